Context: an optimization exercise on an open-source flow, tuned for small area. The choices shown serve that exercise and are no tape-out recipe. RTL that was checked went through simulation tests only; none was proved equivalent to the original. The runs stand in the order in which they began. Some may have run side by side, so a run need not build on the results above it, and the first need not be the original design. The series may have gaps, and a smaller design here may also do less where the tests do not look. The RTL of run 7 was laid out without a check of its function.

===== design/flow/design.v =====
module xge (
    input  wire         clk,
    input  wire         rst,             
    input  wire         cmd_valid,
    output wire         cmd_ready,
    input  wire [95:0]  cmd,
    input  wire         tp_connected,    
    input  wire         rx_avail,        
    output wire         resp_valid,
    output reg  [31:0]  resp,
    output wire         tx_valid,
    input  wire         tx_ready,
    output wire [159:0] tx_data,         
    input  wire [31:0]  tx_status,       
    output wire         rx_req,
    input  wire         rx_ack,
    input  wire [3:0]   rx_len,          
    input  wire [63:0]  rx_data,         
    output reg          fb_valid,
    output reg  [7:0]   fb_tag
);
    localparam [7:0] OP_SETBTN    = 8'h01, OP_SETDPAD  = 8'h02, OP_SETDPAD4 = 8'h03,
                     OP_SETTRIG   = 8'h04, OP_SETJOY   = 8'h05, OP_SETJOYD  = 8'h06,
                     OP_SETJOYX   = 8'h07, OP_SETJOYY  = 8'h08, OP_SETJOYDIG= 8'h09,
                     OP_RELALL    = 8'h0A, OP_RESET    = 8'h0B, OP_SETRANGE = 8'h0C,
                     OP_SETAUTO   = 8'h0D, OP_SETCB    = 8'h0E, OP_SEND     = 8'h0F,
                     OP_RECV      = 8'h10, OP_RDRPT    = 8'h11, OP_RDFB     = 8'h12,
                     OP_RDSTAT    = 8'h13, OP_RDRANGE  = 8'h14;
    localparam [3:0] ST_IDLE = 4'd0,  ST_INIT = 4'd1,  ST_P0  = 4'd2,  ST_CMP  = 4'd3,
                     ST_PRE  = 4'd4,  ST_LG   = 4'd5,  ST_ADJ = 4'd6,  ST_DIV  = 4'd7,
                     ST_ROT  = 4'd8,  ST_WT   = 4'd9,  ST_TX  = 4'd10, ST_RX   = 4'd11,
                     ST_RESP = 4'd12;
    localparam [3:0] C_NONE = 4'd0, C_BTN  = 4'd1, C_RELALL = 4'd2, C_RESET = 4'd3,
                     C_TRIG = 4'd4, C_STKX = 4'd5, C_STKY   = 4'd6, C_STKXY = 4'd7,
                     C_STKD = 4'd8, C_RDRPT = 4'd9;
    reg  [3:0]   st;
    reg  [4:0]   ph;             
    reg  [1:0]   pc;             
    reg  [4:0]   it;             
    reg  [3:0]   cls;
    reg  [1:0]   rk;             
    reg          inv;            
    reg          ay;             
    reg  [127:0] rmn, rmx;       
    reg  [95:0]  ch;             
    reg  [31:0]  d0, d1;         
    reg          rd;             
    reg          cs, cd, cr, cc; 
    reg          sgn;            
    reg          zf;             
    reg          clox, chix, cloy, chiy;   
    reg          vld;            
    reg          sn;             
    reg          lb;             
    reg          qv;             
    reg          chg;            
    reg  [2:0]   player;
    reg  [7:0]   rumble_l, rumble_s;
    reg  [3:0]   ledpat;
    reg          dirty, autosend, cb_en;
    assign tx_data    = {48'd0, ch, 8'h14, 8'h00};
    assign tx_valid   = (st == ST_TX);
    assign rx_req     = (st == ST_RX);
    assign resp_valid = (st == ST_RESP);
    wire [7:0]  op   = cmd[31:24];
    wire [7:0]  ctrl = cmd[23:16];
    wire        p    = cmd[0];
    wire [31:0] opa  = cmd[63:32];
    wire [31:0] opb  = cmd[95:64];
    wire [4:0]  rb   = cmd[4:0];         
    wire ph0  = (ph == 5'd0);
    wire ph31 = (ph == 5'd31);
    wire is_trig = (ctrl == 8'd15) || (ctrl == 8'd16);
    wire is_joy  = (ctrl == 8'd17) || (ctrl == 8'd18);
    wire is_rng  = is_trig || is_joy;
    wire is_dpad = (ctrl >= 8'd11) && (ctrl <= 8'd14);
    wire [1:0] kk = ctrl[1:0] + 2'd1;    
    reg        btn_ok;
    reg  [3:0] bidx;
    always @(*) begin
        btn_ok = 1'b1; bidx = 4'd0;
        case (ctrl)
            8'd0:  bidx = 4'd12;
            8'd1:  bidx = 4'd13;
            8'd2:  bidx = 4'd14;
            8'd3:  bidx = 4'd15;
            8'd4:  bidx = 4'd8;
            8'd5:  bidx = 4'd9;
            8'd6:  bidx = 4'd5;
            8'd7:  bidx = 4'd4;
            8'd8:  bidx = 4'd6;
            8'd9:  bidx = 4'd7;
            8'd10: bidx = 4'd10;
            8'd11: bidx = 4'd0;
            8'd12: bidx = 4'd1;
            8'd13: bidx = 4'd2;
            8'd14: bidx = 4'd3;
            8'd17: bidx = 4'd6;
            8'd18: bidx = 4'd7;
            default: btn_ok = 1'b0;
        endcase
    end
    wire btn_wr   = ((op == OP_SETBTN) && btn_ok) || ((op == OP_SETDPAD) && is_dpad);
    wire btn_trig = (op == OP_SETBTN) && is_trig;
    wire rd_rot   = (op == OP_RDRPT) && (rb >= 5'd2) && (rb <= 5'd13);
    reg [3:0] dcls;
    always @(*) begin
        dcls = C_NONE;
        case (op)
            OP_SETBTN:    if (btn_ok) dcls = C_BTN; else if (is_trig) dcls = C_TRIG;
            OP_SETDPAD:   if (is_dpad) dcls = C_BTN;
            OP_SETDPAD4:  dcls = C_BTN;
            OP_SETTRIG:   if (is_trig) dcls = C_TRIG;
            OP_SETJOY:    if (is_joy) dcls = C_STKXY;
            OP_SETJOYX:   if (is_joy) dcls = C_STKX;
            OP_SETJOYY:   if (is_joy) dcls = C_STKY;
            OP_SETJOYD, OP_SETJOYDIG: if (is_joy) dcls = C_STKD;
            OP_RELALL:    dcls = C_RELALL;
            OP_RESET:     dcls = C_RESET;
            OP_RDRPT:     if (rd_rot) dcls = C_RDRPT;
            default: ;
        endcase
    end
    wire c_trig  = (cls == C_TRIG);
    wire c_resc  = c_trig || (cls == C_STKX) || (cls == C_STKY) || (cls == C_STKXY);
    wire c_xy    = (cls == C_STKXY);
    wire c_clr   = (st == ST_INIT) || (cls == C_RESET);
    wire [4:0] idx = {ph[4] & (op != OP_SETJOYD), ph[3:0]};
    wire mA = opa[idx];
    wire mB = opb[idx];
    wire vb = (ay && c_xy) ? mB : mA;
    wire [3:0] mins = {rmn[96], rmn[64], rmn[32], rmn[0]};
    wire [3:0] maxs = {rmx[96], rmx[64], rmx[32], rmx[0]};
    wire cmin = mins[rk];
    wire cmax = maxs[rk];
    wire sd   = rk[0];            
    wire [4:0] off  = c_trig ? {1'b1, sd, 3'b000} : {ay, 4'b0000};
    wire [4:0] base = c_trig ? {~sd, ~sd, 3'b000} : {~ay, 4'b0000};    
    wire fld  = c_trig ? (ph[4] && (ph[3] == sd)) : (ph[4] == ay);
    wire ffst = c_trig ? (ph[2:0] == 3'd0) : (ph[3:0] == 4'd0);
    wire flst = c_trig ? (ph[2:0] == 3'd7) : (ph[3:0] == 4'd15);
    wire clmp_x = clox | chix;
    wire clmp_y = cloy | chiy;
    wire more_y = c_xy && !ay && !clmp_y;    
    wire csi  = ph0 ? 1'b1 : cs;
    wire span = cmax ^ ~cmin ^ csi;
    wire cso  = (cmax & ~cmin) | (cmax & csi) | (~cmin & csi);
    wire in_p0 = (st == ST_P0);
    wire tapk  = c_trig ? (d0[8] & ~(ph[4] & ph[3])) : (d0[16] & ~ph[4]);
    wire nz    = c_trig ? (|d0[7:0]) : (|d0[15:0]);
    wire ad    = in_p0 ? vb : d0[0];
    wire bd    = in_p0 ? cmin : tapk;
    wire cdi   = ph0 ? (in_p0 | ~nz) : cd;
    wire dif   = ad ^ ~bd ^ cdi;
    wire cdo   = (ad & ~bd) | (ad & cdi) | (~bd & cdi);
    wire sub  = ~sgn;
    wire ar   = ph0 ? lb : rd;
    wire br   = span ^ sub;
    wire cri  = ph0 ? sub : cr;
    wire rs   = ar ^ br ^ cri;
    wire cro  = (ar & br) | (ar & cri) | (br & cri);
    wire ac   = in_p0 ? vb : mA;
    wire bc   = in_p0 ? cmax : mB;
    wire cci  = ph0 ? 1'b1 : cc;
    wire cco  = (ac & ~bc) | (ac & cci) | (~bc & cci);
    wire sgc  = ac ^ ~bc ^ cco;         
    wire sgd  = vb ^ ~cmin ^ cdo;       
    wire zer  = (ph0 | zf) & ~dif;      
    wire q0   = resp[0];
    wire ins  = qv && (ph == it);       
    wire dtap = c_trig ? (sd ? d0[8] : d0[16]) : (ay ? d0[16] : d0[0]);
    wire snc  = ffst ? 1'b0 : sn;
    wire lgb  = dtap ^ snc;
    wire       f_up = cmd[0], f_dn = cmd[1], f_lt = cmd[2], f_rt = cmd[3], f_socd = cmd[4];
    wire [3:0] dc   = {f_socd ? (f_rt & ~f_lt) : f_rt,
                       f_socd ? (f_lt & ~f_rt) : f_lt,
                       f_socd ? (f_dn & ~f_up) : f_dn,
                       f_up};
    wire top = (ph[3:0] == 4'd15);
    wire dgx = (f_lt ^ f_rt) & (f_rt ^ top);
    wire dgy = (f_up ^ f_dn) & (f_up ^ top);
    wire [3:0] rbm2 = rb[3:0] - 4'd2;
    reg  [7:0] fbv;
    always @(*) begin
        case (cmd[1:0])
            2'd0: fbv = {5'd0, player};
            2'd1: fbv = rumble_l;
            2'd2: fbv = rumble_s;
            default: fbv = {4'd0, ledpat};
        endcase
    end
    reg pbit;
    always @(*) begin
        case (op)
            OP_SETBTN, OP_SETDPAD: pbit = btn_wr && (ph[4] ? (ph[3:0] == bidx) : p);
            OP_SETDPAD4: pbit = (ph[3:2] == 2'd0) && (ph[4] || dc[ph[1:0]]);
            OP_SETJOYD:  pbit = is_joy && ((ph[4] ? mB : mA) ^ top);
            OP_SETJOYDIG: pbit = is_joy && ((ph[4] ? dgy : dgx) ^ top);
            OP_RDRANGE: pbit = is_rng && (p ? cmax : cmin);
            OP_RDFB:    pbit = (ph[4:3] == 2'd0) && fbv[ph[2:0]];
            OP_RDSTAT:  pbit = (ph[4:2] == 3'd0) && (ph[1] ? (ph[0] ? tp_connected : cb_en)
                                                          : (ph[0] ? autosend : dirty));
            OP_RDRPT:   pbit = rd_rot ? (ph[4:3] == rbm2[1:0]) : ((rb == 5'd1) && ((ph == 5'd2) || (ph == 5'd4)));
            default:    pbit = 1'b0;
        endcase
    end
    wire cho  = ch[0];
    wire stk  = !c_trig;
    wire sv   = (ins && (pc == 2'd0)) ? ~sgn : q0;
    wire ya   = stk && ph[4];
    wire rv   = ((ya ? cloy : clox) ? 1'b0 : ((ya ? chiy : chix) ? 1'b1 : sv))
                ^ (stk && top) ^ (stk && inv);
    wire wx   = (cls != C_STKY);
    wire wy   = (cls != C_STKX);
    reg  wm, wv;
    always @(*) begin
        wm = 1'b0; wv = 1'b0;
        if (c_clr || (cls == C_RELALL)) begin
            wm = 1'b1;
        end else if (cls == C_BTN) begin
            wm = (pc == 2'd0) && !ph[4] && resp[16]; wv = q0;
        end else if (c_trig) begin
            wm = (pc == 2'd0) && ph[4] && (ph[3] == sd); wv = rv;
        end else if (c_resc || (cls == C_STKD)) begin
            wm = (pc == (sd ? 2'd2 : 2'd1)) && (ph[4] ? wy : wx); wv = rv;
        end
    end
    wire chg_n = chg | (wm & (wv ^ cho)) | (cls == C_RELALL);
    reg sin;
    always @(*) begin
        sin = q0;
        case (st)
            ST_INIT: sin = 1'b0;
            ST_PRE:  sin = pbit;
            ST_LG:   sin = fld ? lgb : (ins ? ~sgn : q0);
            ST_DIV:  sin = ins ? ~sgn : q0;
            ST_ROT: begin
                if (c_clr) sin = 1'b0;
                else if (cls == C_RDRPT) sin = (pc == it[3:2]) ? (q0 & cho) : q0;
                else if (pc == 2'd2) sin = 1'b0;
                else if (ins) sin = ~sgn;
            end
            default: ;
        endcase
    end
    wire rot   = (st == ST_ROT) || (st == ST_INIT);
    wire rinit = rot && c_clr;
    wire rwr   = (st == ST_PRE) && (op == OP_SETRANGE) && vld;
    wire dtmin_j = (ph >= 5'd15);
    wire dtmax_t = (ph < 5'd8);
    wire dtmax_j = (ph < 5'd15);
    reg  [3:0] nmin, nmax;
    always @(*) begin
        nmin = mins; nmax = maxs;
        if (rinit) begin
            nmin = {dtmin_j, dtmin_j, 1'b0, 1'b0};
            nmax = {dtmax_j, dtmax_j, dtmax_t, dtmax_t};
        end else if (rwr) begin
            nmin[rk] = mA;
            nmax[rk] = mB;
        end
    end
    wire swap = (st == ST_LG) && c_xy && ay;
    reg  d0i;
    always @(*) begin
        case (st)
            ST_P0, ST_ADJ: d0i = dif;
            ST_DIV:        d0i = rs;
            ST_LG:         d0i = swap ? d1[0] : d0[0];
            default:       d0i = d0[0];
        endcase
    end
    wire d1ld = (in_p0 && c_xy && !ay) || swap;
    wire last_pre = (st == ST_PRE) || (in_p0 && !(c_xy && ay));
    wire acc = last_pre && ph31;
    assign cmd_ready = acc;
    always @(posedge clk) begin
        rmn <= {nmin[3], rmn[127:97], nmin[2], rmn[95:65], nmin[1], rmn[63:33], nmin[0], rmn[31:1]};
        rmx <= {nmax[3], rmx[127:97], nmax[2], rmx[95:65], nmax[1], rmx[63:33], nmax[0], rmx[31:1]};
        d0  <= {d0i, d0[31:1]};
        d1  <= {d1ld ? d0[0] : d1[0], d1[31:1]};
        rd  <= d0[0];
        cs  <= cso;
        cd  <= cdo;
        cr  <= cro;
        cc  <= cco;
        fb_tag <= rx_data[7:0];
        if (rot) ch <= {wm ? wv : cho, ch[95:1]};
        if ((st == ST_TX) && tx_ready && (cls == C_NONE)) resp <= tx_status;
        else begin
            resp <= {sin, resp[31:1]};
            if ((st == ST_RX) && rx_ack) resp[3:0] <= rx_len;
        end
    end
    always @(posedge clk) begin
        if (rst) begin
            st       <= ST_INIT;
            ph       <= 5'd0;
            pc       <= 2'd0;
            cls      <= C_NONE;
            fb_valid <= 1'b0;
        end else begin
            ph       <= ph + 5'd1;
            fb_valid <= 1'b0;
            if (in_p0) zf <= zer;
            if (st == ST_LG) sn <= snc | dtap;
            if (st == ST_ROT && !c_clr && (cls != C_RDRPT)) chg <= chg_n;
            case (st)
            ST_IDLE: begin
                if (cmd_valid && ph31) begin
                    cls  <= dcls;
                    rk   <= kk;
                    qv   <= 1'b0;
                    inv  <= ((op == OP_SETJOYX) || (op == OP_SETJOYY)) && p;
                    ay   <= (op == OP_SETJOY) || (op == OP_SETJOYY);
                    chg  <= 1'b0;
                    pc   <= 2'd0;
                    it   <= {1'b0, rbm2};
                    clox <= btn_trig && !p;
                    chix <= btn_trig && p;
                    cloy <= 1'b0;
                    chiy <= 1'b0;
                    if ((op == OP_SETTRIG && is_trig) ||
                        ((op == OP_SETJOY || op == OP_SETJOYX || op == OP_SETJOYY) && is_joy))
                        st <= ST_P0;
                    else if (op == OP_SETRANGE)
                        st <= ST_CMP;
                    else
                        st <= ST_PRE;
                end
            end
            ST_CMP: begin
                if (ph31) begin
                    vld <= is_rng && sgc;
                    st  <= ST_PRE;
                end
            end
            ST_P0, ST_PRE: begin
                if (ph31) begin
                    if (in_p0) begin
                        if (ay) begin cloy <= sgd | zer; chiy <= ~sgc; end
                        else    begin clox <= sgd | zer; chix <= ~sgc; end
                    end
                    if (!acc) begin
                        ay <= 1'b0;                  
                    end else if (c_resc) begin
                        if (!(ay ? ((in_p0 & (sgd | zer | ~sgc)) | clmp_y)
                                 : ((in_p0 & (sgd | zer | ~sgc)) | clmp_x)))
                            st <= ST_LG;
                        else if (c_xy && !ay && !clmp_y) begin
                            ay <= 1'b1;
                            st <= ST_LG;
                        end else
                            st <= ST_ROT;
                    end else if (cls != C_NONE)
                        st <= ST_ROT;
                    else if ((op == OP_SEND) && dirty)
                        st <= ST_TX;
                    else if ((op == OP_RECV) && rx_avail)
                        st <= ST_RX;
                    else
                        st <= ST_RESP;
                end
            end
            ST_LG: begin
                if (flst && fld) lb <= lgb;
                if (ph31) begin
                    qv <= 1'b0;
                    it <= base;
                    st <= ST_ADJ;
                end
            end
            ST_ADJ: begin
                if (ph31) begin
                    sgn <= 1'b0;
                    st  <= ST_DIV;
                end
            end
            ST_DIV: begin
                if (ph == it) lb <= resp[30];
                if (ph31) begin
                    sgn <= d0[0] ^ sub ^ cro;
                    qv  <= 1'b1;
                    it  <= it - 5'd1;
                    if ((it - 5'd1) == off) begin
                        if (more_y) begin
                            ay <= 1'b1;
                            st <= ST_LG;
                        end else
                            st <= ST_ROT;
                    end
                end
            end
            ST_ROT, ST_INIT: begin
                if (ph31) begin
                    pc <= pc + 2'd1;
                    if (pc == 2'd2) begin
                        if (st == ST_INIT) st <= ST_IDLE;
                        else if (cls == C_RDRPT) st <= ST_WT;
                        else if (chg_n && autosend && !c_clr) st <= ST_TX;
                        else st <= ST_RESP;
                    end
                end
            end
            ST_WT: begin
                if (ph == {it[1:0] - 2'd1, 3'b111}) st <= ST_RESP;
            end
            ST_TX: begin
                if (tx_ready) st <= ST_RESP;
            end
            ST_RX: begin
                if (rx_ack) begin
                    fb_valid <= (rx_len >= 4'd3) && cb_en;
                    st <= ST_RESP;
                end
            end
            default: st <= ST_IDLE;      
            endcase
        end
    end
    wire srst = acc && (op == OP_RESET);
    always @(posedge clk) begin
        if (rst || srst) begin
            dirty    <= 1'b1;
            autosend <= 1'b1;
            cb_en    <= 1'b0;
            player   <= 3'd0;
            rumble_l <= 8'h00;
            rumble_s <= 8'h00;
            ledpat   <= 4'h0;
        end else begin
            if (acc && (op == OP_SETAUTO)) autosend <= p;
            if (acc && (op == OP_SETCB)) cb_en <= p;
            if ((st == ST_ROT) && ph31 && (pc == 2'd2) && chg_n && !c_clr && (cls != C_RDRPT))
                dirty <= 1'b1;
            if ((st == ST_TX) && tx_ready && !tx_status[31]) dirty <= 1'b0;
            if ((st == ST_RX) && rx_ack && (rx_len >= 4'd3)) begin
                if (rx_data[7:0] == 8'h00) begin
                    rumble_l <= rx_data[31:24];
                    rumble_s <= rx_data[39:32];
                end else if (rx_data[7:0] == 8'h01 && rx_data[23:16] <= 8'h0D) begin
                    ledpat <= rx_data[19:16];
                    if (rx_data[23:16] <= 8'h01)      player <= 3'd0;
                    else if (rx_data[23:16] <= 8'h05) player <= rx_data[18:16] - 3'd1;
                    else if (rx_data[23:16] <= 8'h09) player <= rx_data[18:16] + 3'd3;
                end
            end
        end
    end
endmodule

===== design/flow/run.sh =====
#!/bin/bash
# synth_recipe.tcl (not shown) runs the flow's synth.tcl, then flattens the netlist and writes it again
# the make line also repeats each setting of config.mk as NAME=value (left out here)
make -C /OpenROAD-flow-scripts/flow DESIGN_CONFIG=/design/flow/config.mk WORK_HOME=/design/flow/orfs CLKGATE_MAP_FILE= SYNTH_SCRIPT=/design/flow/synth_recipe.tcl finish

===== design/flow/config.mk =====
export PLATFORM = sky130hd
export DESIGN_NAME = xge
export DESIGN_NICKNAME = xge
export VERILOG_FILES = /design/flow/design.v
export SDC_FILE = /design/flow/constraint.sdc
export NUM_CORES = 4
export LEC_CHECK = 0
export CAP_MARGIN = 20
export CORE_MARGIN = 2
export CORE_UTILIZATION = 40
export SLEW_MARGIN = 20

===== design/flow/constraint.sdc =====
create_clock -name core_clock -period 11.0 [get_ports {clk}]
set_input_delay 2.2000 -clock core_clock [delete_from_list [all_inputs] [get_ports {clk}]]
set_output_delay 2.2000 -clock core_clock [all_outputs]
set_load 0.01 [all_outputs]

==> run summary, run 1 <==
most common cell after layout, fill and taps aside=dfxtp_1; largest net degree at the start of global routing=54; core area=approximately 43,000 um2; met3 WL=3.02 mm; Worst-path clk slew=roughly 0.060 ns; unrepaired setup endpoints after global routing=no; wl on met1=18.8 mm; hold_ws=0.323 ns; R2R Setup Slk=between 6 and 7 ns; ANT nets after route=0; GP Congestion=0.932; maximum clock path buffer count=3; Final Critical Period=5.78 ns; insertion delay to the later sink of the worst-skew pair=0.58 ns; Final Hold Violating Endpoints=0; Worst EP required=roughly 11 ns; DR iter-0 viols=884; GR Util All Layers=0.181; most frequent cells in the layout=dfxtp_1 (407), clkdlybuf4s50_1 (300), edfxtp_1 (116); dpl cells=2,227; row cnt=76; H-tree depth=2; Peak Freq=~170 MHz; fin cells=2,322; clk_skew=0.0163 ns; Synth warnings=1; Synth Flop Type=dfxtp_1; Cell variety after synth=between 80 and 90; die area=45,600 um2; # Post-CTS Setup Buffers=0; Syn Area/Cell=12.6 um2; critical path capture point type=flip-flop; global-route wire length before repair=63.5 mm; GRT overflow=0; highest layer used for signal routing=met4; vias in the first global route=between 10,000 and 15,000; final WL=42.1 mm; Die Ht=214 um; layout cell share with drive strength beyond 1=0.0996; Pre-antenna DRT Iters=7; CP Max Fanout=7; TritonCTS clock tree=done; clock root cell=clkbuf_16; clock sinks=523; die width=roughly 210 um; Placed Area=between 20,000 and 25,000 um2; register bit total from synthesis=523; Avg WL per Cell=18.1 um; Critical Path AT=6.07 ns; Vias=around 11,000; antenna cell count=0; IO Pins=~410; Initial Utilization=0.406; CTS-repair resized insts=0; Crit Path Class=input pin to flip-flop; sequential area share after synthesis=0.662; number of synthesized flops with an enable pin=116; initial antenna violation count=0; DP HPWL=30.6 mm; Gate Count Post-Synth=between 1,000 and 1,500; total negative slack=0 ns; final setup fails=0; DRC=0; Port Buffers=300; Critical Path Start Type=input pin; fillcell total=3,799; period utilisation layout=0.525; Area Overhead vs Synth=29.0%; DR vias/cell=4.88; status=timing/DRC/antenna clean; cts-stage hold buffer count=0; Slew @ Worst Pin=1.06 ns; asr flop ratio synth=0; Final nets=between 1,500 and 2,000; Finished Cell Area=22,700 um2; max-slew violations=0; Num CTS Buffers=51; Hold Path Class=flip-flop to flip-flop; number of max-cap violations=0; Max-slew headroom=0.292; Syn Std Cell Area=17,600 um2; met2 routed WL=between 15 and 20 mm
cell families after synthesis:
kind of cell | after synthesis | synth area share
DFF | 523 | 0.662
and+or+nand+nor | 338 | 0.0946
AOI/OAI and AO/OA | 207 | 0.0799
buffers and inverters | 157 | 0.0492
muxes | 98 | 0.0714
adders and majority gates | 36 | 0.0269
xor gates and xnor gates | 30 | 0.0160
other | 2 | 0.000427
sequential cells by signal (all words and copies together), names as in the netlist, 2 cells and up:
name and count:
resp 32, ph 5, ch 96, st 4, rmx 128, fb_tag 8, player 3, rmn 128
rk 2, pc 2, rumble_s 8, ledpat 4, rumble_l 8, it 5, d0 32, d1 32
cls 4
cell type report:
cell class | instances | area [um2] | area share
Multi-Input combinational cell | 773 | 5340 | 0.235
Clock buffer | 77 | 1580 | 0.0696
Timing Repair Buffer | 308 | 3060 | 0.135
Clock inverter | 18 | 200 | 0.00883
Sequential cell | 523 | 11600 | 0.513
Inverter | 38 | 144 | 0.00634
Tap cell | 585 | 732 | 0.0323
stage by stage:
step / worst slack, ns / util
3_3_place_gp: 4.69 / 0.483
3_5_place_dp: 4.65 / 0.483
6_report: 5.22 / 0.524
4_1_cts: 5.28 / 0.524
5_1_grt: 5.04 / 0.524
2_1_floorplan: 5.60 / -
routing by layer:
layer  vias to the layer above  global-route usage
met5                         -                   0
met4                         0              0.0668
met3                        76              0.0438
met2                       392               0.288
met1                      5454               0.242
li1                       5412                   -
critical path, cell delays in order:
cell and delay, ns:
clkdlybuf4s50_1 0.50, or4_4 0.63, o31ai_4 0.37, nor2_2 0.12
nor3_4 0.37, a22oi_2 0.17, nor2_1 0.11, a21oi_1 0.07
fa_1 0.62, o21a_1 0.18, nor2_1 0.05, mux2_2 0.29
inv_1 0.09, o211ai_1 0.11, a21oi_1 0.17
path summary, 6_finish.rpt:
| kind | to | cells past startpoint | start |
|---|---|---|---|
| hold reg to reg | rmx[64] | 0 | rmx[65] |
| hold / removal | rmx[64] | 0 | rmx[65] |
| setup / recovery | ay | 15 | cmd[28] |
| setup reg to reg | d0[31] | 13 | ph[4] |
synth_stat cells, drive strengths merged (14+ instances only):
cell type  instances  area, um2
a21oi             61        305
a22oi             14        110
buf               84        591
clkbuf            35        131
dfxtp            407       8150
edfxtp           116       3480
ha                33        413
inv               35        131
mux2              39        439
mux2i             41        410
mux4              18        405
nand2             66        248
nand2b            16        100
nand3             23        115
nor2             116        438
nor2b             18        113
nor3              32        176
nor4              17        106
o21ai             35        175
o22ai             14       87.6
xnor2             19        185
Power of run 1 is not shown: the default activity estimate is doubtful for this run.
==> inputs of run 2 (changes only) <==
--- a/design/flow/config.mk
+++ b/design/flow/config.mk
@@ -10,2 +10,3 @@
 export CORE_UTILIZATION = 40
+export CTS_BUF_LIST = sky130_fd_sc_hd__clkbuf_4
 export SLEW_MARGIN = 20
==> run 2 against run 1 <==
  * Global-route usage grew 0.44 points
  * Clock-buffer cell count grew 97
  * Critical path depth shrank 8
  * Final area shrank 0.58%
  * Clock skew grew 0.038 ns
  * Cell count grew 5.6%
  * Register-to-register slack lost 0.04 ns
  * Sequential share of layout area grew 0.30 points
  * Critical endpoint is now cmd_ready
==> run summary, run 2 <==
GR Util All Layers=0.186; Hold Startpoint=rmx[5]; Final nets=2,004; sequential area share after synthesis=0.662; largest cells by area after synthesis=dfxtp_1 (46%), edfxtp_1 (20%), buf_4 (2.9%), nor2_1 (2.5%), mux2_2 (2.4%); Worst-path clk slew=0.07 ns; R2R Setup Slk=6.41 ns; Critical Path AT=roughly 3.6 ns; Area Overhead vs Synth=28.3%; worst path bufs/invs=2; H-tree depth=3; largest family of logic cells by synthesized area=simple AND/OR/NAND/NOR gates; vias in the first global route=about 12,000; clock sinks=around 520; asr flop ratio synth=0; most frequent cell after synthesis=dfxtp_1; worst r2r dst=d0[31]; Initial Utilization=0.406; Die Ht=between 200 and 250 um; DR iter-0 viols=862; Commonest cells post-synth=dfxtp_1 (407), edfxtp_1 (116), nor2_1 (115), buf_4 (67), nand2_1 (66); CTS-repair resized insts=0; ANT nets after route=0; status=timing/DRC/antenna clean; # Post-CTS Setup Buffers=0; number of synthesized flops with an enable pin=116; row cnt=between 70 and 80; area occupied by multi-input gates=around 5300 um2; final setup fails=0; most frequent cells in the layout=dfxtp_1 (407), clkdlybuf4s50_1 (300), clkbuf_4 (174); Port Buffers=300; WHS Endpoint=rmx[4]; IO Pins=approximately 410; core area=43,300 um2; global-route wire length before repair=approximately 65 mm; cell mode on critical path=nor2_1; Critical-path top delay cell=clkdlybuf4s50_1; Pre-antenna DRT Iters=5; final WL=42.5 mm; clock root cell=clkbuf_4; post-synthesis mux area share=0.0714; Max-slew headroom=0.284; Storage cell area=~12,000 um2; initial antenna violation count=1; CP cell instances=nor2b_1 > nand3_1 > nor2_1 > nor2_1 > o21ai_1 > inv_1 > clkdlybuf4s50_1; cts-stage hold buffer count=0; TritonCTS clock tree=done; Synth warnings=1; DR vias/cell=around 4.8; Peak Freq=173 MHz; insertion delay to the later sink of the worst-skew pair=0.86 ns; Crit Path Class=flip-flop to output port; post-synthesis compound-gate area fraction=0.0799; Final Critical Period=a little under 6 ns; fin util=0.521; Syn Std Cell Area=17,600 um2; Avg WL per Cell=17.3 um; Num CTS Buffers=121; area leader, netlist=dfxtp_1; CP Max Fanout=9; unrepaired setup endpoints after global routing=no; Adder-Cell Fraction of Synth Area=0.0269; most common cell after layout, fill and taps aside=dfxtp_1; clk_skew=0.0541 ns; fillcell total=3,850; Synth Flop Type=dfxtp_1; reg2reg path depth=13; die width=214 um; maximum clock path buffer count=3; GP Congestion=just over 0.9; max incr delay on CP=0.55 ns; Vias=11,700; DP HPWL=30.6 mm; largest net degree at the start of global routing=54; Syn Area/Cell=around 13 um2; critical path capture point type=output port; Final Hold Violating Endpoints=0; XOR/XNOR share of the synthesized area=0.0160; top-area cell type share of the netlist area=0.463; crit-path leading delay family=simple AND/OR/NAND/NOR gates; GRT overflow=0; number of max-cap violations=0; die area=45,600 um2; total negative slack=0 ns; post-synthesis simple-gate area fraction=0.0946; Hold Crit Depth=0; period utilisation layout=0.525; Cell variety after synth=88; register bit total from synthesis=523; layout cell share with drive strength beyond 1=0.149; Hold Path Class=flip-flop to flip-flop; max-slew violations=0; Critical Path Start Type=flip-flop; DRC=0; Worst EP required=8.80 ns; Largest regs=rmn (128), rmx (128), ch (96); worst flop-to-flop path startpoint=ph[4]; Slew @ Worst Pin=1.06 ns; Gate Count Post-Synth=1,391
## run 2: cells by family after synthesis
group,Yosys count
compound gates,207
xor+xnor,30
fa+ha+maj,36
buf+inv,157
flops,523
mux,98
other cells,2
simple gates,338
## run 2: cell type report
cell class / count / area share
Sequential cell: 523 / 0.516
Multi-Input combinational cell: 773 / 0.237
Timing Repair Buffer: 308 / 0.136
Clock buffer: 174 / 0.0579
Tap cell: 585 / 0.0325
Clock inverter: 49 / 0.0150
Inverter: 38 / 0.00638
Antenna cell: 1 / 0.000111
## run 2: worst max-delay path by stage
stage                  from        end  slack, ns  cells past startpoint
CTS                  cls[2]  cmd_ready       5.11                      7
finish               cls[2]  cmd_ready       5.23                      7
global placement    cmd[28]         ay       4.69                     15
global route          st[2]  cmd_ready       4.93                      5
floorplan           cmd[29]         ay       5.60                     15
detailed placement  cmd[28]         ay       4.65                     15
## run 2: worst register-to-register path, cell delays in order, from the launching register on
cell and delay [ns]:
dfxtp_1 0.97, clkinv_1 0.57, nand2_1 0.47, nor2_1 0.28, nor2_1 0.18, fa_1 0.51
xor2_1 0.21, fa_1 0.52, nand2_1 0.05, a32oi_1 0.20, nor2_1 0.08, a221oi_1 0.27
nor2_1 0.07, a21oi_1 0.15
## run 2: through the flow
stage	std cells	cell area (um2)	hold WS [ns]	setup WS [ns]
global route	2451	22600	0.272	4.93
floorplan	1453	17800	0.310	5.60
detailed placement	2227	20900	0.312	4.65
global placement	2227	20900	0.312	4.69
CTS	2450	22500	0.269	5.11
finish	2451	22600	0.278	5.23
## run 2: routing by layer
metal | vias up | track usage | share of wire
met5 | - | 0 | 0
met4 | 0 | 0.0807 | 0.025
met3 | 76 | 0.0549 | 0.073
met2 | 409 | 0.291 | 0.46
met1 | 5573 | 0.239 | 0.44
li1 | 5634 | - | -
Power of run 2 is not shown: the default activity estimate is doubtful for this run.
==> inputs of run 3 (changes only) <==
==> design/flow/flow/run.sh (new file) <==
#!/bin/bash
# Standard layout, with plain buf_1 cells as the port buffers.
set -euo pipefail
bash standard.sh 'BUFFER_PORTS_ARGS=-buffer_cell sky130_fd_sc_hd__buf_1' finish > make_finish.log 2>&1
==> design/flow/standard.sh (new file) <==
#!/bin/bash
# synth_recipe.tcl (not shown) runs the flow's synth.tcl, then flattens the netlist and writes it again
# the make line also repeats each setting of config.mk as NAME=value (left out here)
make -C /OpenROAD-flow-scripts/flow DESIGN_CONFIG=/design/flow/config.mk WORK_HOME=/design/flow/orfs CLKGATE_MAP_FILE= SYNTH_SCRIPT=/design/flow/synth_recipe.tcl "${@:-finish}"
removed: design/flow/run.sh
==> run 3 against run 2 <==
  * Sequential share of layout area grew 4.8 points
  * Critical endpoint unchanged
  * Register-to-register slack is essentially flat
  * Still clean on timing, DRC and antenna
  * Die area is the same
  * Cell count shrank 0.49%
  * Critical path depth shrank 1
==> run summary, run 3 <==
status=timing/DRC/antenna clean; post-synthesis mux area share=0.0714; clock sinks=523; cts-stage hold buffer count=0; Largest regs=rmn (128), rmx (128), ch (96); most frequent cells in the layout=dfxtp_1 (407), buf_1 (300), clkbuf_4 (180); DR vias/cell=4.82; Worst EP required=between 8 and 9 ns; core area=about 43,000 um2; unrepaired setup endpoints after global routing=no; Final Critical Period=5.75 ns; maximum clock path buffer count=3; Adder-Cell Fraction of Synth Area=0.0269; Crit Path Class=flip-flop to output port; Avg WL per Cell=16.6 um; Peak Freq=174 MHz; DRC=0; XOR/XNOR share of the synthesized area=0.0160; Area Overhead vs Synth=17.4%; largest cells by area after synthesis=dfxtp_1 (46%), edfxtp_1 (20%), buf_4 (2.9%), nor2_1 (2.5%), mux2_2 (2.4%); max-slew violations=0; GR Util All Layers=0.173; largest family of logic cells by synthesized area=simple AND/OR/NAND/NOR gates; Final Hold Violating Endpoints=0; DP HPWL=just under 30 mm; final setup fails=0; clk_skew=0.0678 ns; ANT nets after route=0; area leader, netlist=dfxtp_1; CP Max Fanout=24; Initial Utilization=0.406; Port Buffers=300; top-area cell type share of the netlist area=0.463; post-synthesis simple-gate area fraction=0.0946; Critical Path AT=3.55 ns; fillcell total=3,993; TritonCTS clock tree=done; Hold Path Class=flip-flop to flip-flop; number of synthesized flops with an enable pin=between 100 and 150; Slew @ Worst Pin=1.08 ns; Critical Path Start Type=flip-flop; largest net degree at the start of global routing=88; final WL=approximately 40 mm; period utilisation layout=0.523; DR iter-0 viols=744; GRT overflow=0; IO Pins=408; Vias=roughly 12,000; most common cell after layout, fill and taps aside=dfxtp_1; Synth Flop Type=dfxtp_1; R2R Setup Slk=6.40 ns; Gate Count Post-Synth=1,391; global-route wire length before repair=60.8 mm; post-synthesis compound-gate area fraction=0.0799; most frequent cell after synthesis=dfxtp_1; area occupied by multi-input gates=5340 um2; sequential area share after synthesis=0.662; initial antenna violation count=1; Syn Area/Cell=~13 um2; H-tree depth=3; Die Ht=214 um; Worst-path clk slew=about 0.060 ns; Storage cell area=around 12,000 um2; # Post-CTS Setup Buffers=0; Syn Std Cell Area=17,600 um2; insertion delay to the later sink of the worst-skew pair=0.85 ns; CTS-repair resized insts=0; Pre-antenna DRT Iters=6; Max-slew headroom=0.276; total negative slack=0 ns; register bit total from synthesis=523; Num CTS Buffers=120; asr flop ratio synth=0; vias in the first global route=11,300; Cell variety after synth=88; layout cell share with drive strength beyond 1=0.152; number of max-cap violations=0; die width=214 um; Synth warnings=1; die area=45,600 um2; critical path capture point type=output port; row cnt=76; Final nets=2,004; GP Congestion=0.884; Commonest cells post-synth=dfxtp_1 (407), edfxtp_1 (116), nor2_1 (115), buf_4 (67), nand2_1 (66); clock root cell=clkbuf_4
[run 3: cell counts after synthesis]
No cell type changed its count.
[run 3: through the flow]
step	setup WS, ns	instances	util	cell area (um2)	hold slack [ns]
2_1_floorplan	5.60	1453	-	17800	0.310
3_3_place_gp	5.05	2228	0.440	19000	0.310
3_5_place_dp	5.02	2228	0.440	19000	0.312
4_1_cts	5.09	2438	0.477	20600	0.274
5_1_grt	4.89	2439	0.477	20600	0.261
6_report	5.25	2439	0.477	20600	0.278
[run 3: cells by family after synthesis]
group / count (synthesis)
xor+xnor: 30
mux: 98
buf+inv: 157
fa+ha+maj: 36
simple gates: 338
flops: 523
compound gates: 207
other cells: 2
[run 3: final cells by class]
cell class,count,area share
antenna,1,0.000121
clock buffer,180,0.0655
clock inverter,30,0.0116
inverter,38,0.00697
multi-input combinational,773,0.259
sequential,523,0.564
tap,585,0.0355
timing repair buffer,309,0.0578
[run 3: critical path, cell delays in order (launching register included)]
cell and delay (ns):
dfxtp_1 0.93, nand3_1 0.24, inv_1 0.31, ha_1 0.49, o21ai_1 0.33, inv_1 0.16, buf_1 0.24
[run 3: layer usage]
metal  track usage  vias to the layer above  routed length [um]
li1              -                     5619                   -
met1         0.219                     5622               17700
met2         0.267                      452               18300
met3        0.0555                       69                3330
met4        0.0817                        0                1230
met5             0                        -                   0
[run 3: final timing paths]
check,startpoint,end,cells past startpoint
max,ph[2],cmd_ready,6
min reg2reg,rmn[27],rmn[26],0
min,rmn[27],rmn[26],0
max reg2reg,ph[4],d0[31],13
Power of run 3 is not shown: the default activity estimate is doubtful for this run.
==> inputs of run 4 (changes only) <==
--- a/design/flow/design.v
+++ b/design/flow/design.v
@@ -19,3 +19,3 @@
     output reg          fb_valid,
-    output reg  [7:0]   fb_tag
+    output wire [7:0]   fb_tag
 );
@@ -31,3 +31,3 @@
                      ST_ROT  = 4'd8,  ST_WT   = 4'd9,  ST_TX  = 4'd10, ST_RX   = 4'd11,
-                     ST_RESP = 4'd12;
+                     ST_RESP = 4'd12, ST_RXW = 4'd13;
     localparam [3:0] C_NONE = 4'd0, C_BTN  = 4'd1, C_RELALL = 4'd2, C_RESET = 4'd3,
@@ -47,3 +47,3 @@
     reg          rd;             
-    reg          cs, cd, cr, cc; 
+    reg          c1, c2;         
     reg          sgn;            
@@ -64,2 +64,3 @@
     assign resp_valid = (st == ST_RESP);
+    assign fb_tag     = resp[7:0];      
     wire [7:0]  op   = cmd[31:24];
@@ -144,3 +145,3 @@
     wire more_y = c_xy && !ay && !clmp_y;    
-    wire csi  = ph0 ? 1'b1 : cs;
+    wire csi  = ph0 ? 1'b1 : c1;
     wire span = cmax ^ ~cmin ^ csi;
@@ -152,3 +153,3 @@
     wire bd    = in_p0 ? cmin : tapk;
-    wire cdi   = ph0 ? (in_p0 | ~nz) : cd;
+    wire cdi   = ph0 ? (in_p0 | ~nz) : c1;
     wire dif   = ad ^ ~bd ^ cdi;
@@ -158,3 +159,3 @@
     wire br   = span ^ sub;
-    wire cri  = ph0 ? sub : cr;
+    wire cri  = ph0 ? sub : c2;
     wire rs   = ar ^ br ^ cri;
@@ -163,3 +164,3 @@
     wire bc   = in_p0 ? cmax : mB;
-    wire cci  = ph0 ? 1'b1 : cc;
+    wire cci  = ph0 ? 1'b1 : c2;
     wire cco  = (ac & ~bc) | (ac & cci) | (~bc & cci);
@@ -232,3 +233,3 @@
         case (st)
-            ST_INIT: sin = 1'b0;
+            ST_INIT, ST_RXW: sin = 1'b0;
             ST_PRE:  sin = pbit;
@@ -282,7 +283,4 @@
         rd  <= d0[0];
-        cs  <= cso;
-        cd  <= cdo;
-        cr  <= cro;
-        cc  <= cco;
-        fb_tag <= rx_data[7:0];
+        c1  <= (st == ST_DIV) ? cso : cdo;
+        c2  <= (st == ST_DIV) ? cro : cco;
         if (rot) ch <= {wm ? wv : cho, ch[95:1]};
@@ -291,3 +289,3 @@
             resp <= {sin, resp[31:1]};
-            if ((st == ST_RX) && rx_ack) resp[3:0] <= rx_len;
+            if ((st == ST_RX) && rx_ack) resp[11:0] <= {rx_len, rx_data[7:0]};
         end
@@ -384,3 +382,3 @@
                     it  <= it - 5'd1;
-                    if ((it - 5'd1) == off) begin
+                    if (it == {off[4:1], 1'b1}) begin
                         if (more_y) begin
@@ -413,5 +411,10 @@
                     fb_valid <= (rx_len >= 4'd3) && cb_en;
-                    st <= ST_RESP;
+                    it <= 5'd7;
+                    st <= ST_RXW;
                 end
             end
+            ST_RXW: begin
+                it <= it - 5'd1;
+                if (it == 5'd0) st <= ST_RESP;
+            end
             default: st <= ST_IDLE;      
--- a/design/flow/config.mk
+++ b/design/flow/config.mk
@@ -10,3 +10,4 @@
 export CORE_UTILIZATION = 40
-export CTS_BUF_LIST = sky130_fd_sc_hd__clkbuf_4
+export CTS_CLUSTER_DIAMETER = 100
+export CTS_CLUSTER_SIZE = 30
 export SLEW_MARGIN = 20
==> run 4 against run 3 <==
  * Still clean
  * Clock skew fell by 0.043 ns
  * First-iteration DRC count is 46% higher
  * Maximum frequency shrank 6.9%
  * Utilization decreased by 2.5 points
  * Via count is 0.31% higher
  * Register-to-register slack worse by 0.26 ns
  * Critical path depth grew 9
  * Cell count decreased by 4.1%
  * Sequential cell count is 10 lower
  * Sequential share of layout area up 0.87 points
==> run summary, run 4 <==
status=timing/DRC/antenna clean; most common cell after layout, fill and taps aside=dfxtp_1; reg2reg path depth=15; Crit path depth=15; Worst-path clk slew=0.11 ns; XOR/XNOR share of the synthesized area=0.0156; TritonCTS clock tree=done; IO Pins=408; largest family of logic cells by synthesized area=simple AND/OR/NAND/NOR gates; R2R Setup Slk=~6.1 ns; global-route wire length before repair=63.1 mm; post-synthesis simple-gate area fraction=0.0991; Synth warnings=1; worst r2r dst=ay; worst flop-to-flop path startpoint=ph[1]; number of max-cap violations=0; final WL=41.5 mm; clock root cell=clkbuf_16; Avg WL per Cell=17.8 um; WHS Endpoint=d1[2]; Vias=11,800; asr flop ratio synth=0; largest net degree at the start of global routing=87; vias in the first global route=around 11,000; Crit Path Class=input pin to flip-flop; ANT nets after route=0; Port Buffers=300; final setup fails=0; Final Critical Period=between 6 and 7 ns; DR vias/cell=5.04; Critical Path Start Type=input pin; max incr delay on CP=0.84 ns; fillcell total=about 4,100; Die Ht=approximately 220 um; clock sinks=513; insertion delay to the later sink of the worst-skew pair=0.58 ns; Max-slew headroom=0.255; die width=216 um; sequential area share after synthesis=0.637; die area=46,600 um2; post-synthesis compound-gate area fraction=0.0908; Syn Std Cell Area=18,000 um2; antenna cell count=0; post-synthesis mux area share=0.0762; Cell variety after synth=87; Adder-Cell Fraction of Synth Area=0.0263; H-tree depth=1; maximum clock path buffer count=3; CTS-repair resized insts=0; initial antenna violation count=1; layout cell share with drive strength beyond 1=0.0675; Final Hold Violating Endpoints=0; Largest regs=rmn (128), rmx (128), ch (96); Initial Utilization=0.406; period utilisation layout=0.561; clk_skew=0.0243 ns; cts-stage hold buffer count=0; DP HPWL=30.3 mm; CP cell instances=buf_1 > nor4_4 > a21o_2 > a2111oi_2 > nor4b_2 > mux2i_1 > nor2_1 > a21oi_1 > fa_1 > o21a_1 > nor2_1 > mux2_4 > a21oi_1 > o21ai_1 > a211oi_1; total negative slack=0 ns; most frequent cells in the layout=dfxtp_1 (396), buf_1 (300), edfxtp_1 (116); Num CTS Buffers=22; GR Util All Layers=0.172; Hold Crit Depth=0; Slew @ Worst Pin=approximately 1.1 ns; number of synthesized flops with an enable pin=116; DR iter-0 viols=around 1,100; core area=44,200 um2; Worst EP required=11.28 ns; max-slew violations=0; top-area cell type share of the netlist area=0.443; Critical Path AT=6.45 ns; GP Congestion=0.902; largest cells by area after synthesis=dfxtp_1 (44%), edfxtp_1 (19%), mux2i_1 (3.4%), buf_4 (3.1%), nor2_1 (2.4%); Final nets=1,974; register bit total from synthesis=513; GRT overflow=0; Critical-path top delay cell=nor4b_2; Pre-antenna DRT Iters=6; Commonest cells post-synth=dfxtp_1 (397), edfxtp_1 (116), nor2_1 (115), nand2_1 (87), a21oi_1 (81); CP Max Fanout=8; row cnt=just under 80; worst path bufs/invs=1; # Post-CTS Setup Buffers=0; Gate Count Post-Synth=1,471; Area Overhead vs Synth=11.3%; Hold Path Class=flip-flop to flip-flop; most frequent cell after synthesis=dfxtp_1; critical path capture point type=flip-flop; area leader, netlist=dfxtp_1; unrepaired setup endpoints after global routing=no; crit-path leading delay family=simple AND/OR/NAND/NOR gates; DRC=0; Synth Flop Type=dfxtp_1; Peak Freq=162 MHz; Hold Startpoint=d1[3]; Syn Area/Cell=12.2 um2
run 4: cell types whose count changed after synthesis, sizes merged, moves of 5 or more:
cell | before | now
a211oi | 2 | 13
a21oi | 61 | 81
buf | 84 | 96
dfxtp | 407 | 397
mux2 | 39 | 33
mux2i | 41 | 61
nand2 | 66 | 87
nand2b | 16 | 11
nand3 | 23 | 33
run 4: metrics by stage:
| stage | hold slack, ns | utilization | setup WS [ns] | instance area (um2) | cells |
|---|---|---|---|---|---|
| finish | 0.313 | 0.452 | 4.83 | 20000 | 2340 |
| global route | 0.324 | 0.452 | 4.57 | 20000 | 2340 |
| CTS | 0.314 | 0.452 | 4.85 | 20000 | 2340 |
| detailed placement | 0.312 | 0.437 | 4.23 | 19300 | 2303 |
| global placement | 0.310 | 0.437 | 4.30 | 19300 | 2303 |
| floorplan | 0.310 | - | 5.44 | 18200 | 1533 |
run 4: cell families after synthesis:
kind of cell / Yosys count
flops: 513
buf+inv: 172
other cells: 2
compound gates: 242
simple gates: 363
xor+xnor: 32
fa+ha+maj: 36
mux: 111
run 4: worst max path at each step:
| stage | to | slack [ns] | startpoint |
|---|---|---|---|
| floorplan | ay | 5.44 | cmd[27] |
| global placement | ay | 4.30 | cmd[28] |
| detailed placement | ay | 4.23 | cmd[28] |
| CTS | ay | 4.85 | cmd[28] |
| global route | ay | 4.57 | cmd[28] |
| finish | ay | 4.83 | cmd[28] |
run 4: cell type report:
class                      count  area (um2)  share of cell area
multi-input combinational    848        5780               0.289
timing repair buffer         311        1210              0.0605
sequential                   513       11400               0.572
tap                          592         741              0.0371
clock inverter                 6        81.3             0.00407
inverter                      39         148             0.00739
clock buffer                  31         584              0.0293
run 4: layer usage:
layer | wire (um) | track usage
met1 | 19200 | 0.248
met2 | 18000 | 0.264
met4 | 995 | 0.0418
met5 | 0 | 0
met3 | 3350 | 0.0348
Power of run 4 is not shown: the default activity estimate is doubtful for this run.
==> inputs of run 5 (changes only) <==
--- a/design/flow/config.mk
+++ b/design/flow/config.mk
@@ -10,4 +10,5 @@
 export CORE_UTILIZATION = 40
-export CTS_CLUSTER_DIAMETER = 100
-export CTS_CLUSTER_SIZE = 30
+export CTS_BUF_LIST = sky130_fd_sc_hd__clkbuf_8
+export CTS_CLUSTER_DIAMETER = 80
+export CTS_CLUSTER_SIZE = 20
 export SLEW_MARGIN = 20
==> run 5 against run 4 <==
  * First-iteration DRC count decreased by 7.1%
  * Clock skew increased by 0.0081 ns
  * Clock-buffer cell count increased by 4
  * Global-route usage increased by 0.23 points
  * Final area about the same
  * Synthesized area unchanged
  * Via count increased by 0.13%
  * Critical path depth unchanged
  * Register-to-register slack got worse by 0.03 ns
  * Critical path type unchanged
==> run summary, run 5 <==
status=timing/DRC/antenna clean; Peak Freq=162 MHz; Critical Path AT=6.48 ns; fillcell total=4,136; antenna cell count=0; largest net degree at the start of global routing=just under 90; Vias=11,800; total negative slack=0 ns; Cell variety after synth=87; die area=46,600 um2; clock sinks=513; CTS-repair resized insts=0; crit path from=cmd[28]; Syn Area/Cell=12.2 um2; # Post-CTS Setup Buffers=0; GRT overflow=0; DR iter-0 viols=1,008; worst r2r dst=ay; Slew @ Worst Pin=~1.1 ns; most common cell after layout, fill and taps aside=dfxtp_1; number of synthesized flops with an enable pin=approximately 120; Initial Utilization=0.406; Synth warnings=1; worst flop-to-flop path startpoint=ph[1]; unrepaired setup endpoints after global routing=no; Worst Slack Setup Final=4.81 ns; maximum clock path buffer count=3; top-area cell type share of the netlist area=0.443; global-route wire length before repair=63.6 mm; number of max-cap violations=0; Hold Crit Depth=0; Final Hold Violating Endpoints=0; Area Overhead vs Synth=11.2%; die width=216 um; reg2reg path depth=15; layout cell share with drive strength beyond 1=0.0762; insertion delay to the later sink of the worst-skew pair=~0.6 ns; asr flop ratio synth=0; clock root cell=clkbuf_8; most frequent cell after synthesis=dfxtp_1; Crit Path Class=input pin to flip-flop; GP Congestion=0.902; sequential area share after synthesis=0.637; Critical-path top delay cell=nor4b_2; Final Critical Period=6.19 ns; Critical Path Start Type=input pin; Die Ht=216 um; Hold Startpoint=rmx[62]; Pre-antenna DRT Iters=5; Worst-path clk slew=0.12 ns; max incr delay on CP=0.84 ns; DP HPWL=30.3 mm; CP Max Fanout=8; Num CTS Buffers=34; initial antenna violation count=1; CP cell instances=buf_1 > nor4_4 > a21o_2 > a2111oi_2 > nor4b_2 > mux2i_1 > nor2_1 > a21oi_1 > fa_1 > o21a_1 > nor2_1 > mux2_4 > a21oi_1 > o21ai_1 > a211oi_1; Hold Path Class=flip-flop to flip-flop; core area=44,200 um2; Avg WL per Cell=17.7 um; fin util=0.452; WHS Endpoint=rmx[61]; DRC=0; critical path capture point type=flip-flop; Final nets=1,986; pre-CTS setup slack=4.23 ns; vias in the first global route=11,200; max-slew violations=0; DR vias/cell=5.00; Commonest cells post-synth=dfxtp_1 (397), edfxtp_1 (116), nor2_1 (115), nand2_1 (87), a21oi_1 (81); Gate Count Post-Synth=1,471; final setup fails=0; final WL=around 42 mm; area leader, netlist=dfxtp_1; clk_skew=between 0.03 and 0.04 ns; ANT nets after route=0; H-tree depth=2; cts-stage hold buffer count=0; register bit total from synthesis=around 500; largest cells by area after synthesis=dfxtp_1 (44%), edfxtp_1 (19%), mux2i_1 (3.4%), buf_4 (3.1%), nor2_1 (2.4%); R2R Setup Slk=around 6.1 ns; Max-slew headroom=0.256; GR Util All Layers=0.174; TritonCTS clock tree=done; Syn Std Cell Area=18,000 um2; Worst EP required=11.29 ns; row cnt=77; period utilisation layout=0.563; Port Buffers=300; Synth Flop Type=dfxtp_1; Crit path depth=15; worst path bufs/invs=1; Largest regs=rmn (128), rmx (128), ch (96); most frequent cells in the layout=dfxtp_1 (396), buf_1 (300), edfxtp_1 (116); crit-path leading delay family=simple AND/OR/NAND/NOR gates; IO Pins=408
[run 5: cell count changes in the layout (fill, tap and decap cells not counted), sizes merged]
cell / change
clkbuf: +4
clkinvlp: +1
bufinv: +1
clkinv: +1
inv: +16
[run 5: worst max-delay path by stage]
| stage | end | slack, ns |
|---|---|---|
| 2_1_floorplan | ay | 5.44 |
| 3_3_place_gp | ay | 4.30 |
| 3_5_place_dp | ay | 4.23 |
| 4_1_cts | ay | 4.87 |
| 5_1_grt | ay | 4.58 |
| 6_report | ay | 4.81 |
[run 5: logic make-up (layout without fill, tap and decap cells)]
family | Yosys count | count (layout) | share of synthesized area
AOI/OAI and AO/OA | 242 | 242 | 0.0908
adders and majority gates | 36 | 36 | 0.0263
xor gates and xnor gates | 32 | 32 | 0.0156
muxes | 111 | 111 | 0.0762
and+or+nand+nor | 363 | 363 | 0.0991
buffers and inverters | 172 | 410 | 0.0547
DFF | 513 | 513 | 0.637
other | 2 | 64 | 0.000418
[run 5: metrics by stage]
step / instance area (um2) / std cells / hold WS (ns)
3_5_place_dp: 19300 / 2303 / 0.312
6_report: 20000 / 2363 / 0.315
4_1_cts: 20000 / 2363 / 0.328
2_1_floorplan: 18200 / 1533 / 0.310
5_1_grt: 20000 / 2363 / 0.327
3_3_place_gp: 19300 / 2303 / 0.310
[run 5: worst reg2reg max path, stage by stage, from the launching register on]
cell	delay [ns]
dfxtp_2	0.34
buf_4	0.49
mux4_2	0.41
and2_1	0.18
a2111oi_4	0.06
nor4b_2	0.82
mux2i_1	0.30
nor2_1	0.16
a21oi_1	0.08
fa_1	0.65
o21a_1	0.19
nor2_1	0.06
mux2_4	0.32
a21oi_1	0.14
o21ai_1	0.09
a211oi_1	0.30
[run 5: area by class of cell]
cell class	instances	area, um2	share of cell area
Multi-Input combinational cell	848	5780	0.289
Clock inverter	25	176	0.00884
Clock buffer	35	482	0.0241
Timing Repair Buffer	311	1210	0.0605
Tap cell	592	741	0.0371
Sequential cell	513	11400	0.573
Inverter	39	148	0.00739
[run 5: routing by layer]
metal  routed length (um)  global-route usage  up-vias  share of wire
met5                    0                   0        -              0
met4                  898              0.0478        0          0.022
met3                 3500              0.0389       53          0.084
met2                18100               0.266      503           0.43
met1                19200               0.248     5646           0.46
li1                     -                   -     5611              -
Power of run 5 is not shown: the default activity estimate is doubtful for this run.
==> inputs of run 6 (changes only) <==
==> design/flow/flow/run.sh (replaced) <==
#!/bin/bash
# Standard layout with two changes:
#  - synthesis maps the logic with an area-oriented ABC script (flow/area.abc);
#    everything else is the standard flow's own synthesis script, so the registers are the same;
#  - the port buffers are plain buf_1 cells.
set -euo pipefail
W=$(pwd)
{
  head -n 1 synth_recipe.tcl
  echo "proc abc {args} {"
  echo "  set i [lsearch -exact \$args -script]"
  echo "  if {\$i >= 0} { lset args [expr {\$i + 1}] {$W/flow/area.abc} }"
  echo "  yosys abc {*}\$args"
  echo "}"
  tail -n +2 synth_recipe.tcl
} > my_synth.tcl
bash standard.sh "SYNTH_SCRIPT=$W/my_synth.tcl" 'BUFFER_PORTS_ARGS=-buffer_cell sky130_fd_sc_hd__buf_1' finish > make_finish.log 2>&1
==> design/flow/flow/area.abc (new file) <==
strash
dc2
dch -f
amap
--- a/design/flow/config.mk
+++ b/design/flow/config.mk
@@ -10,5 +10,4 @@
 export CORE_UTILIZATION = 40
-export CTS_BUF_LIST = sky130_fd_sc_hd__clkbuf_8
-export CTS_CLUSTER_DIAMETER = 80
-export CTS_CLUSTER_SIZE = 20
+export CTS_CLUSTER_DIAMETER = 100
+export CTS_CLUSTER_SIZE = 30
 export SLEW_MARGIN = 20
==> run 6 against run 5 <==
  * Sequential cell count is the same
  * Final area shrank 5.0%
  * Synthesized cell count shrank 4.1%
  * First-iteration DRC count shrank 15%
  * Worst hold slack gained 0.012 ns
  * Register-to-register slack lost 0.67 ns
  * Critical path depth grew 6
  * Non-clock buffer count grew 1
  * Synthesized area shrank 6.6%
  * Routed wire length shrank 9.7%
  * Critical endpoint is now st[3]
  * Critical path type unchanged
==> run summary, run 6 <==
sequential area share after synthesis=0.682; layout cell share with drive strength beyond 1=0.0246; H-tree depth=1; CP Max Fanout=6; number of synthesized flops with an enable pin=116; Syn Std Cell Area=roughly 17,000 um2; IO Pins=408; Worst EP required=around 11 ns; area leader, netlist=dfxtp_1; initial antenna violation count=0; Avg WL per Cell=between 15 and 20 um; crit-path leading delay family=compound AO/OA/AOI/OAI gates; unrepaired setup endpoints after global routing=no; CP cell instances=buf_1 > or2_0 > or3_1 > or3_1 > nor2_1 > nor2_1 > o221ai_1 > o21ai_0 > o22ai_1 > a22oi_1 > fa_1 > a21oi_1 > nor2_1 > a211oi_1 > nand2_1 > a21oi_1 > or2_0 > a21oi_1 > a2111oi_0 > o22a_1 > nor2_1; ANT nets after route=0; Max-slew headroom=0.417; Commonest cells post-synth=dfxtp_1 (397), nor2_1 (175), edfxtp_1 (116), clkinv_1 (100), buf_4 (74); most frequent cell after synthesis=dfxtp_1; global-route wire length before repair=58.3 mm; Area Overhead vs Synth=13.1%; Synth warnings=1; fillcell total=4,003; clock root cell=clkbuf_16; Num CTS Buffers=21; number of max-cap violations=0; antenna cell count=0; Pre-antenna DRT Iters=5; Initial Utilization=0.402; DP HPWL=27.9 mm; TritonCTS clock tree=done; Largest regs=rmn (128), rmx (128), ch (96); Final Hold Violating Endpoints=0; row cnt=75; most common cell after layout, fill and taps aside=dfxtp_1; DR iter-0 viols=857; final WL=~38 mm; Critical Path AT=7.00 ns; critical path capture point type=flip-flop; DRC=0; largest cells by area after synthesis=dfxtp_1 (47%), edfxtp_1 (21%), nor2_1 (3.9%), buf_4 (3.3%), ha_1 (2.5%); top-area cell type share of the netlist area=0.474; Crit Path Class=input pin to flip-flop; Hold Path Class=flip-flop to flip-flop; register bit total from synthesis=between 500 and 600; Critical-path top delay cell=fa_1; core area=around 42,000 um2; Die Ht=209 um; Placed Area=between 15,000 and 20,000 um2; Slew @ Worst Pin=0.871 ns; Worst-path clk slew=0.11 ns; DR vias/cell=5.05; insertion delay to the later sink of the worst-skew pair=approximately 0.57 ns; max-slew violations=0; hold_ws=0.327 ns; total negative slack=0 ns; most frequent cells in the layout=dfxtp_1 (397), buf_1 (300), nor2_1 (174); max incr delay on CP=roughly 0.5 ns; Port Buffers=300; GR Util All Layers=0.166; fin cells=2,284; cts-stage hold buffer count=0; status=timing/DRC/antenna clean; dpl cells=2,249; die width=209 um; GP Congestion=0.930; GRT overflow=0; Vias=between 10,000 and 15,000; maximum clock path buffer count=3; Critical Path Start Type=input pin; worst path bufs/invs=1; Gate Count Post-Synth=1,410; die area=around 44,000 um2; Final Critical Period=6.55 ns; Syn Area/Cell=11.9 um2; clock sinks=513; period utilisation layout=0.596; Peak Freq=153 MHz; Cell variety after synth=54; clk_skew=0.0240 ns; cell mode on critical path=nor2_1; largest net degree at the start of global routing=54; # Post-CTS Setup Buffers=0; Synth Flop Type=dfxtp_1; final setup fails=0; Final nets=roughly 2,000; vias in the first global route=10,700; Finished Cell Area=between 15,000 and 20,000 um2; asr flop ratio synth=0; CTS-repair resized insts=0
-- run 6: changes by cell type in the layout (fill, tap and decap cells not counted), moves of 33 or more --
| cell | before | now |
|---|---|---|
| a21oi_1 | 81 | 34 |
| clkbuf_8 | 35 | 2 |
| clkinv_1 | 1 | 99 |
| inv_1 | 51 | 0 |
| mux2i_1 | 61 | 0 |
| nor2_1 | 115 | 174 |
| o21ai_0 | 34 | 69 |
-- run 6: through the flow --
stage,setup slack [ns],util
2_1_floorplan,4.96,-
3_5_place_dp,3.98,0.440
6_report,4.45,0.455
3_3_place_gp,3.95,0.440
4_1_cts,4.55,0.455
5_1_grt,4.00,0.455
-- run 6: layout make-up --
| class | count | area, um2 | share of cell area |
|---|---|---|---|
| clock buffers | 31 | 583 | 0.0307 |
| clock inverters | 4 | 37.5 | 0.00198 |
| flip-flops and latches | 513 | 11400 | 0.602 |
| multi-input cells | 785 | 4660 | 0.245 |
| repair buffers | 312 | 1220 | 0.0641 |
| inverters | 100 | 377 | 0.0198 |
| well taps | 539 | 674 | 0.0355 |
-- run 6: final timing paths --
kind / cells after the start / slack [ns] / start / to
worst min register to register: 0 / 0.33 / rmn[62] / rmn[61]
worst max register to register: 18 / 5.44 / ph[4] / st[2]
worst min-delay path: 0 / 0.33 / rmn[62] / rmn[61]
worst max-delay path: 21 / 4.45 / cmd[31] / st[3]
-- run 6: cell families (layout without fill, tap and decap cells) --
kind of cell	count (synthesis)	count (layout)	share of synthesized area
AO/OA/AOI/OAI	338	338	0.142
XOR/XNOR	2	2	0.00104
adder cells (fa/ha/maj)	36	36	0.0282
buffers and inverters	174	447	0.0555
flip-flops	513	513	0.682
other	2	64	0.000448
AND/OR/NAND/NOR	345	345	0.0910
-- run 6: routing by layer --
layer,global-route usage,wire length (um),vias up
met5,0,0,-
met4,0.0443,954,0
met3,0.0305,2400,69
met2,0.270,17200,460
met1,0.228,17100,5433
li1,-,-,5566
-- run 6: worst register-to-register path, delay by kind of cell (launching register included) --
kind,cells,cell delay [ns]
buf+inv,1,0.65
compound gates,10,2.56
flops,1,0.75
xor+xnor,1,0.23
simple gates,6,1.31
Power of run 6 is not shown: the default activity estimate is doubtful for this run.
==> inputs of run 7 (changes only) <==
--- a/design/flow/design.v
+++ b/design/flow/design.v
@@ -44,3 +44,3 @@
     reg  [127:0] rmn, rmx;       
-    reg  [95:0]  ch;             
+    reg  [94:0]  ch;             
     reg  [31:0]  d0, d1;         
@@ -51,4 +51,2 @@
     reg          clox, chix, cloy, chiy;   
-    reg          vld;            
-    reg          sn;             
     reg          lb;             
@@ -60,3 +58,3 @@
     reg          dirty, autosend, cb_en;
-    assign tx_data    = {48'd0, ch, 8'h14, 8'h00};
+    assign tx_data    = {48'd0, ch[94:11], 1'b0, ch[10:0], 8'h14, 8'h00};
     assign tx_valid   = (st == ST_TX);
@@ -172,3 +170,3 @@
     wire dtap = c_trig ? (sd ? d0[8] : d0[16]) : (ay ? d0[16] : d0[0]);
-    wire snc  = ffst ? 1'b0 : sn;
+    wire snc  = ffst ? 1'b0 : zf;
     wire lgb  = dtap ^ snc;
@@ -207,3 +205,4 @@
     end
-    wire cho  = ch[0];
+    wire skip11 = (pc == 2'd0) && (ph == 5'd11);    
+    wire cho  = ch[0] & ~skip11;
     wire stk  = !c_trig;
@@ -248,3 +247,3 @@
     wire rinit = rot && c_clr;
-    wire rwr   = (st == ST_PRE) && (op == OP_SETRANGE) && vld;
+    wire rwr   = (st == ST_PRE) && (op == OP_SETRANGE) && clox;    
     wire dtmin_j = (ph >= 5'd15);
@@ -285,3 +284,3 @@
         c2  <= (st == ST_DIV) ? cro : cco;
-        if (rot) ch <= {wm ? wv : cho, ch[95:1]};
+        if (rot && !skip11) ch <= {wm ? wv : cho, ch[94:1]};
         if ((st == ST_TX) && tx_ready && (cls == C_NONE)) resp <= tx_status;
@@ -303,3 +302,3 @@
             if (in_p0) zf <= zer;
-            if (st == ST_LG) sn <= snc | dtap;
+            if (st == ST_LG) zf <= snc | dtap;
             if (st == ST_ROT && !c_clr && (cls != C_RDRPT)) chg <= chg_n;
@@ -331,3 +330,3 @@
                 if (ph31) begin
-                    vld <= is_rng && sgc;
+                    clox <= is_rng && sgc;
                     st  <= ST_PRE;
--- a/design/flow/flow/run.sh
+++ b/design/flow/flow/run.sh
@@ -16,2 +16,2 @@
 } > my_synth.tcl
-bash standard.sh "SYNTH_SCRIPT=$W/my_synth.tcl" 'BUFFER_PORTS_ARGS=-buffer_cell sky130_fd_sc_hd__buf_1' finish > make_finish.log 2>&1
+bash standard.sh "SYNTH_SCRIPT=$W/my_synth.tcl" 'BUFFER_PORTS_ARGS=-buffer_cell sky130_fd_sc_hd__buf_1' SKIP_REPAIR_TIE_FANOUT=1 finish > make_finish.log 2>&1
==> run 7 against run 6 <==
  * Register-to-register slack better by 0.23 ns
  * Synthesized area increased by 0.24%
  * Sequential share of layout area rose by 0.090 points
  * Still clean on timing, DRC and antenna
  * Global-route usage grew 0.65 points
  * Clock-buffer cell count down 1
  * Critical endpoint is now st[0]
  * Cell count fell by 2.1%
  * Routed wire length up 3.6%
  * Final area is 0.94% lower
  * Worst hold slack got worse by 0.013 ns
  * Clock skew shrank 0.0037 ns
  * Largest cell class unchanged
  * Utilization shrank 0.53 points
  * Via count grew 0.73%
==> run summary, run 7 <==
Hold Startpoint=rmn[63]; critical path capture point type=flip-flop; Storage cell area=around 11,000 um2; Max-slew headroom=0.385; layout cell share with drive strength beyond 1=0.0242; clk_skew=~0.02 ns; number of synthesized flops with an enable pin=113; Avg WL per Cell=between 15 and 20 um; asr flop ratio synth=0; Slew @ Worst Pin=approximately 0.91 ns; CP Max Fanout=5; worst r2r dst=st[0]; antenna cell count=0; R2R Setup Slk=5.67 ns; Gate Count Post-Synth=1,425; GRT overflow=0; DP HPWL=a little under 30 mm; Peak Freq=152 MHz; clock root cell=clkbuf_16; Critical Path Start Type=input pin; worst path bufs/invs=2; Syn Std Cell Area=approximately 17,000 um2; reg2reg path depth=20; Critical Path AT=6.98 ns; Cell variety after synth=54; crit-path leading delay family=compound AO/OA/AOI/OAI gates; clock sinks=510; final setup fails=0; Num CTS Buffers=21; row cnt=75; largest cells by area after synthesis=dfxtp_1 (47%), edfxtp_1 (20%), nor2_1 (4.3%), buf_4 (3.3%), ha_1 (2.5%); Die Ht=209 um; sequential area share after synthesis=0.675; Worst EP required=approximately 11 ns; Final Hold Violating Endpoints=0; most frequent cells in the layout=dfxtp_1 (397), buf_1 (299), nor2_1 (193); GP Congestion=0.910; cts-stage hold buffer count=0; die area=43,700 um2; register bit total from synthesis=510; ANT nets after route=0; Vias=11,600; Synth Flop Type=dfxtp_1; Pre-antenna DRT Iters=5; most frequent cell after synthesis=dfxtp_1; Commonest cells post-synth=dfxtp_1 (397), nor2_1 (194), edfxtp_1 (113), clkinv_1 (107), buf_4 (74); vias in the first global route=10,900; final WL=39.1 mm; # Post-CTS Setup Buffers=0; WHS Endpoint=rmn[62]; DR iter-0 viols=1,000; Crit Path Class=input pin to flip-flop; DRC=0; Largest regs=rmn (128), rmx (128), ch (95); Syn Area/Cell=11.8 um2; CTS-repair resized insts=0; Synth warnings=1; worst flop-to-flop path startpoint=ph[0]; Initial Utilization=0.403; insertion delay to the later sink of the worst-skew pair=0.55 ns; Critical-path top delay cell=a2111oi_0; Port Buffers=299; Final Critical Period=6.58 ns; largest net degree at the start of global routing=67; CP cell instances=buf_1 > or2_0 > or3_1 > or3_1 > nor2_1 > nor2_1 > o22a_1 > o22ai_1 > a22oi_1 > fa_1 > o21ai_0 > clkinv_1 > o221ai_1 > o21ai_0 > o221a_1 > nor3_1 > nor2_1 > a2111oi_0 > o221ai_1; fillcell total=3,925; core area=around 42,000 um2; max-slew violations=0; Hold Crit Depth=0; GR Util All Layers=0.172; initial antenna violation count=0; H-tree depth=1; Area Overhead vs Synth=11.8%; Worst-path clk slew=0.12 ns; maximum clock path buffer count=3; IO Pins=408; area occupied by multi-input gates=4530 um2; unrepaired setup endpoints after global routing=no; TritonCTS clock tree=done; area leader, netlist=dfxtp_1; max incr delay on CP=0.52 ns; top-area cell type share of the netlist area=0.473; Final nets=1,924; DR vias/cell=5.20; number of max-cap violations=0; status=timing/DRC/antenna clean; most common cell after layout, fill and taps aside=dfxtp_1; global-route wire length before repair=60.5 mm; period utilisation layout=0.598; Hold Path Class=flip-flop to flip-flop; total negative slack=0 ns; die width=~210 um; cell mode on critical path=nor2_1
[run 7: worst max path at each step]
stage	startpoint	end	slack, ns	depth (start not counted)
floorplan	tx_ready	resp[12]	3.64	4
finish	cmd[31]	st[0]	4.42	19
detailed placement	cmd[31]	st[0]	3.91	19
CTS	cmd[31]	st[0]	4.49	19
global route	cmd[31]	st[0]	4.09	19
global placement	cmd[31]	st[0]	3.86	19
[run 7: final cells by class]
class                           count  area share
Inverter                          107      0.0214
Clock buffer                       30      0.0303
Sequential cell                   510       0.603
Clock inverter                      4     0.00359
Multi-Input combinational cell    734       0.241
Tap cell                          539      0.0359
Timing Repair Buffer              311      0.0645
[run 7: logic make-up (layout without fill, tap and decap cells)]
logic type / Yosys count / count (layout) / share of synthesized area
DFF: 510 / 510 / 0.675
and+or+nand+nor: 372 / 372 / 0.0980
AOI/OAI and AO/OA: 324 / 324 / 0.142
buffers and inverters: 181 / 452 / 0.0569
adders and majority gates: 36 / 36 / 0.0281
other: 2 / 2 / 0.000447
[run 7: worst reg2reg max path: stages (launching register included)]
cell and delay (ns):
dfxtp_1 0.33, buf_4 0.43, clkinv_1 0.13, buf_4 0.31
o221a_1 0.36, o21a_1 0.19, nor4_1 0.46, o22a_1 0.39
o22ai_1 0.19, a22oi_1 0.26, fa_1 0.26, nand2_1 0.06
o21ai_0 0.10, clkinv_1 0.10, o221ai_1 0.23, o21ai_0 0.16
o221a_1 0.20, nor3_1 0.25, nor2_1 0.07, a2111oi_0 0.52
o221ai_1 0.18
[run 7: stage by stage]
step	hold WS [ns]	setup WS (ns)	utilization	cells	area, um2
floorplan	0.310	3.64	-	1425	16800
global placement	0.310	3.86	0.435	2201	18200
detailed placement	0.312	3.91	0.435	2201	18200
CTS	0.318	4.49	0.450	2235	18800
global route	0.326	4.09	0.450	2235	18800
finish	0.313	4.42	0.450	2235	18800
[run 7: metal layers]
| layer | vias to the layer above | GRT usage | wire length [um] |
|---|---|---|---|
| met5 | - | 0 | 0 |
| met4 | 0 | 0.0438 | 1000 |
| met3 | 54 | 0.0323 | 2790 |
| met2 | 462 | 0.268 | 17100 |
| met1 | 5554 | 0.247 | 18200 |
| li1 | 5542 | - | - |
Power of run 7 is not shown: the default activity estimate is doubtful for this run.
==> inputs of run 8 (changes only) <==
--- a/design/flow/design.v
+++ b/design/flow/design.v
@@ -45,3 +45,4 @@
     reg  [94:0]  ch;             
-    reg  [31:0]  d0, d1;         
+    reg  [31:0]  d0;             
+    reg  [15:0]  d1;             
     reg          rd;             
@@ -234,2 +235,3 @@
             ST_PRE:  sin = pbit;
+            ST_P0:   if (yop && ph[4]) sin = dif;
             ST_LG:   sin = fld ? lgb : (ins ? ~sgn : q0);
@@ -268,3 +270,3 @@
             ST_DIV:        d0i = rs;
-            ST_LG:         d0i = swap ? d1[0] : d0[0];
+            ST_LG:         d0i = swap ? (ph[4] ? q0 : d1[0]) : d0[0];
             default:       d0i = d0[0];
@@ -272,3 +274,3 @@
     end
-    wire d1ld = (in_p0 && c_xy && !ay) || swap;
+    wire yop = in_p0 && c_xy && ay;   
     wire last_pre = (st == ST_PRE) || (in_p0 && !(c_xy && ay));
@@ -280,3 +282,3 @@
         d0  <= {d0i, d0[31:1]};
-        d1  <= {d1ld ? d0[0] : d1[0], d1[31:1]};
+        d1  <= {(yop && !ph[4]) ? dif : d1[0], d1[15:1]};
         rd  <= d0[0];
--- a/design/flow/flow/run.sh
+++ b/design/flow/flow/run.sh
@@ -2,5 +2,7 @@
 # Standard layout with two changes:
-#  - synthesis maps the logic with an area-oriented ABC script (flow/area.abc);
+#  - synthesis maps all logic, adders included, with an area-oriented ABC script
+#    (flow/area.abc) instead of mapping adders to adder cells first;
 #    everything else is the standard flow's own synthesis script, so the registers are the same;
-#  - the port buffers are plain buf_1 cells.
+#  - the port buffers are plain buf_1 cells;
+#  - constant outputs share one tie cell per value.
 set -euo pipefail
@@ -9,2 +11,3 @@
   head -n 1 synth_recipe.tcl
+  echo 'set ::env(ADDER_MAP_FILE) ""'
   echo "proc abc {args} {"
==> run 8 against run 7 <==
  * Clock skew rose by 0.0075 ns
  * Worst setup slack improved by 0.052 ns
  * Register-to-register slack barely moved
  * Non-clock buffer count down 1
  * Synthesized area fell by 5.2%
  * Clock-buffer cell count increased by 1
  * Critical endpoint is now st[2]
==> run summary, run 8 <==
GP Congestion=0.932; DP HPWL=approximately 27 mm; top-area cell type share of the netlist area=0.479; Critical Path Start Type=input pin; most frequent cell after synthesis=dfxtp_1; number of synthesized flops with an enable pin=113; DR iter-0 viols=967; Largest regs=rmn (128), rmx (128), ch (95); clk_skew=0.0278 ns; insertion delay to the later sink of the worst-skew pair=0.57 ns; area leader, netlist=dfxtp_1; fillcell total=3,739; Hold Crit Depth=0; crit path from=cmd[31]; worst r2r dst=st[2]; Avg WL per Cell=between 15 and 20 um; antenna cell count=0; core area=about 40,000 um2; reg2reg path depth=18; Peak Freq=153 MHz; Worst-path clk slew=about 0.11 ns; Final Critical Period=6.53 ns; Cell variety after synth=~50; GRT overflow=0; Num CTS Buffers=20; DRC=0; largest cells by area after synthesis=dfxtp_1 (48%), edfxtp_1 (21%), nor2_1 (4.8%), buf_4 (3.5%), clkinv_1 (2.3%); row cnt=73; Worst EP required=11.42 ns; sequential area share after synthesis=0.692; register bit total from synthesis=494; vias in the first global route=roughly 11,000; Die Ht=204 um; Synth Flop Type=dfxtp_1; Port Buffers=~300; R2R Setup Slk=between 5 and 6 ns; final WL=37.1 mm; worst flop-to-flop path startpoint=ph[4]; number of max-cap violations=0; DR vias/cell=5.19; Initial Utilization=0.403; cts-stage hold buffer count=0; layout cell share with drive strength beyond 1=0.0219; Slew @ Worst Pin=0.932 ns; Pre-antenna DRT Iters=5; Gate Count Post-Synth=around 1,400; Crit Path Class=input pin to flip-flop; Critical Path AT=6.95 ns; H-tree depth=1; crit path capture=st[2]; status=timing/DRC/antenna clean; critical path capture point type=flip-flop; global-route wire length before repair=57.7 mm; die width=204 um; most common cell after layout, fill and taps aside=dfxtp_1; Commonest cells post-synth=dfxtp_1 (381), nor2_1 (204), edfxtp_1 (113), clkinv_1 (99), nand2_1 (78); clock sinks=494; Syn Area/Cell=11.6 um2; CP Max Fanout=7; asr flop ratio synth=0; GR Util All Layers=0.174; maximum clock path buffer count=3; CTS-repair resized insts=0; final setup fails=0; largest net degree at the start of global routing=95; die area=41,400 um2; max-slew violations=0; Final nets=1,833; IO Pins=408; Vias=11,200; Syn Std Cell Area=between 15,000 and 20,000 um2; Hold Path Class=flip-flop to flip-flop; ANT nets after route=0; initial antenna violation count=0; TritonCTS clock tree=done; # Post-CTS Setup Buffers=0; Final Hold Violating Endpoints=0; period utilisation layout=0.594; Synth warnings=1; clock root cell=clkbuf_16; Area Overhead vs Synth=11.9%; total negative slack=0 ns; unrepaired setup endpoints after global routing=no; Max-slew headroom=0.362; most frequent cells in the layout=dfxtp_1 (381), buf_1 (299), nor2_1 (202)
-- run 8: worst min-delay path by stage --
stage,start,end,slack [ns]
floorplan,d0[17],d0[16],0.31
global placement,rmx[127],rmx[126],0.31
detailed placement,rmn[66],rmn[65],0.31
CTS,rmx[118],rmx[117],0.33
global route,rmx[54],rmx[53],0.34
finish,rmx[5],rmx[4],0.33
-- run 8: metrics by stage --
stage,cells,util,setup slack (ns),instance area [um2],hold slack [ns]
detailed placement,2133,0.436,4.03,17200,0.312
global placement,2132,0.436,4.08,17200,0.311
finish,2167,0.451,4.47,17800,0.327
floorplan,1372,-,4.96,15900,0.310
CTS,2167,0.451,4.61,17800,0.331
global route,2167,0.451,4.16,17800,0.337
-- run 8: cell type report --
| class | instances | area (um2) | area share |
|---|---|---|---|
| multi-input combinational | 705 | 3990 | 0.224 |
| clock inverter | 3 | 37.5 | 0.00211 |
| sequential | 494 | 11000 | 0.618 |
| clock buffer | 31 | 542 | 0.0304 |
| inverter | 99 | 372 | 0.0208 |
| timing repair buffer | 310 | 1210 | 0.0678 |
| tap | 525 | 657 | 0.0368 |
-- run 8: per-layer routing --
layer	vias to the layer above	GRT usage	share of wire
met5	-	0	0
met4	0	0.0506	0.027
met3	64	0.0308	0.070
met2	443	0.273	0.44
met1	5337	0.247	0.47
li1	5397	-	-
-- run 8: logic make-up after synthesis --
logic type,count (synthesis),share of synthesized area
other,2,0.000471
buffers and inverters,173,0.0582
xor gates and xnor gates,1,0.000550
AOI/OAI and AO/OA,320,0.147
and+or+nand+nor,382,0.102
DFF,494,0.692
-- run 8: critical path, stage by stage --
cell	delay [ns]
buf_1	0.06
or2_0	0.22
or3_1	0.47
or3_1	0.40
nor2_1	0.26
nor2_1	0.12
clkinv_1	0.10
o21ai_0	0.08
o32ai_1	0.25
buf_4	0.22
o22ai_1	0.12
nand2_1	0.10
o21ai_0	0.13
nor2_1	0.14
nor2_1	0.06
o21ai_0	0.56
o21ai_0	0.24
nor2b_1	0.23
nand2_1	0.06
a21oi_1	0.10
nor2_1	0.22
nand2_1	0.11
a221oi_1	0.37
o32ai_1	0.14
Power of run 8 is not shown: the default activity estimate is doubtful for this run.
==> inputs of run 9 (changes only) <==
--- a/design/flow/config.mk
+++ b/design/flow/config.mk
@@ -9,3 +9,3 @@
 export CORE_MARGIN = 2
-export CORE_UTILIZATION = 40
+export CORE_UTILIZATION = 65
 export CTS_CLUSTER_DIAMETER = 100
==> run 9 against run 8 <==
  * Non-clock buffer count is 1 higher
  * Critical path depth is 1 higher
  * Global-route usage is 13 points higher
==> run summary, run 9 <==
status=timing/DRC/antenna clean; Crit Path Class=input pin to flip-flop; die area=25,800 um2; insertion delay to the later sink of the worst-skew pair=between 0.5 and 0.6 ns; area leader, netlist=dfxtp_1; TritonCTS clock tree=done; period utilisation layout=0.584; clock root cell=clkbuf_16; most common cell after layout, fill and taps aside=dfxtp_1; GRT overflow=0; CTS-repair resized insts=0; maximum clock path buffer count=3; pre-CTS setup slack=a little over 4 ns; crit path from=cmd[31]; Initial Utilization=0.659; GR Layer Usage met3=0.0498; DR vias/cell=5.87; row cnt=57; CP Max Fanout=7; fillcell total=1,711; Avg WL per Cell=20.3 um; max incr delay on CP=0.49 ns; critical path capture point type=flip-flop; max-slew violations=0; Worst Slack Setup Final=roughly 4.6 ns; # Post-CTS Setup Buffers=0; register bit total from synthesis=494; IO Pins=just over 400; vias in the first global route=10,900; layout cell share with drive strength beyond 1=0.0225; unrepaired setup endpoints after global routing=no; global-route wire length before repair=60.7 mm; Commonest cells post-synth=dfxtp_1 (381), nor2_1 (204), edfxtp_1 (113), clkinv_1 (99), nand2_1 (78); top-area cell type share of the netlist area=0.479; Worst-path clk slew=about 0.12 ns; GP Congestion=0.991; Critical-path top delay cell=or3_1; clock sinks=494; Pre-antenna DRT Iters=6; number of max-cap violations=0; Num CTS Buffers=20; DP HPWL=28.9 mm; Gate Count Post-Synth=around 1,400; asr flop ratio synth=0; final WL=approximately 40 mm; Peak Freq=156 MHz; H-tree depth=1; Critical Path Start Type=input pin; Cell variety after synth=49; Largest regs=rmn (128), rmx (128), ch (95); most frequent cell after synthesis=dfxtp_1; Port Buffers=about 300; total negative slack=0 ns; Final Hold Violating Endpoints=0; sequential area share after synthesis=0.692; Worst EP required=~11 ns; busiest grt layer=met2; DR iter-0 viols=1,363; largest cells by area after synthesis=dfxtp_1 (48%), edfxtp_1 (21%), nor2_1 (4.8%), buf_4 (3.5%), clkinv_1 (2.3%); Hold Startpoint=d1[8]; cts-stage hold buffer count=0; DRC=0; Syn Area/Cell=about 12 um2; most frequent cells in the layout=dfxtp_1 (381), buf_1 (299), nor2_1 (201); Synth Flop Type=dfxtp_1; final setup fails=0; Final Critical Period=6.43 ns; grt met2 use=0.507; die width=between 150 and 200 um; Die Ht=161 um; number of synthesized flops with an enable pin=113; Final nets=~1,800; Hold Path Class=flip-flop to flip-flop; Critical Path AT=6.85 ns; clk_skew=0.0399 ns; worst flop-to-flop path startpoint=ph[4]; Syn Std Cell Area=15,900 um2; Area Overhead vs Synth=10.4%; GR Util All Layers=0.302; largest net degree at the start of global routing=96; Synth warnings=1; core area=24,200 um2; Slew @ Worst Pin=between 1 and 1.5 ns; met1 GRT Util=0.414; Max-slew headroom=0.321; initial antenna violation count=1; Vias=about 12,000; ANT nets after route=0
[run 9: cell counts after synthesis]
No cell type changed its count.
[run 9: kinds of logic (layout without fill, tap and decap cells)]
| group | Yosys count | after routing | synth area share |
|---|---|---|---|
| simple gates | 382 | 382 | 0.102 |
| buf+inv | 173 | 442 | 0.0582 |
| compound gates | 320 | 320 | 0.147 |
| flops | 494 | 494 | 0.692 |
| xor+xnor | 1 | 1 | 0.000550 |
| other cells | 2 | 3 | 0.000471 |
[run 9: worst max-delay path, delay by kind of cell]
kind	cells	cell delay, ns
AOI/OAI and AO/OA	9	1.69
buffers and inverters	3	0.40
and+or+nand+nor	13	2.55
[run 9: final timing paths]
check | to | slack (ns) | cells after the start
setup / recovery | st[2] | 4.57 | 25
hold reg to reg | d1[7] | 0.32 | 0
setup reg to reg | st[2] | 5.86 | 18
hold / removal | d1[7] | 0.32 | 0
[run 9: cell type report]
type | instances | area, um2 | area share
Timing Repair Buffer | 311 | 1220 | 0.0691
Clock inverter | 1 | 16.3 | 0.000925
Multi-Input combinational cell | 705 | 4000 | 0.227
Antenna cell | 1 | 2.50 | 0.000142
Clock buffer | 31 | 563 | 0.0320
Sequential cell | 494 | 11000 | 0.627
Tap cell | 324 | 405 | 0.0230
Inverter | 99 | 372 | 0.0211
[run 9: metal layers]
layer	share of wire	vias to the layer above
met4	0.028	0
met2	0.47	652
met1	0.41	5442
met3	0.091	68
met5	0	-
li1	-	5381
[run 9: metrics by stage]
stage	utilization	area, um2	hold slack, ns	instances
2_1_floorplan	-	15900	0.310	1372
3_3_place_gp	0.703	17000	0.310	1933
3_5_place_dp	0.703	17000	0.312	1933
4_1_cts	0.727	17600	0.325	1965
5_1_grt	0.728	17600	0.331	1966
6_report	0.728	17600	0.317	1966
Power of run 9 is not shown: the default activity estimate is doubtful for this run.
==> inputs of run 10 (changes only) <==
--- a/design/flow/config.mk
+++ b/design/flow/config.mk
@@ -9,5 +9,5 @@
 export CORE_MARGIN = 2
-export CORE_UTILIZATION = 65
+export CORE_UTILIZATION = 40
 export CTS_CLUSTER_DIAMETER = 100
-export CTS_CLUSTER_SIZE = 30
+export CTS_CLUSTER_SIZE = 24
 export SLEW_MARGIN = 20
==> run 10 against run 9 <==
  * First-iteration DRC count shrank 31%
  * Critical endpoint unchanged
  * Non-clock buffer count down 1
  * Cell count up 10%
  * Critical path depth shrank 1
  * Clock skew is 0.0082 ns lower
  * Final area grew 1.9%
  * Synthesized cell count unchanged
==> run summary, run 10 <==
final WL=36.9 mm; cts-stage hold buffer count=0; asr flop ratio synth=0; max-slew violations=0; crit-path leading delay family=simple AND/OR/NAND/NOR gates; antenna cell count=0; Syn Std Cell Area=15,900 um2; clock root cell=clkbuf_16; status=timing/DRC/antenna clean; CP Max Fanout=7; Hold Crit Depth=0; CP cell instances=buf_1 > or2_0 > or3_1 > or3_1 > nor2_1 > nor2_1 > clkinv_1 > o21ai_0 > o32ai_1 > buf_4 > o22ai_1 > nand2_1 > o21ai_0 > nor2_1 > nor2_1 > o21ai_0 > o21ai_0 > nor2b_1 > nand2_1 > a21oi_1 > nor2_1 > nand2_1 > a221oi_1 > o32ai_1; Final nets=between 1,500 and 2,000; DRC=0; Max-slew headroom=0.336; most frequent cells in the layout=dfxtp_1 (381), buf_1 (299), nor2_1 (202); Gate Count Post-Synth=1,372; Commonest cells post-synth=dfxtp_1 (381), nor2_1 (204), edfxtp_1 (113), clkinv_1 (99), nand2_1 (78); Hold Startpoint=rmx[30]; CTS-repair resized insts=0; Initial Utilization=0.403; Storage cell area=between 10,000 and 15,000 um2; initial antenna violation count=0; total negative slack=0 ns; GRT overflow=0; Worst EP required=11.42 ns; Synth Flop Type=dfxtp_1; most common cell after layout, fill and taps aside=dfxtp_1; Peak Freq=roughly 150 MHz; Slew @ Worst Pin=about 0.99 ns; core area=39,500 um2; area leader, netlist=dfxtp_1; IO Pins=a little over 400; global-route wire length before repair=57.7 mm; worst r2r dst=st[2]; Port Buffers=between 200 and 300; number of synthesized flops with an enable pin=around 110; insertion delay to the later sink of the worst-skew pair=slightly below 0.6 ns; Avg WL per Cell=17.0 um; Vias=11,200; Syn Area/Cell=approximately 12 um2; max incr delay on CP=0.53 ns; TritonCTS clock tree=done; Crit Path Class=input pin to flip-flop; top-area cell type share of the netlist area=0.479; Cell variety after synth=49; Die Ht=just over 200 um; largest cells by area after synthesis=dfxtp_1 (48%), edfxtp_1 (21%), nor2_1 (4.8%), buf_4 (3.5%), clkinv_1 (2.3%); most frequent cell after synthesis=dfxtp_1; reg2reg path depth=18; DR vias/cell=5.18; row cnt=73; worst path bufs/invs=3; clock sinks=494; die width=between 200 and 250 um; sequential area share after synthesis=0.692; GP Congestion=0.932; clk_skew=roughly 0.032 ns; critical path capture point type=flip-flop; number of max-cap violations=0; Final Critical Period=6.51 ns; Hold Path Class=flip-flop to flip-flop; Critical-path top delay cell=o21ai_0; fillcell total=3,737; maximum clock path buffer count=3; Critical Path AT=6.93 ns; R2R Setup Slk=5.68 ns; period utilisation layout=0.592; die area=41,400 um2; GR Util All Layers=0.173; ANT nets after route=0; layout cell share with drive strength beyond 1=0.0243; Area Overhead vs Synth=12.5%; vias in the first global route=~11,000; register bit total from synthesis=approximately 500; H-tree depth=1; area occupied by multi-input gates=3990 um2; Worst-path clk slew=about 0.090 ns; cell mode on critical path=nor2_1; Final Hold Violating Endpoints=0; worst flop-to-flop path startpoint=ph[4]; WHS Endpoint=rmx[29]; DR iter-0 viols=937; unrepaired setup endpoints after global routing=no; DP HPWL=27.2 mm; Synth warnings=1; final setup fails=0; Critical Path Start Type=input pin; Pre-antenna DRT Iters=5; # Post-CTS Setup Buffers=0; largest net degree at the start of global routing=95; Num CTS Buffers=24; Largest regs=rmn (128), rmx (128), ch (95)
run 10: cell families after synthesis:
logic type	synth area share
AO/OA/AOI/OAI	0.147
XOR/XNOR	0.000550
buffers and inverters	0.0582
flip-flops	0.692
other	0.000471
AND/OR/NAND/NOR	0.102
run 10: metal layers:
metal,global-route usage,vias to the layer above,share of wire
li1,-,5393,-
met5,0,-,0
met3,0.0251,63,0.073
met2,0.275,465,0.44
met1,0.246,5326,0.46
met4,0.0519,0,0.029
run 10: how the worst max path moves through the flow:
stage,from,to,slack (ns),cells past startpoint
2_1_floorplan,cmd[31],st[2],4.96,23
3_3_place_gp,cmd[31],st[2],4.08,24
3_5_place_dp,cmd[31],st[2],4.03,24
4_1_cts,cmd[31],st[2],4.60,24
5_1_grt,cmd[31],st[2],4.14,24
6_report,cmd[31],st[2],4.49,24
run 10: stage by stage:
step           setup WS (ns)   util  instance area [um2]  cells  hold slack, ns
6_report                4.49  0.453                17900   2172           0.322
4_1_cts                 4.60  0.453                17900   2172           0.328
5_1_grt                 4.14  0.453                17900   2172           0.335
3_5_place_dp            4.03  0.436                17200   2133           0.312
3_3_place_gp            4.08  0.436                17200   2132           0.311
2_1_floorplan           4.96      -                15900   1372           0.310
run 10: worst reg2reg max path, stage by stage (launching register included):
cell and delay (ns):
dfxtp_1 0.79, clkinv_1 0.72, nor2_1 0.37, clkinv_1 0.16, o22a_1 0.34, o22ai_1 0.28
nand2_1 0.10, o21ai_0 0.17, and2_0 0.21, nor2_1 0.07, o21ai_0 0.53, o21ai_0 0.24
nor2b_1 0.23, nand2_1 0.07, a21oi_1 0.09, nor2_1 0.22, nand2_1 0.11, a221oi_1 0.36
o32ai_1 0.14
run 10: final cells by class:
class,count,area share
clock inverter,3,0.00168
timing repair buffer,310,0.0674
inverter,99,0.0207
clock buffer,36,0.0360
tap,525,0.0366
multi-input combinational,705,0.223
sequential,494,0.615
Power of run 10 is not shown: the default activity estimate is doubtful for this run.
==> inputs of run 11 (changes only) <==
--- a/design/flow/config.mk
+++ b/design/flow/config.mk
@@ -10,4 +10,4 @@
 export CORE_UTILIZATION = 40
-export CTS_CLUSTER_DIAMETER = 100
-export CTS_CLUSTER_SIZE = 24
+export CTS_CLUSTER_DIAMETER = 60
+export CTS_CLUSTER_SIZE = 30
 export SLEW_MARGIN = 20
==> run 11 against run 10 <==
  * Routed wire length hardly changed
  * Synthesized cell count is the same
  * Synthesized area unchanged
  * Critical path depth unchanged
  * Die area stayed put
  * Global-route usage up 0.14 points
  * Maximum frequency is 0.55% higher
  * Clock skew is 0.012 ns lower
  * Final area up 2.5%
  * First-iteration DRC count fell by 2.9%
  * Worst hold slack improved by 0.0027 ns
  * Critical path type unchanged
==> run summary, run 11 <==
Critical Path Start Type=input pin; most frequent cells in the layout=dfxtp_1 (381), buf_1 (299), nor2_1 (202); IO Pins=408; critical path capture point type=flip-flop; DR vias/cell=5.17; worst r2r dst=st[2]; GR Util All Layers=0.175; Worst Slack Setup Final=4.52 ns; GRT overflow=0; Die Ht=204 um; initial antenna violation count=0; clock sinks=494; Gate Count Post-Synth=roughly 1,400; area leader, netlist=dfxtp_1; Final Hold Violating Endpoints=0; Final nets=1,842; CTS-repair resized insts=0; clock root cell=clkbuf_16; reg2reg path depth=18; Largest regs=rmn (128), rmx (128), ch (95); Worst EP required=11.46 ns; insertion delay to the later sink of the worst-skew pair=0.60 ns; Commonest cells post-synth=dfxtp_1 (381), nor2_1 (204), edfxtp_1 (113), clkinv_1 (99), nand2_1 (78); vias in the first global route=around 11,000; final WL=37.0 mm; cts-stage hold buffer count=0; Critical Path AT=just under 7 ns; Synth Flop Type=dfxtp_1; period utilisation layout=0.589; GP Congestion=0.932; clk_skew=0.0199 ns; unrepaired setup endpoints after global routing=no; row cnt=73; most frequent cell after synthesis=dfxtp_1; DRC=0; max-slew violations=0; H-tree depth=1; most common cell after layout, fill and taps aside=dfxtp_1; asr flop ratio synth=0; Num CTS Buffers=29; status=timing/DRC/antenna clean; register bit total from synthesis=494; largest net degree at the start of global routing=95; ANT nets after route=0; top-area cell type share of the netlist area=0.479; layout cell share with drive strength beyond 1=0.0386; Hold Crit Depth=0; Avg WL per Cell=16.9 um; final setup fails=0; Area Overhead vs Synth=15.3%; Crit Path Class=input pin to flip-flop; antenna cell count=0; Max-slew headroom=0.352; Vias=11,300; die width=204 um; Syn Area/Cell=11.6 um2; Slew @ Worst Pin=0.947 ns; Synth warnings=1; number of max-cap violations=0; number of synthesized flops with an enable pin=113; core area=39,500 um2; Cell variety after synth=around 50; largest cells by area after synthesis=dfxtp_1 (48%), edfxtp_1 (21%), nor2_1 (4.8%), buf_4 (3.5%), clkinv_1 (2.3%); CP Max Fanout=7; WHS Endpoint=rmx[92]; Hold Path Class=flip-flop to flip-flop; # Post-CTS Setup Buffers=0; Initial Utilization=0.403; DP HPWL=27.2 mm; DR iter-0 viols=910; Port Buffers=~300; Pre-antenna DRT Iters=7; die area=41,400 um2; Hold Startpoint=rmx[93]; pre-CTS setup slack=4.03 ns; Final Critical Period=6.48 ns; global-route wire length before repair=58.0 mm; R2R Setup Slk=5.72 ns; total negative slack=0 ns; sequential area share after synthesis=0.692; Syn Std Cell Area=15,900 um2; worst flop-to-flop path startpoint=ph[4]; Worst-path clk slew=approximately 0.10 ns; TritonCTS clock tree=done; Peak Freq=between 150 and 200 MHz; maximum clock path buffer count=3
run 11: cell families (layout without fill, tap and decap cells):
group           count (synthesis)  after routing  share of synthesized area
other cells                     2              2                   0.000471
flops                         494            494                      0.692
xor+xnor                        1              1                   0.000550
buf+inv                       173            461                     0.0582
simple gates                  382            382                      0.102
compound gates                320            320                      0.147
run 11: layout make-up:
cell class	count	area, um2
well taps	525	657
repair buffers	310	1210
fillers	3698	21200
flip-flops and latches	494	11000
inverters	99	372
clock inverters	20	347
multi-input cells	705	3990
clock buffers	32	768
run 11: worst max path at each step:
| stage | slack [ns] | end | depth (start not counted) | startpoint |
|---|---|---|---|---|
| 3_3_place_gp | 4.08 | st[2] | 24 | cmd[31] |
| 6_report | 4.52 | st[2] | 24 | cmd[31] |
| 2_1_floorplan | 4.96 | st[2] | 23 | cmd[31] |
| 3_5_place_dp | 4.03 | st[2] | 24 | cmd[31] |
| 4_1_cts | 4.64 | st[2] | 24 | cmd[31] |
| 5_1_grt | 4.20 | st[2] | 24 | cmd[31] |
run 11: critical path, cell delays in order:
cell	delay [ns]
buf_1	0.06
or2_0	0.22
or3_1	0.47
or3_1	0.40
nor2_1	0.27
nor2_1	0.12
clkinv_1	0.10
o21ai_0	0.08
o32ai_1	0.25
buf_4	0.22
o22ai_1	0.12
nand2_1	0.10
o21ai_0	0.13
nor2_1	0.14
nor2_1	0.06
o21ai_0	0.52
o21ai_0	0.24
nor2b_1	0.23
nand2_1	0.06
a21oi_1	0.09
nor2_1	0.22
nand2_1	0.11
a221oi_1	0.37
o32ai_1	0.14
run 11: through the flow:
stage,cell area (um2),hold WS (ns),util,cells
2_1_floorplan,15900,0.310,-,1372
3_3_place_gp,17200,0.311,0.436,2132
3_5_place_dp,17200,0.312,0.436,2133
4_1_cts,18400,0.313,0.464,2185
5_1_grt,18400,0.309,0.464,2185
6_report,18400,0.325,0.464,2185
run 11: metal layers:
metal / part of all wire / GRT usage / up-vias
li1: - / - / 5428
met1: 0.46 / 0.247 / 5361
met2: 0.44 / 0.274 / 455
met3: 0.072 / 0.0315 / 62
met4: 0.029 / 0.0542 / 0
met5: 0 / 0 / -
Power of run 11 is not shown: the default activity estimate is doubtful for this run.
==> inputs of run 12 (changes only) <==
--- a/design/flow/flow/run.sh
+++ b/design/flow/flow/run.sh
@@ -1,3 +1,3 @@
 #!/bin/bash
-# Standard layout with two changes:
+# Standard layout with three changes:
 #  - synthesis maps all logic, adders included, with an area-oriented ABC script
--- a/design/flow/config.mk
+++ b/design/flow/config.mk
@@ -10,4 +10,4 @@
 export CORE_UTILIZATION = 40
-export CTS_CLUSTER_DIAMETER = 60
-export CTS_CLUSTER_SIZE = 30
+export CTS_CLUSTER_DIAMETER = 100
+export CTS_CLUSTER_SIZE = 24
 export SLEW_MARGIN = 20
==> run 12 against run 11 <==
  * Final area is 2.4% lower
  * Utilization fell by 1.1 points
  * Synthesized area is the same
  * Sequential share of layout area is 1.5 points higher
  * Still clean
  * Routed wire length about the same
  * Clock skew rose by 0.012 ns
  * Synthesized cell count unchanged
  * Worst hold slack got worse by 0.0027 ns
  * Non-clock buffer count unchanged
  * Maximum frequency down 0.54%
  * Cell count is 0.59% lower
==> run summary, run 12 <==
insertion delay to the later sink of the worst-skew pair=0.58 ns; total negative slack=0 ns; Max-slew headroom=0.336; largest net degree at the start of global routing=95; initial antenna violation count=0; Largest regs=rmn (128), rmx (128), ch (95); Num CTS Buffers=24; fillcell total=3,737; area leader, netlist=dfxtp_1; Commonest cells post-synth=dfxtp_1 (381), nor2_1 (204), edfxtp_1 (113), clkinv_1 (99), nand2_1 (78); Final Critical Period=6.51 ns; top-area cell type share of the netlist area=0.479; Syn Std Cell Area=15,900 um2; Synth warnings=1; H-tree depth=1; GP Congestion=0.932; DRC=0; post-synthesis compound-gate area fraction=0.147; register bit total from synthesis=494; vias in the first global route=around 11,000; final WL=36.9 mm; antenna cell count=0; XOR/XNOR share of the synthesized area=0.000550; die width=around 200 um; Critical Path AT=6.93 ns; die area=41,400 um2; most frequent cells in the layout=dfxtp_1 (381), buf_1 (299), nor2_1 (202); Worst-path clk slew=about 0.090 ns; Final Hold Violating Endpoints=0; Initial Utilization=0.403; Critical Path Start Type=input pin; Vias=between 10,000 and 15,000; post-synthesis mux area share=0; max-slew violations=0; core area=approximately 40,000 um2; most common cell after layout, fill and taps aside=dfxtp_1; global-route wire length before repair=57.7 mm; Hold Path Class=flip-flop to flip-flop; status=timing/DRC/antenna clean; final setup fails=0; clock sinks=494; Slew @ Worst Pin=0.992 ns; largest family of logic cells by synthesized area=compound AO/OA/AOI/OAI gates; CP Max Fanout=7; cts-stage hold buffer count=0; clk_skew=0.0317 ns; unrepaired setup endpoints after global routing=no; DR iter-0 viols=937; Pre-antenna DRT Iters=5; area occupied by multi-input gates=3990 um2; DP HPWL=around 27 mm; asr flop ratio synth=0; Area Overhead vs Synth=12.5%; Peak Freq=154 MHz; Gate Count Post-Synth=1,372; largest cells by area after synthesis=dfxtp_1 (48%), edfxtp_1 (21%), nor2_1 (4.8%), buf_4 (3.5%), clkinv_1 (2.3%); maximum clock path buffer count=3; Avg WL per Cell=17.0 um; number of max-cap violations=0; Synth Flop Type=dfxtp_1; number of synthesized flops with an enable pin=~110; GRT overflow=0; Final nets=1,837; Port Buffers=299; period utilisation layout=0.592; post-synthesis simple-gate area fraction=0.102; IO Pins=around 410; Cell variety after synth=slightly below 50; Die Ht=204 um; Worst EP required=around 11 ns; layout cell share with drive strength beyond 1=0.0243; sequential area share after synthesis=0.692; most frequent cell after synthesis=dfxtp_1; CTS-repair resized insts=0; Storage cell area=approximately 11,000 um2; # Post-CTS Setup Buffers=0; DR vias/cell=5.18; Adder-Cell Fraction of Synth Area=0; TritonCTS clock tree=done; GR Util All Layers=0.173; row cnt=73; critical path capture point type=flip-flop; clock root cell=clkbuf_16; Crit Path Class=input pin to flip-flop; ANT nets after route=0; Syn Area/Cell=~12 um2
## run 12: cell families after synthesis
family | count (synthesis)
compound gates | 320
xor+xnor | 1
flops | 494
buf+inv | 173
simple gates | 382
other cells | 2
## run 12: worst max-delay path: stages
cell and delay (ns):
buf_1 0.06, or2_0 0.22, or3_1 0.46, or3_1 0.39
nor2_1 0.27, nor2_1 0.12, clkinv_1 0.10, o21ai_0 0.08
o32ai_1 0.25, buf_4 0.22, o22ai_1 0.12, nand2_1 0.10
o21ai_0 0.13, nor2_1 0.14, nor2_1 0.06, o21ai_0 0.53
o21ai_0 0.24, nor2b_1 0.23, nand2_1 0.06, a21oi_1 0.09
nor2_1 0.22, nand2_1 0.11, a221oi_1 0.36, o32ai_1 0.14
## run 12: area by class of cell
class                           instances  share of cell area
Clock inverter                          3             0.00168
Clock buffer                           36              0.0360
Timing Repair Buffer                  310              0.0674
Tap cell                              525              0.0366
Sequential cell                       494               0.615
Inverter                               99              0.0207
Multi-Input combinational cell        705               0.223
## run 12: worst paths after layout
kind / start / end / slack [ns] / cells past startpoint
max: cmd[31] / st[2] / 4.49 / 24
min: rmx[30] / rmx[29] / 0.32 / 0
max reg2reg: ph[4] / st[2] / 5.68 / 18
min reg2reg: rmx[30] / rmx[29] / 0.32 / 0
## run 12: routing by layer
| layer | track usage | part of all wire | up-vias |
|---|---|---|---|
| met1 | 0.246 | 0.46 | 5326 |
| met2 | 0.275 | 0.44 | 465 |
| met4 | 0.0519 | 0.029 | 0 |
| met5 | 0 | 0 | - |
| met3 | 0.0251 | 0.073 | 63 |
| li1 | - | - | 5393 |
## run 12: through the flow
stage	area, um2	setup WS, ns	cells	util	hold slack [ns]
3_5_place_dp	17200	4.03	2133	0.436	0.312
3_3_place_gp	17200	4.08	2132	0.436	0.311
2_1_floorplan	15900	4.96	1372	-	0.310
6_report	17900	4.49	2172	0.453	0.322
4_1_cts	17900	4.60	2172	0.453	0.328
5_1_grt	17900	4.14	2172	0.453	0.335
Power of run 12 is not shown: the default activity estimate is doubtful for this run.
==> inputs of run 13 (changes only) <==
==> design/flow/flow/area.abc (replaced) <==
strash
dc2
dch -f
amap -F 10 -A 20
==> run 13 against run 12 <==
  * Routed wire length is 0.16% lower
  * Final area barely moved
  * Sequential cell count is the same
  * Worst setup slack gained 0.048 ns
  * Synthesized area is 0.38% lower
==> run summary, run 13 <==
clock sinks=494; Port Buffers=between 200 and 300; DRC=0; Syn Area/Cell=roughly 12 um2; DR iter-0 viols=1,022; most common cell after layout, fill and taps aside=dfxtp_1; Peak Freq=around 150 MHz; Gate Count Post-Synth=approximately 1,400; Initial Utilization=0.408; CP Max Fanout=11; Syn Std Cell Area=15,900 um2; die area=41,300 um2; clock root cell=clkbuf_16; largest net degree at the start of global routing=between 90 and 100; worst path bufs/invs=6; max-slew violations=0; period utilisation layout=0.588; CP cell instances=clkinv_1 > nor2_1 > clkinv_1 > nor2_1 > clkinv_1 > nor2_1 > clkinv_1 > a211oi_1 > buf_4 > buf_1; Worst-path clk slew=about 0.09 ns; largest cells by area after synthesis=dfxtp_1 (48%), edfxtp_1 (21%), nor2_1 (3.7%), buf_4 (3.5%), clkinv_1 (2.6%); status=timing/DRC/antenna clean; register bit total from synthesis=494; Crit Path Class=flip-flop to output port; cell mode on critical path=clkinv_1; GR Util All Layers=0.172; Critical Path AT=4.26 ns; area leader, netlist=dfxtp_1; core area=38,900 um2; CTS-repair resized insts=0; Max-slew headroom=0.379; most frequent cells in the layout=dfxtp_1 (381), buf_1 (299), nor2_1 (155); Pre-antenna DRT Iters=8; Synth Flop Type=dfxtp_1; IO Pins=408; Synth warnings=1; # Post-CTS Setup Buffers=0; Hold Path Class=flip-flop to flip-flop; unrepaired setup endpoints after global routing=no; clk_skew=0.0342 ns; Num CTS Buffers=24; number of max-cap violations=0; layout cell share with drive strength beyond 1=0.0276; Storage cell area=approximately 11,000 um2; Die Ht=between 200 and 250 um; Critical-path top delay cell=dfxtp_1; initial antenna violation count=1; Slew @ Worst Pin=between 0.9 and 1 ns; Area Overhead vs Synth=12.8%; DR vias/cell=5.20; insertion delay to the later sink of the worst-skew pair=0.58 ns; Final nets=1,820; Final Critical Period=6.46 ns; antenna cell count=0; asr flop ratio synth=0; Vias=around 11,000; cts-stage hold buffer count=0; final setup fails=0; Critical Path Start Type=flip-flop; fin util=0.460; GRT overflow=0; area occupied by multi-input gates=roughly 3900 um2; most frequent cell after synthesis=dfxtp_1; top-area cell type share of the netlist area=0.481; Cell variety after synth=53; GP Congestion=approximately 0.9; hold_ws=0.314 ns; number of synthesized flops with an enable pin=113; max incr delay on CP=approximately 0.67 ns; final WL=36.9 mm; sequential area share after synthesis=0.694; Worst EP required=8.80 ns; H-tree depth=1; row cnt=72; global-route wire length before repair=57.0 mm; Commonest cells post-synth=dfxtp_1 (381), nor2_1 (157), edfxtp_1 (113), clkinv_1 (111), o21ai_0 (77); Largest regs=rmn (128), rmx (128), ch (95); vias in the first global route=10,500; total negative slack=0 ns; crit-path leading delay family=buffers and inverters; critical path capture point type=output port; Final Hold Violating Endpoints=0; fillcell total=~3,700; maximum clock path buffer count=3; TritonCTS clock tree=done; die width=203 um; Avg WL per Cell=17.2 um; ANT nets after route=0; DP HPWL=26.9 mm
## run 13: layer usage
metal / global-route usage / share of wire / up-vias
li1: - / - / 5365
met1: 0.247 / 0.47 / 5247
met2: 0.265 / 0.43 / 486
met3: 0.0310 / 0.076 / 64
met4: 0.0493 / 0.028 / 0
met5: 0 / 0 / -
## run 13: worst paths after layout
path,depth (start not counted),slack [ns],startpoint,endpoint
setup / recovery,10,4.54,ph[3],cmd_ready
hold / removal,0,0.31,rmx[62],rmx[61]
setup reg to reg,18,5.76,ph[3],resp[31]
hold reg to reg,0,0.31,rmx[62],rmx[61]
## run 13: area by class of cell
class / instances / share of cell area
clock buffer: 37 / 0.0368
clock inverter: 2 / 0.00140
inverter: 111 / 0.0233
multi-input combinational: 671 / 0.217
sequential: 494 / 0.615
tap: 518 / 0.0362
timing repair buffer: 315 / 0.0696
## run 13: logic make-up (layout without fill, tap and decap cells)
family | after synthesis | count (layout) | share of synthesized area
xor gates and xnor gates | 1 | 1 | 0.000552
DFF | 494 | 494 | 0.694
and+or+nand+nor | 320 | 320 | 0.0874
buffers and inverters | 185 | 465 | 0.0613
other | 2 | 2 | 0.000473
AOI/OAI and AO/OA | 348 | 348 | 0.156
## run 13: worst register-to-register path, delay by kind of cell, from the launching register on
family	cells	cell delay, ns
buf+inv	4	1.20
compound gates	8	1.92
simple gates	6	1.36
flops	1	0.67
## run 13: stage by stage
| stage | area [um2] | instances | worst slack (ns) |
|---|---|---|---|
| after floorplan | 15900 | 1350 | 5.02 |
| after detailed placement | 17200 | 2109 | 4.33 |
| after global placement | 17200 | 2109 | 4.29 |
| after CTS | 17900 | 2148 | 4.55 |
| after global routing | 17900 | 2148 | 4.17 |
| final | 17900 | 2148 | 4.54 |
Power of run 13 is not shown: the default activity estimate is doubtful for this run.
==> inputs of run 14 (changes only) <==
==> design/flow/flow/area.abc (replaced) <==
strash
fraig
dc2
dch -f
amap
==> run 14 against run 13 <==
  * Maximum frequency is 6.8% lower
  * Clock-buffer cell count is 2 lower
  * Worst hold slack worse by 0.0074 ns
  * Critical endpoint is now st[0]
  * Die area is 0.54% higher
  * Cell count is 1.5% higher
  * Sequential cell count stayed put
  * Non-clock buffer count is 4 lower
==> run summary, run 14 <==
status=timing/DRC/antenna clean; Hold Startpoint=rmx[51]; Cell variety after synth=55; Critical Path AT=7.39 ns; worst flop-to-flop path startpoint=ph[1]; Pre-antenna DRT Iters=5; most frequent cell after synthesis=dfxtp_1; asr flop ratio synth=0; number of max-cap violations=0; Initial Utilization=0.403; Avg WL per Cell=17.9 um; Num CTS Buffers=25; insertion delay to the later sink of the worst-skew pair=0.59 ns; global-route wire length before repair=59.5 mm; Crit Path Class=input pin to flip-flop; Commonest cells post-synth=dfxtp_1 (381), nor2_1 (198), edfxtp_1 (113), clkinv_1 (104), buf_4 (74); Vias=roughly 11,000; critical path capture point type=flip-flop; antenna cell count=0; worst r2r dst=st[0]; initial antenna violation count=2; reg2reg path depth=23; Synth warnings=1; Critical Path Start Type=input pin; largest cells by area after synthesis=dfxtp_1 (48%), edfxtp_1 (21%), nor2_1 (4.7%), buf_4 (3.5%), clkinv_1 (2.4%); Gate Count Post-Synth=1,380; IO Pins=408; H-tree depth=1; Synth Flop Type=dfxtp_1; layout cell share with drive strength beyond 1=0.0266; met3 WL=2.63 mm; Syn Area/Cell=around 12 um2; clk_skew=0.0358 ns; GRT overflow=0; Die Ht=roughly 200 um; final WL=39.1 mm; highest layer used for signal routing=met5; core area=roughly 40,000 um2; Hold Path Class=flip-flop to flip-flop; CTS-repair resized insts=0; vias in the first global route=around 11,000; # Post-CTS Setup Buffers=0; maximum clock path buffer count=3; final setup fails=0; DR vias/cell=5.15; register bit total from synthesis=494; WHS Endpoint=rmx[50]; R2R Setup Slk=5.05 ns; ANT nets after route=0; Worst-path clk slew=0.09 ns; Final Hold Violating Endpoints=0; Peak Freq=144 MHz; clock sinks=approximately 490; TritonCTS clock tree=done; row cnt=73; Worst EP required=11.46 ns; area leader, netlist=dfxtp_1; Slew @ Worst Pin=1.08 ns; DR iter-0 viols=908; DRC=0; die width=slightly above 200 um; largest net degree at the start of global routing=96; unrepaired setup endpoints after global routing=no; GP Congestion=0.927; DP HPWL=28.7 mm; clock root cell=clkbuf_16; Area Overhead vs Synth=12.9%; wl on met1=17.2 mm; max-slew violations=0; sequential area share after synthesis=0.691; top-area cell type share of the netlist area=0.478; Largest regs=rmn (128), rmx (128), ch (95); met2 routed WL=between 15 and 20 mm; Final Critical Period=6.93 ns; Port Buffers=299; total negative slack=0 ns; die area=41,500 um2; GR Util All Layers=0.183; Hold Crit Depth=0; number of synthesized flops with an enable pin=113; Final nets=1,847; fillcell total=3,726; most frequent cells in the layout=dfxtp_1 (381), buf_1 (299), nor2_1 (196); cts-stage hold buffer count=0; Max-slew headroom=0.273; CP Max Fanout=8; period utilisation layout=0.630; most common cell after layout, fill and taps aside=dfxtp_1; Syn Std Cell Area=16,000 um2
-- run 14: cell families (layout without fill, tap and decap cells) --
logic type / count (synthesis) / count (layout) / share of synthesized area
flip-flops: 494 / 494 / 0.691
AND/OR/NAND/NOR: 389 / 389 / 0.107
AO/OA/AOI/OAI: 316 / 316 / 0.142
buffers and inverters: 178 / 453 / 0.0593
other: 2 / 2 / 0.000471
XOR/XNOR: 1 / 1 / 0.000549
-- run 14: metrics by stage --
step / hold slack [ns] / cells / utilization / area, um2 / setup WS (ns)
final: 0.307 / 2180 / 0.456 / 18000 / 4.07
after CTS: 0.309 / 2180 / 0.456 / 18000 / 4.21
after floorplan: 0.310 / 1380 / - / 16000 / 5.15
after global routing: 0.309 / 2180 / 0.456 / 18000 / 3.75
after detailed placement: 0.312 / 2142 / 0.437 / 17300 / 3.62
after global placement: 0.310 / 2142 / 0.437 / 17300 / 3.71
-- run 14: cell type report --
class	instances	area, um2	share of cell area
Clock buffer	35	684	0.0380
Clock inverter	3	47.5	0.00264
Inverter	104	390	0.0217
Multi-Input combinational cell	708	4010	0.222
Sequential cell	494	11000	0.612
Tap cell	525	657	0.0365
Timing Repair Buffer	311	1220	0.0675
-- run 14: how the worst max path moves through the flow --
stage            start    end  slack (ns)  cells after the start
2_1_floorplan  cmd[31]     ay        5.15                     21
3_3_place_gp   cmd[31]  st[0]        3.71                     22
3_5_place_dp   cmd[31]  st[0]        3.62                     22
4_1_cts        cmd[31]  st[0]        4.21                     22
5_1_grt        cmd[31]  st[0]        3.75                     22
6_report       cmd[31]  st[0]        4.07                     22
-- run 14: critical path, stage by stage --
cell and delay, ns:
buf_1 0.06, or2_0 0.22, or3_1 0.52, or3_1 0.39, nor2_1 0.28, nor2_1 0.12, a21oi_1 0.54, clkinv_1 0.36
o22ai_1 0.29, nand2_1 0.10, o21ai_0 0.17, and2_0 0.21, nor2_1 0.07, o21ai_0 0.46, o21ai_0 0.27, nor2b_1 0.22
nand2_1 0.06, a21oi_1 0.14, nor3_1 0.29, o211ai_1 0.14, a21oi_1 0.16, o21ai_0 0.10
-- run 14: metal layers --
layer  global-route usage  up-vias
li1                     -     5431
met1                0.243     5297
met2                0.302      408
met3               0.0320       82
met4               0.0633        2
met5                    0        -
Power of run 14 is not shown: the default activity estimate is doubtful for this run.
==> inputs of run 15 (changes only) <==
==> design/flow/flow/area.abc (replaced) <==
strash
dc2
dch -f
amap
--- a/design/flow/config.mk
+++ b/design/flow/config.mk
@@ -7,3 +7,3 @@
 export LEC_CHECK = 0
-export CAP_MARGIN = 20
+export CAP_MARGIN = 0
 export CORE_MARGIN = 2
@@ -12,2 +12,2 @@
 export CTS_CLUSTER_SIZE = 24
-export SLEW_MARGIN = 20
+export SLEW_MARGIN = 0
==> run 15 against run 14 <==
  * Worst setup slack improved by 0.40 ns
  * Sequential share of layout area increased by 0.36 points
  * Synthesized cell count decreased by 0.58%
  * Non-clock buffer count decreased by 2
  * Via count increased by 0.63%
  * Routed wire length decreased by 5.2%
  * Clock-buffer cell count unchanged
  * Maximum frequency increased by 6.2%
  * Die area decreased by 0.16%
  * Sequential cell count unchanged
  * Critical path depth increased by 2
  * Cell count decreased by 0.46%
==> run summary, run 15 <==
status=timing/DRC/antenna clean; Synth warnings=1; unrepaired setup endpoints after global routing=no; Worst-path clk slew=about 0.09 ns; Gate Count Post-Synth=~1,400; Vias=~11,000; Slew @ Worst Pin=1.23 ns; Pre-antenna DRT Iters=5; largest net degree at the start of global routing=95; final WL=37.1 mm; max-slew violations=0; register bit total from synthesis=around 500; DRC=0; layout cell share with drive strength beyond 1=0.0243; Synth Flop Type=dfxtp_1; Hold Startpoint=rmx[61]; area leader, netlist=dfxtp_1; ANT nets after route=0; fillcell total=about 3,700; insertion delay to the later sink of the worst-skew pair=0.58 ns; grt met2 use=0.276; fin cells=between 2,000 and 2,500; Syn Std Cell Area=15,900 um2; row cnt=73; antenna cell count=0; asr flop ratio synth=0; cts-stage hold buffer count=0; number of synthesized flops with an enable pin=around 110; IO Pins=around 410; largest cells by area after synthesis=dfxtp_1 (48%), edfxtp_1 (21%), nor2_1 (4.8%), buf_4 (3.5%), clkinv_1 (2.3%); crit path from=cmd[31]; critical path capture point type=flip-flop; final setup fails=0; Initial Utilization=0.403; Port Buffers=299; reg2reg path depth=18; total negative slack=0 ns; initial antenna violation count=0; Hold Path Class=flip-flop to flip-flop; clock root cell=clkbuf_16; GR Layer Usage met3=0.0304; GP Congestion=0.932; R2R Setup Slk=5.65 ns; Syn Area/Cell=11.6 um2; dpl cells=2,132; Commonest cells post-synth=dfxtp_1 (381), nor2_1 (204), edfxtp_1 (113), clkinv_1 (99), nand2_1 (78); DP HPWL=27.2 mm; met1 GRT Util=0.239; worst r2r dst=st[2]; H-tree depth=1; TritonCTS clock tree=done; global-route wire length before repair=58.0 mm; most frequent cells in the layout=dfxtp_1 (381), buf_1 (299), nor2_1 (202); Die Ht=204 um; Final Critical Period=6.53 ns; worst flop-to-flop path startpoint=ph[4]; die width=approximately 200 um; GR Util All Layers=0.174; Max-slew headroom=0.174; vias in the first global route=10,800; GRT overflow=0; clk_skew=0.0400 ns; Avg WL per Cell=17.1 um; DR vias/cell=5.20; Crit Path Class=input pin to flip-flop; busiest grt layer=met2; most frequent cell after synthesis=dfxtp_1; top-area cell type share of the netlist area=0.479; crit path capture=st[2]; # Post-CTS Setup Buffers=0; CTS-repair resized insts=0; number of max-cap violations=0; Largest regs=rmn (128), rmx (128), ch (95); period utilisation layout=0.593; Peak Freq=153 MHz; Num CTS Buffers=24; Cell variety after synth=49; most common cell after layout, fill and taps aside=dfxtp_1; maximum clock path buffer count=3; clock sinks=between 400 and 500; Critical Path Start Type=input pin; Worst EP required=11.42 ns; Hold Crit Depth=0; sequential area share after synthesis=0.692; CP Max Fanout=7; Critical Path AT=between 6 and 7 ns; core area=~40,000 um2; Final nets=1,836; Final Hold Violating Endpoints=0; die area=41,400 um2; Area Overhead vs Synth=12.5%; DR iter-0 viols=888
-- run 15: changes by cell type in the layout (fill, tap and decap cells not counted), moves of 6 or more --
| cell | change |
|---|---|
| a22o_1 | +16 |
| o21ai_0 | -16 |
| a221oi_1 | +7 |
| a32o_1 | -12 |
| nor2_1 | +6 |
| a22oi_1 | -6 |
| a31oi_1 | +8 |
| o22ai_1 | +6 |
| nor4_1 | -10 |
-- run 15: final cells by class --
cell class,count,area (um2),area share
clock inverters,3,30.0,0.00168
inverters,99,372,0.0207
clock buffers,35,646,0.0360
well taps,525,657,0.0367
multi-input cells,705,3990,0.223
flip-flops and latches,494,11000,0.615
repair buffers,309,1200,0.0668
-- run 15: critical path, cell delays in order --
cell and delay (ns):
buf_1 0.06, or2_0 0.22, or3_1 0.47, or3_1 0.39, nor2_1 0.26, nor2_1 0.11, clkinv_1 0.09, o21ai_0 0.08
o32ai_1 0.26, buf_4 0.22, o22ai_1 0.12, nand2_1 0.10, o21ai_0 0.13, nor2_1 0.14, nor2_1 0.06, o21ai_0 0.53
o21ai_0 0.23, nor2b_1 0.22, nand2_1 0.07, a21oi_1 0.09, nor2_1 0.24, nand2_1 0.10, a221oi_1 0.38, o32ai_1 0.15
-- run 15: metal layers --
metal,part of all wire,vias to the layer above,routed length (um)
li1,-,5389,-
met1,0.46,5362,16900
met2,0.43,467,16100
met3,0.075,73,2780
met4,0.036,0,1330
met5,0,-,0
-- run 15: worst min-delay path by stage --
stage	endpoint	slack, ns
2_1_floorplan	d0[16]	0.31
3_3_place_gp	rmx[126]	0.31
3_5_place_dp	rmx[122]	0.31
4_1_cts	rmx[60]	0.33
5_1_grt	rmx[53]	0.33
6_report	rmx[60]	0.32
-- run 15: logic make-up (layout without fill, tap and decap cells) --
logic type,Yosys count,after routing,synth area share
buffers and inverters,173,446,0.0582
DFF,494,494,0.692
AOI/OAI and AO/OA,320,320,0.147
other,2,2,0.000471
and+or+nand+nor,382,382,0.102
xor gates and xnor gates,1,1,0.000550
-- run 15: per-stage QoR --
stage	hold WS, ns	instance area, um2	setup WS, ns	utilization
after floorplan	0.310	15900	4.96	-
after global placement	0.311	17200	4.08	0.436
after detailed placement	0.312	17200	4.02	0.436
after CTS	0.326	17900	4.61	0.453
after global routing	0.331	17900	4.17	0.453
final	0.316	17900	4.47	0.453
Power of run 15 is not shown: the default activity estimate is doubtful for this run.
==> inputs of run 16 (changes only) <==
--- a/design/flow/config.mk
+++ b/design/flow/config.mk
@@ -11,3 +11,3 @@
 export CTS_CLUSTER_DIAMETER = 100
-export CTS_CLUSTER_SIZE = 24
+export CTS_CLUSTER_SIZE = 27
 export SLEW_MARGIN = 0
==> run 16 against run 15 <==
  * Still clean on timing, DRC and antenna
  * Synthesized area unchanged
  * Routed wire length is 0.16% higher
  * Worst setup slack better by 0.020 ns
  * Maximum frequency increased by 0.30%
  * Global-route usage about the same
  * Via count decreased by 0.30%
  * Critical path type unchanged
  * Largest cell class unchanged
  * Highest routed layer unchanged
==> run summary, run 16 <==
Crit Path Class=input pin to flip-flop; dpl cells=2,132; Cell variety after synth=49; total negative slack=0 ns; DR vias/cell=5.19; insertion delay to the later sink of the worst-skew pair=~0.57 ns; initial antenna violation count=0; final setup fails=0; clock root cell=clkbuf_16; DP HPWL=27.2 mm; Worst-path clk slew=0.10 ns; register bit total from synthesis=494; Critical Path Start Type=input pin; fillcell total=approximately 3,700; die width=about 200 um; Final Critical Period=between 6 and 7 ns; hold_ws=0.328 ns; Storage cell area=approximately 11,000 um2; crit-path leading delay family=simple AND/OR/NAND/NOR gates; largest cells by area after synthesis=dfxtp_1 (48%), edfxtp_1 (21%), nor2_1 (4.8%), buf_4 (3.5%), clkinv_1 (2.3%); max-slew violations=0; H-tree depth=1; final WL=37.2 mm; number of synthesized flops with an enable pin=113; status=timing/DRC/antenna clean; die area=41,400 um2; Critical Path AT=around 6.9 ns; Area Overhead vs Synth=12.2%; sequential area share after synthesis=0.692; Largest regs=rmn (128), rmx (128), ch (95); Port Buffers=299; maximum clock path buffer count=3; CP Max Fanout=7; Max-slew headroom=0.185; core area=approximately 40,000 um2; Avg WL per Cell=around 17 um; layout cell share with drive strength beyond 1=0.0231; Hold Path Class=flip-flop to flip-flop; DR iter-0 viols=952; Final Hold Violating Endpoints=0; cts-stage hold buffer count=0; Initial Utilization=0.403; unrepaired setup endpoints after global routing=no; Synth warnings=1; Syn Std Cell Area=15,900 um2; max incr delay on CP=0.52 ns; CTS-repair resized insts=0; Critical-path top delay cell=o21ai_0; Worst EP required=roughly 11 ns; GP Congestion=0.932; IO Pins=408; GRT overflow=0; clock sinks=494; CP cell instances=buf_1 > or2_0 > or3_1 > or3_1 > nor2_1 > nor2_1 > clkinv_1 > o21ai_0 > o32ai_1 > buf_4 > o22ai_1 > nand2_1 > o21ai_0 > nor2_1 > nor2_1 > o21ai_0 > o21ai_0 > nor2b_1 > nand2_1 > a21oi_1 > nor2_1 > nand2_1 > a221oi_1 > o32ai_1; clk_skew=roughly 0.028 ns; Placed Area=~17,000 um2; ANT nets after route=0; vias in the first global route=10,800; Gate Count Post-Synth=1,372; Synth Flop Type=dfxtp_1; critical path capture point type=flip-flop; Final nets=1,834; worst path bufs/invs=3; period utilisation layout=0.592; top-area cell type share of the netlist area=0.479; Peak Freq=154 MHz; asr flop ratio synth=0; GR Util All Layers=0.174; Commonest cells post-synth=dfxtp_1 (381), nor2_1 (204), edfxtp_1 (113), clkinv_1 (99), nand2_1 (78); Syn Area/Cell=between 10 and 15 um2; most frequent cell after synthesis=dfxtp_1; Slew @ Worst Pin=1.22 ns; area leader, netlist=dfxtp_1; fin cells=2,169; area occupied by multi-input gates=between 3000 and 4000 um2; Die Ht=a little over 200 um; most common cell after layout, fill and taps aside=dfxtp_1; cell mode on critical path=nor2_1; DRC=0; TritonCTS clock tree=done; Vias=11,300; # Post-CTS Setup Buffers=0; number of max-cap violations=0; row cnt=73; most frequent cells in the layout=dfxtp_1 (381), buf_1 (299), nor2_1 (202); Pre-antenna DRT Iters=5; Finished Cell Area=17,900 um2; Num CTS Buffers=22; global-route wire length before repair=around 58 mm; largest net degree at the start of global routing=95
==> run 16: final timing paths <==
path / start / to / slack [ns] / cells after the start
max: cmd[31] / st[2] / 4.49 / 24
max reg2reg: ph[4] / st[2] / 5.66 / 18
min: rmn[93] / rmn[92] / 0.33 / 0
min reg2reg: rmn[93] / rmn[92] / 0.33 / 0
==> run 16: cells by family (layout without fill, tap and decap cells) <==
family / Yosys count / after routing / share of synthesized area
xor gates and xnor gates: 1 / 1 / 0.000550
and+or+nand+nor: 382 / 382 / 0.102
other: 2 / 3 / 0.000471
buffers and inverters: 173 / 444 / 0.0582
DFF: 494 / 494 / 0.692
AOI/OAI and AO/OA: 320 / 320 / 0.147
==> run 16: through the flow <==
| stage | util | worst slack, ns |
|---|---|---|
| 4_1_cts | 0.452 | 4.60 |
| 3_3_place_gp | 0.436 | 4.08 |
| 2_1_floorplan | - | 4.96 |
| 3_5_place_dp | 0.436 | 4.02 |
| 5_1_grt | 0.452 | 4.14 |
| 6_report | 0.452 | 4.49 |
==> run 16: cell type report <==
cell class,count,area share
Antenna cell,1,0.000140
Clock buffer,32,0.0329
Clock inverter,4,0.00231
Inverter,99,0.0208
Multi-Input combinational cell,705,0.223
Sequential cell,494,0.617
Tap cell,525,0.0368
Timing Repair Buffer,309,0.0670
==> run 16: routing by layer <==
layer	share of wire	GRT usage	vias up	wire [um]
met1	0.46	0.240	5316	16900
met2	0.43	0.277	475	16000
met5	0	0	-	0
met3	0.080	0.0339	80	2970
li1	-	-	5386	-
met4	0.033	0.0587	0	1230
Power of run 16 is not shown: the default activity estimate is doubtful for this run.

==> port drivers added, routing unchanged <==
How much do the figures lean on ideal ports? The routed layouts below were timed once more, with nothing changed but the port constraints. Step 1, drivers: a clkbuf_16 drives clk and a buf_2 each remaining input, both assumed. Step 2 moves the port delays by t, midway between the first and last clock arrival at a register: inputs arrive t later, outputs are due t later. That takes back most of the time a late clock gives input paths. Three values: no drivers, after step 1, after step 2; two values: the first two.
run	shift t [ns]	slack for setup (ns)	clock arrival spread, ns	pins driven straight from the clock port
run 1	0.620	5.221 / 5.224 / 4.604	0.018 / 0.018	1
run 2	0.867	5.228 / 5.182 / 4.623	0.069 / 0.069	1
run 3	0.843	5.250 / 5.207 / 5.002	0.114 / 0.114	1
run 4	0.621	4.827 / 4.856 / 4.234	0.027 / 0.027	1
run 5	0.635	4.812 / 4.840 / 4.205	0.039 / 0.039	1
run 6	0.609	4.445 / 4.479 / 3.870	0.029 / 0.030	1
run 7	0.588	4.418 / 4.422 / 3.834	0.024 / 0.024	1
run 8	0.609	4.470 / 4.500 / 3.891	0.029 / 0.029	1
run 9	0.586	4.572 / 4.578 / 3.992	0.039 / 0.040	1
run 10	0.609	4.489 / 4.516 / 3.907	0.034 / 0.034	1
run 11	0.643	4.524 / 4.555 / 3.913	0.023 / 0.023	1
run 12	0.609	4.489 / 4.516 / 3.907	0.034 / 0.034	1
run 13	0.612	4.537 / 4.483 / 4.286	0.041 / 0.040	1
run 14	0.621	4.068 / 4.100 / 3.480	0.038 / 0.037	1
run 15	0.609	4.473 / 4.502 / 3.892	0.044 / 0.045	1
run 16	0.601	4.492 / 4.522 / 3.921	0.030 / 0.030	1
After both steps every run listed still meets setup and hold. For run 1, which loses most, drivers alone change the setup slack by +0.003 ns; drivers and shift together by -0.617 ns.
